Background: an optimization exercise with open tools, aiming at small area. Do not read the settings as production practice.
The RTL was checked by simulation tests, not by an equivalence proof against the original design.
Order is by start time. A run may have started before the one above it ended, and the first run may already hold edits.
Some runs may be left out. An edit can pass the tests and still lose a function that they never use.
Power is estimated from default activity; no workload was simulated.

==> flow/design.v <==
module mbus_ascii_core (
    input             clk,
    input             rst,          
    input             host_valid,
    output            host_ready,
    input      [2:0]  host_op,      
    input      [15:0] host_addr,    
    input      [15:0] host_wdata,
    output reg        rsp_valid,
    output reg [15:0] rsp_data
);
    localparam integer N = 48;      
    localparam [2:0] OP_RDREG = 3'd0, OP_WRREG = 3'd1, OP_RDIB = 3'd2,
                     OP_WRIB  = 3'd3, OP_RDOB  = 3'd4;
    localparam [7:0] STX = 8'h02, ETX = 8'h03, ACK = 8'h06, NAK = 8'h15;
    localparam [2:0] M_NONE = 3'd0, M_DPDEC = 3'd1, M_DPENC = 3'd2, M_CKSUM = 3'd3,
                     M_BUILD = 3'd4, M_ACK = 3'd5, M_NAK = 3'd6;
    function [7:0] hex_digit(input [3:0] v);
        hex_digit = (v < 4'd10) ? (8'h30 + {4'd0, v}) : (8'h37 + {4'd0, v});
    endfunction
    function is_digit(input [7:0] b);
        is_digit = (b >= 8'h30) && (b <= 8'h39);
    endfunction
    reg [8*N-1:0] ra;       
    reg [7*N-1:0] rb;       
    reg [5:0]     pos;
    reg [7:0]  arg0, arg1, arg2;
    reg [15:0] ilen;
    reg [3:0]  status;
    reg [1:0]  flags;       
    reg [5:0]  olen;
    reg [2:0]  mode;
    reg [20:0] hdr;         
    reg [7:0]  sum;
    reg [7:1]  hb;          
    reg        busy;
    reg [1:0]  lap;
    reg        sent_bad, is_nak, etx_bad, ckm_bad, non_ascii;
    wire [7:0] a0 = ra[7:0];
    wire [7:0] a1 = ra[15:8];
    wire [6:0] b0 = rb[6:0];
    wire [6:0] b1 = rb[13:7];
    wire       last = (pos == 6'd47);
    wire [5:0] L    = ilen[5:0];
    reg        hA, hB;
    always @(*) begin
        case (pos[2:1])
            2'd0:    begin hA = hb[1]; hB = hb[2]; end
            2'd1:    begin hA = hb[3]; hB = hb[4]; end
            default: begin hA = hb[5]; hB = hb[6]; end
        endcase
    end
    wire [15:0] dec = {8'd0, hA, b0} * 16'd10 + {8'd0, hB, b1} - 16'd528;
    reg  [1:0] fsel;
    reg  [6:0] fld;
    always @(*) begin
        case (fsel)
            2'd0:    fld = hdr[6:0];
            2'd1:    fld = hdr[13:7];
            default: fld = hdr[20:14];
        endcase
    end
    wire [3:0] f_tens  = fld / 7'd10;
    wire [3:0] f_units = fld - f_tens * 7'd10;
    reg        hsel;
    wire [7:0] hexc = hex_digit(hsel ? sum[3:0] : sum[7:4]);
    wire [7:0] radr  = host_addr[7:0];
    wire       ib_in = (host_addr < 16'd48);
    wire       ob_in = (host_addr < 16'd58);
    wire [5:0] oi    = host_addr[5:0];
    wire m_parse = (mode == M_ACK) || (mode == M_NAK);
    wire ck      = flags[1];
    reg        rr_wait;
    reg  [5:0] rr_tgt;
    always @(*) begin
        rr_wait = 1'b1;
        case (radr)
            8'h0C:        rr_tgt = 6'd1;
            8'h0D:        rr_tgt = 6'd3;
            8'h0E:        rr_tgt = 6'd5;
            8'h0F:        rr_tgt = 6'd1;
            8'h10, 8'h11: rr_tgt = 6'd7;
            default: begin rr_tgt = 6'd1; rr_wait = 1'b0; end
        endcase
    end
    wire [5:0] b_end   = olen - (ck ? 6'd3 : 6'd1);    
    wire       b_item  = (oi >= 6'd7) && (oi < b_end);
    wire [5:0] b_d     = oi - b_end;                    
    wire [6:0] p_slot  = {1'b0, oi} + 7'd7;
    wire       ob_wait = ob_in && ((mode == M_BUILD) ? b_item : (m_parse && !p_slot[6] && p_slot < 7'd48));
    wire [5:0] ob_tgt  = (mode == M_BUILD) ? (oi - 6'd7) : p_slot[5:0];
    reg        need_wait;
    reg  [5:0] tgt;
    always @(*) begin
        case (host_op)
            OP_RDIB, OP_WRIB: begin need_wait = ib_in;   tgt = host_addr[5:0]; end
            OP_RDREG:         begin need_wait = rr_wait; tgt = rr_tgt; end
            OP_RDOB:          begin need_wait = ob_wait; tgt = ob_tgt; end
            default:          begin need_wait = 1'b0;    tgt = rr_tgt; end
        endcase
    end
    assign host_ready = !busy && (!need_wait || pos == tgt);
    wire accept = host_valid && host_ready;
    function [7:0] nak_desc(input [7:0] code);
        case (code)
            8'h43:   nak_desc = 8'd1;
            8'h44:   nak_desc = 8'd2;
            8'h49:   nak_desc = 8'd3;
            8'h4D:   nak_desc = 8'd4;
            8'h4F:   nak_desc = 8'd5;
            8'h54:   nak_desc = 8'd6;
            8'h56:   nak_desc = 8'd7;
            8'h58:   nak_desc = 8'd8;
            default: nak_desc = 8'd9;
        endcase
    endfunction
    wire [7:0] pbyte = {hb[7], b0};
    reg [15:0] reg_rdata;
    always @(*) begin
        case (radr)
            8'h01:   reg_rdata = {8'd0, arg0};
            8'h02:   reg_rdata = {8'd0, arg1};
            8'h03:   reg_rdata = {8'd0, arg2};
            8'h04:   reg_rdata = ilen;
            8'h08:   reg_rdata = {12'd0, status};
            8'h09:   reg_rdata = {14'd0, flags};
            8'h0A:   reg_rdata = {10'd0, olen};
            8'h0B:   reg_rdata = {14'd0, mode == M_NAK, mode == M_ACK};
            8'h0C, 8'h0D, 8'h0E:
                     reg_rdata = m_parse ? dec : 16'd0;
            8'h0F:   reg_rdata = (mode == M_DPDEC) ? dec :
                                 ((mode == M_CKSUM) || ck) ? {8'd0, sum} : 16'd0;
            8'h10:   reg_rdata = (mode == M_NAK) ? {8'd0, pbyte} : 16'd0;
            8'h11:   reg_rdata = (mode == M_NAK) ? {8'd0, nak_desc(pbyte)} : 16'd0;
            default: reg_rdata = 16'h0000;
        endcase
    end
    reg [7:0] ob_rdata;
    always @(*) begin
        case (mode)
            M_DPENC: ob_rdata = 8'h30 + {4'd0, oi[0] ? f_units : f_tens};
            M_CKSUM: ob_rdata = hexc;
            M_BUILD: begin
                if (oi == 6'd0)
                    ob_rdata = STX;
                else if (oi < 6'd7)
                    ob_rdata = 8'h30 + {4'd0, oi[0] ? f_tens : f_units};
                else if (b_item)
                    ob_rdata = {1'b0, b0};
                else if (ck && b_d[5:1] == 5'd0)
                    ob_rdata = hexc;
                else
                    ob_rdata = ETX;
            end
            default: ob_rdata = pbyte;
        endcase
    end
    reg [15:0] rdata;
    always @(*) begin
        case (host_op)
            OP_RDREG: rdata = reg_rdata;
            OP_RDIB:  rdata = ib_in ? {8'd0, a0} : 16'd0;
            default:  rdata = ob_in ? {8'd0, ob_rdata} : 16'd0;
        endcase
    end
    always @(posedge clk) begin
        rsp_data  <= rdata;
        rsp_valid <= !rst && accept &&
                     (host_op == OP_RDREG || host_op == OP_RDIB || host_op == OP_RDOB);
    end
    wire p1 = busy && (lap == 2'd1);
    wire p2 = busy && (lap == 2'd2);
    wire [6:0] r = {1'b0, L} - 7'd1 - {1'b0, pos};
    wire in_L = !r[6];
    always @(*) begin
        if (busy)
            fsel = pos[1:0];
        else if (mode == M_DPENC)
            fsel = 2'd0;
        else
            fsel = oi[2:1] - {1'b0, ~oi[0]};   
    end
    always @(*) begin
        if (busy)
            hsel = (r == 7'd1);
        else if (mode == M_CKSUM)
            hsel = oi[0];
        else
            hsel = b_d[0];
    end
    wire [7:0] ins = (mode == M_DPDEC) ? (pos[1] ? arg1 : arg0) : a0;
    wire [7:0] dsum = 8'h60 + {4'd0, f_tens} + {4'd0, f_units};
    wire build_hdr = (mode == M_BUILD) && p1;
    wire do_sum = ((mode == M_BUILD) && ((p1 && pos < 6'd3) || (p2 && in_L))) ||
                  ((mode == M_CKSUM) && p1 && in_L) ||
                  ((mode == M_ACK) && p1 && pos != 6'd0 && in_L && r > 7'd2);
    wire na_chk = ((mode == M_BUILD) && p1 && in_L) ||
                  ((mode == M_ACK) && p2 && pos >= 6'd7 && in_L && r > (ck ? 7'd2 : 7'd0));
    wire final_lap = (mode == M_BUILD || mode == M_ACK) ? (lap == 2'd2) : (lap == 2'd1);
    wire [3:0] parse_code =
        sent_bad                        ? 4'h2 :
        etx_bad                         ? 4'h3 :
        (ck && L < 6'd10)               ? 4'h4 :
        (ck && ckm_bad)                 ? 4'h5 :
        !is_nak ? (non_ascii ? 4'hA : 4'h0) :
        (L != (ck ? 6'd11 : 6'd9))      ? 4'h9 : 4'h0;
    wire ilen_big = (ilen > 16'd48);
    task result(input [3:0] st, input [2:0] md, input [1:0] fl, input [5:0] ol);
        begin
            status <= st;
            mode   <= md;
            flags  <= fl;
            olen   <= ol;
        end
    endtask
    always @(posedge clk) begin
        ra  <= {((accept && host_op == OP_WRIB && ib_in) ? host_wdata[7:0] : a0), ra[8*N-1:8]};
        rb  <= {(p1 ? ins[6:0] : b0), rb[7*N-1:7]};
        pos <= (rst || last) ? 6'd0 : pos + 6'd1;
        if (rst) begin
            arg0 <= 8'h00;
            arg1 <= 8'h00;
            arg2 <= 8'h00;
            ilen <= 16'h0000;
            busy <= 1'b0;
            result(4'h0, M_NONE, 2'b00, 6'd0);
        end else if (!busy) begin
            if (accept && host_op == OP_WRREG) begin
                case (radr)
                    8'h00: begin
                        lap       <= 2'd0;
                        sum       <= 8'h00;
                        non_ascii <= 1'b0;
                        ckm_bad   <= 1'b0;
                        case (host_wdata[7:0])
                            8'h01: begin
                                hdr <= {arg2[6:0], arg1[6:0], arg0[6:0]};
                                if (arg0 > 8'd99) result(4'h6, M_NONE, 2'b00, 6'd0);
                                else              result(4'h0, M_DPENC, 2'b00, 6'd2);
                            end
                            8'h02: begin
                                busy <= 1'b1;
                                result(4'h0, M_DPDEC, 2'b01, 6'd0);
                            end
                            8'h03: begin
                                if (ilen_big) result(4'hB, M_NONE, 2'b00, 6'd0);
                                else begin
                                    busy <= 1'b1;
                                    result(4'h0, M_CKSUM, 2'b00, 6'd2);
                                end
                            end
                            8'h04: begin
                                hdr <= {arg2[6:0], arg1[6:0], arg0[6:0]};
                                if (ilen_big) result(4'hB, M_NONE, 2'b00, 6'd0);
                                else if (arg0 > 8'd99 || arg1 > 8'd99 || arg2 > 8'd99)
                                    result(4'h6, M_NONE, 2'b00, 6'd0);
                                else begin
                                    busy <= 1'b1;
                                    result(4'h0, M_BUILD, 2'b00, 6'd0);
                                end
                            end
                            8'h05: begin
                                if (ilen_big) result(4'hB, M_NONE, 2'b00, 6'd0);
                                else if (ilen < 16'd8) result(4'h1, M_NONE, 2'b00, 6'd0);
                                else begin
                                    busy <= 1'b1;
                                    result(4'h0, M_ACK, 2'b01, 6'd0);
                                end
                            end
                            default: result(4'hC, M_NONE, 2'b00, 6'd0);
                        endcase
                    end
                    8'h01: arg0 <= host_wdata[7:0];
                    8'h02: arg1 <= host_wdata[7:0];
                    8'h03: arg2 <= host_wdata[7:0];
                    8'h04: ilen <= host_wdata;
                    default: ;
                endcase
            end
        end else begin
            if (last) lap <= lap + 2'd1;
            if (p1 && pos >= 6'd1 && pos <= 6'd7) hb[pos[2:0]] <= ins[7];
            if (p1 && pos >= 6'd1 && pos <= ((mode == M_DPDEC) ? 6'd2 : 6'd6) && !is_digit(ins))
                flags[0] <= 1'b0;
            if (do_sum) sum <= sum + (build_hdr ? dsum : a0);
            if (na_chk && a0[7]) non_ascii <= 1'b1;
            if (p1 && pos == 6'd0) begin
                sent_bad <= (a0 != ACK) && (a0 != NAK);
                is_nak   <= (a0 == NAK);
            end
            if (p1 && r == 7'd0) etx_bad <= (a0 != ETX);
            if (mode == M_ACK && p2) begin
                if (pos == 6'd3) flags[1] <= (dec == 16'd1);
                if ((r == 7'd2 || r == 7'd1) && a0 != hexc) ckm_bad <= 1'b1;
            end
            if (last && final_lap) begin
                busy <= 1'b0;
                case (mode)
                    M_BUILD: begin
                        if (non_ascii) result(4'h7, M_NONE, 2'b00, 6'd0);
                        else begin
                            flags <= {hdr[13:7] == 7'd1, 1'b0};
                            olen  <= L + ((hdr[13:7] == 7'd1) ? 6'd10 : 6'd8);
                        end
                    end
                    M_ACK: begin
                        if (parse_code != 4'h0) result(parse_code, M_NONE, 2'b00, 6'd0);
                        else if (is_nak) begin
                            mode <= M_NAK;
                            olen <= 6'd1;
                        end else
                            olen <= L - (ck ? 6'd10 : 6'd8);
                    end
                    default: ;
                endcase
            end
        end
    end
endmodule
==> flow/run.sh <==
#!/bin/bash
# synth_recipe.tcl (not shown) runs the flow's synth.tcl, then flattens the netlist and writes it again
# the make line also repeats each setting of config.mk as NAME=value (left out here)
make -C /OpenROAD-flow-scripts/flow DESIGN_CONFIG=/design/flow/config.mk WORK_HOME=/design/flow/orfs CLKGATE_MAP_FILE= SYNTH_SCRIPT=/design/flow/synth_recipe.tcl finish
==> flow/config.mk <==
export PLATFORM = sky130hd
export DESIGN_NAME = mbus_ascii_core
export DESIGN_NICKNAME = mbus_ascii_core
export VERILOG_FILES = /design/flow/design.v
export SDC_FILE = /design/flow/constraint.sdc
export NUM_CORES = 4
export LEC_CHECK = 0
export ABC_AREA = 1
export CAP_MARGIN = 20
export CORE_MARGIN = 2
export CORE_UTILIZATION = 40
export PLACE_DENSITY = 0.6
export SLEW_MARGIN = 20
==> flow/constraint.sdc <==
create_clock -name core_clock -period 10.0 [get_ports {clk}]
set_input_delay 2.0000 -clock core_clock [delete_from_list [all_inputs] [get_ports {clk}]]
set_output_delay 2.0000 -clock core_clock [all_outputs]
set_load 0.01 [all_outputs]
==> flow_metrics.py, run 1 <==
metrics = {
    "cells_and_area": {
        "stdcell_area_um2": 29400,
        "drive_above_1_share": 0.0889,
        "nets": 2526,
        "areaGrowthSynthToFinish_pct": 17.4,
        "antennaDiodeCount": 0,
        "fillers": 5675,
    },
    "global_route": {
        "grt_pass1_vias": 15300,
        "grt_max_degree": 46,
        "grt_pass1_wl_mm": 91.3,
        "grt_antenna_before_repair": 1,
        "grt_overflow_total": 0,
        "track_usage": 0.188,
    },
    "sta": {
        "max_slew.worst_pin.slew_ns": 1.02,
        "layout_setup_ws_ns": 1.18,
        "max_clock_freq_ghz": 0.113,
        "maxSlewViolCount": 0,
        "clock_skew_ns": 0.0321,
        "setup-violations-final": 0,
        "fin_crit_ns": 8.82,
        "rsz0062_at_grt": "false",
        "finalCritPeriodShare": 0.882,
        "finalSetupTns_ns": 0,
        "slew_headroom": 0.312,
        "hold_violations": 0,
    },
    "logic_synthesis": {
        "synthArstFlopShare": 0,
        "synth.avg_cell_area_um2": 11.0,
        "synth_area_leaders": "dfxtp_1, edfxtp_1, ha_1, nand2_1, inv_1",
        "synth.distinct_cells": 65,
        "syn-num-nets": 2400,
        "synth_cells": 2273,
        "synth-seq-cells": 842,
        "synth_top_area_cell": "dfxtp_1",
        "yosysTopAreaCellShare": 0.639,
        "ys.flop_type": "dfxtp_1",
        "synth_edf_count": 43,
        "seq_area_frac_synth": 0.691,
        "syn_area_um2": 25000,
        "synth-warning-count": 1,
    },
    "min_path": {
        "holdCritStartpoint": "rb[28]$_DFF_P_",
        "holdCritPathClass": "register to register",
    },
    "cts": {
        "cts_tree": "done",
        "h-tree-depth": 3,
        "cts.sinks": 842,
        "cts.repair.resized": 0,
        "cts_made_buffers": 79,
        "holdBufCountCts": 0,
        "post_cts_buffers": 0,
        "insertion_delay_ns": 0.64,
        "cts_buffer_depth": 3,
        "clkTransAtPathRegs_ns": 0.06,
        "root_buffer": "clkbuf_16",
    },
    "power_and_ir_drop": {
        "switching_share": 0.220,
        "p_int_uw": 5280,
        "power_frac_seq": 0.500,
        "power_leakage_uw": 0.0122,
        "power_density_nw_per_um2": 230,
        "ir_worst_vdd_mv": 0.156,
        "clockPowerShare": 0.454,
        "switchingPower_uw": 1490,
        "p_comb_frac": 0.046,
    },
    "detailed_routing": {
        "drc_errors": 0,
        "vias": 15900,
        "drt_iter0_drc": 1263,
        "avgRoutedWirePerCell_um": 18.2,
        "firstDrtPassIters": 5,
        "drt_wl_total_mm": 60.1,
        "ant_nets": 0,
        "avgViaCountPerCell": 4.82,
    },
    "place": {
        "dp_hpwl_mm": 43.6,
        "portBuffers": 55,
        "dp_slack_ns": 0.550,
        "gp_congestion": 1.00,
        "postPlaceCellArea_um2": 26600,
    },
    "setup_path": {
        "crit_family": "simple AND/OR/NAND/NOR gates",
        "crit_path_max_fanout": 7,
        "critPathSlowestCell": "clkdlybuf4s50_1",
        "setup.worst_path.end_class": "register",
        "cp.arrival_ns": 9.30,
        "cp-startpoint": "host_addr[0]",
        "cp_num_buf_inv": 12,
        "path_class": "primary input to register",
        "timing.rr.start": "busy$_SDFF_PP0_",
        "cp_data_required_time_ns": 10.49,
        "start_kind": "primary input",
        "cp_common_cell": "inv_1",
        "cpPeakStageDelay_ns": 0.47,
    },
    "floorplanning": {
        "coreArea_um2": 61800,
        "start_util": 0.405,
        "dieArea_um2": 64600,
        "die_y_um": 254,
        "rows": 91,
        "chipWidth_um": 254,
        "io_pins": 56,
    },
    "flow_run": {
        "max_cap_viol_count": 0,
    },
    "status": {
        "status": "timing/DRC/antenna clean",
    },
}
flip-flops by register name, indices dropped and copies added (netlist names), 3 cells and up:
signal	flops
ra	384
rb	336
hdr	21
ilen	16
rsp_data	16
arg0	8
arg1	8
arg2	8
sum	8
hb	7
olen	6
pos	6
status	4
mode	3
per-stage QoR:
step	util	cells	hold WS, ns	power, uW
after floorplan	-	2273	0.310	3680
after global placement	0.431	3155	0.310	3760
after detailed placement	0.431	3155	0.312	3770
after CTS	0.475	3300	0.307	6860
after global routing	0.475	3300	0.312	7030
final	0.475	3300	0.306	6770
worst register-to-register path, delay by kind of cell (launching register included):
kind	cells	cell delay, ns
xor gates and xnor gates	1	0.28
AOI/OAI and AO/OA	6	0.77
buffers and inverters	11	1.04
and+or+nand+nor	26	2.63
adders and majority gates	7	2.07
DFF	1	0.65
power by group through the flow:
stage / Combinational, uW / Clock (uW) / Sequential, uW
CTS: 311 / 3160 / 3380
detailed placement: 310 / 0 / 3460
global route: 349 / 3300 / 3380
global placement: 304 / 0 / 3460
floorplan: 227 / 0 / 3460
finish: 311 / 3080 / 3380
layer usage:
metal  wire, um  global-route usage  up-vias
met5          0                   0        -
met4       2210              0.0765        0
met3       4420              0.0376      124
met2      25100               0.280      590
met1      28300               0.268     7471
li1           -                   -     7728
synthesized netlist by cell type (4+ instances only):
| master | count |
|---|---|
| buf_2 | 7 |
| nand3_2 | 5 |
| nor4_1 | 10 |
| inv_2 | 16 |
| dfxtp_1 | 799 |
| clkbuf_1 | 14 |
| or4_1 | 4 |
| nand2_1 | 263 |
| a21oi_1 | 128 |
| o21bai_1 | 7 |
| a22oi_1 | 9 |
| nand3b_1 | 5 |
| nor3_1 | 46 |
| or2_2 | 5 |
| ha_1 | 81 |
| nand4_1 | 22 |
| o2111ai_1 | 4 |
| nand2_4 | 6 |
| o21ai_0 | 131 |
| nor2_4 | 4 |
| a211oi_1 | 13 |
| xor2_1 | 36 |
| o31ai_1 | 5 |
| o21ai_1 | 13 |
| buf_4 | 4 |
| o211ai_1 | 17 |
| clkinv_1 | 5 |
| inv_1 | 238 |
| edfxtp_1 | 43 |
| nor2_1 | 153 |
| a2111oi_0 | 4 |
| o22ai_1 | 16 |
| nand2_2 | 18 |
| xnor2_1 | 5 |
| nand3_1 | 74 |
| fa_1 | 8 |
| a31oi_1 | 10 |
worst paths after layout:
check / endpoint / slack [ns] / cells after the start
worst max-delay path: sum[7]$_SDFFCE_PN0P_ / 1.18 / 54
worst min-delay path: rb[21]$_DFF_P_ / 0.31 / 0
worst max register to register: sum[7]$_SDFFCE_PN0P_ / 2.44 / 51
worst min register to register: rb[21]$_DFF_P_ / 0.31 / 0
placed cells by master (no fill, tap or decap), drive strengths merged, types with 9 or more instances in the layout:
cell,Yosys,layout
buf,14,18
inv,255,267
ha,81,81
nor3,47,47
a31oi,10,10
clkinv,5,20
dfxtp,799,799
clkdlybuf4s50,0,55
o21ai,145,145
nand4,22,22
clkbuf,14,109
xor2,36,36
nor4,10,10
o22ai,16,16
nand2,287,287
a22oi,9,9
nand3,82,82
edfxtp,43,43
nor2,160,160
a21oi,129,129
a211oi,13,13
o211ai,17,17
final cells by class:
type | instances | area [um^2] | share of cell area
Multi-Input combinational cell | 1143 | 6630 | 0.226
Clock inverter | 36 | 475 | 0.0162
Inverter | 260 | 978 | 0.0333
Sequential cell | 842 | 17300 | 0.588
Clock buffer | 109 | 2280 | 0.0776
Tap cell | 837 | 1050 | 0.0356
Timing Repair Buffer | 73 | 686 | 0.0233
logic make-up (layout without fill, tap and decap cells):
| family | count (synthesis) | after routing | share of synthesized area |
|---|---|---|---|
| AO/OA/AOI/OAI | 380 | 380 | 0.0869 |
| XOR/XNOR | 41 | 41 | 0.0143 |
| adder cells (fa/ha/maj) | 89 | 89 | 0.0469 |
| buffers and inverters | 288 | 478 | 0.0446 |
| flip-flops | 842 | 842 | 0.691 |
| multiplexers | 3 | 3 | 0.00120 |
| AND/OR/NAND/NOR | 630 | 630 | 0.115 |
==> run 2: changes to the inputs <==
==> flow/design.v (replaced) <==
module mbus_ascii_core (
    input             clk,
    input             rst,          
    input             host_valid,
    output            host_ready,
    input      [2:0]  host_op,      
    input      [15:0] host_addr,    
    input      [15:0] host_wdata,
    output reg        rsp_valid,
    output reg [15:0] rsp_data
);
    localparam integer N = 48;      
    localparam [2:0] OP_RDREG = 3'd0, OP_WRREG = 3'd1, OP_RDIB = 3'd2,
                     OP_WRIB  = 3'd3, OP_RDOB  = 3'd4;
    localparam [7:0] STX = 8'h02, ETX = 8'h03, ACK = 8'h06, NAK = 8'h15;
    localparam [2:0] M_NONE = 3'd0, M_DPDEC = 3'd1, M_DPENC = 3'd2, M_CKSUM = 3'd3,
                     M_BUILD = 3'd4, M_ACK = 3'd6, M_NAK = 3'd7;
    function [16:0] radd(input [15:0] a, input [15:0] b, input ci);
        integer k;
        reg c;
        begin
            c = ci;
            for (k = 0; k < 16; k = k + 1) begin
                radd[k] = a[k] ^ b[k] ^ c;
                c = (a[k] & b[k]) | (c & (a[k] ^ b[k]));
            end
            radd[16] = c;
        end
    endfunction
    function ge(input [15:0] a, input [15:0] b);
        reg [16:0] s;
        begin
            s  = radd(a, ~b, 1'b1);
            ge = s[16];
        end
    endfunction
    function [7:0] hex_digit(input [3:0] v);
        reg [16:0] s;
        begin
            s = radd({13'd0, v[2:0]}, 16'hFFFF, 1'b0);
            hex_digit = (v[3] & (v[2] | v[1])) ? {5'b01000, s[2:0]} : {4'h3, v};
        end
    endfunction
    function is_digit(input [7:0] b);
        is_digit = (b[7:4] == 4'h3) && (!b[3] || b[2:1] == 2'b00);
    endfunction
    function [7:0] nak_desc(input [7:0] code);
        case (code)
            8'h43:   nak_desc = 8'd1;
            8'h44:   nak_desc = 8'd2;
            8'h49:   nak_desc = 8'd3;
            8'h4D:   nak_desc = 8'd4;
            8'h4F:   nak_desc = 8'd5;
            8'h54:   nak_desc = 8'd6;
            8'h56:   nak_desc = 8'd7;
            8'h58:   nak_desc = 8'd8;
            default: nak_desc = 8'd9;
        endcase
    endfunction
    reg [8*N-1:0] ra;       
    reg [7*N-1:0] rb;       
    reg [5:0]     pos;
    reg [7:0]  arg0, arg1, arg2;
    reg [15:0] ilen;
    reg [3:0]  status;
    reg [1:0]  flags;       
    reg [5:0]  olen;
    reg [2:0]  mode;
    reg [22:0] hdr;         
    reg [7:0]  sum;
    reg [7:1]  hb;          
    reg        busy;
    reg [1:0]  lap;
    reg        sent_bad, is_nak, etx_bad, ckm_bad, non_ascii;
    wire [7:0] a0 = ra[7:0];
    wire [7:0] a1 = ra[15:8];
    wire [6:0] b0 = rb[6:0];
    wire [6:0] b1 = rb[13:7];
    wire       last  = (pos == 6'd47);
    wire [16:0] pos_s = radd({10'd0, pos}, 16'd0, 1'b1);
    wire [5:0]  pos_n = pos_s[5:0];
    wire [5:0] L     = ilen[5:0];
    wire m_dpdec = (mode == M_DPDEC);
    wire m_dpenc = (mode == M_DPENC);
    wire m_cksum = (mode == M_CKSUM);
    wire m_build = (mode == M_BUILD);
    wire m_parse = mode[2] & mode[1];
    wire ck      = flags[1];
    reg        hA, hB;
    always @(*) begin
        case (pos[2:1])
            2'd0:    begin hA = hb[1]; hB = hb[2]; end
            2'd1:    begin hA = hb[3]; hB = hb[4]; end
            default: begin hA = hb[5]; hB = hb[6]; end
        endcase
    end
    wire [7:0]  dx  = m_dpdec ? hdr[7:0]  : {hA, b0};
    wire [7:0]  dy  = m_dpdec ? hdr[15:8] : {hB, b1};
    wire [16:0] dx5 = radd({6'd0, dx, 2'b00}, {8'd0, dx}, 1'b0);
    wire [16:0] dxy = radd({dx5[14:0], 1'b0}, {8'd0, dy}, 1'b0);
    wire [16:0] d13 = radd(dxy[15:0], 16'hFDF0, 1'b0);
    wire [15:0] dec = {{3{d13[12]}}, d13[12:0]};
    reg  [5:0] hidx;
    reg  [6:0] fld;
    always @(*) begin
        case (hidx[2:0])                           
            3'd3, 3'd4: fld = hdr[14:8];
            3'd5, 3'd6: fld = hdr[22:16];
            default:    fld = hdr[6:0];
        endcase
        if (m_dpenc) fld = hdr[6:0];
    end
    reg  [3:0] f_tens;
    always @(*) begin
        if      (ge({9'd0, fld}, 16'd90)) f_tens = 4'd9;
        else if (ge({9'd0, fld}, 16'd80)) f_tens = 4'd8;
        else if (ge({9'd0, fld}, 16'd70)) f_tens = 4'd7;
        else if (ge({9'd0, fld}, 16'd60)) f_tens = 4'd6;
        else if (ge({9'd0, fld}, 16'd50)) f_tens = 4'd5;
        else if (ge({9'd0, fld}, 16'd40)) f_tens = 4'd4;
        else if (ge({9'd0, fld}, 16'd30)) f_tens = 4'd3;
        else if (ge({9'd0, fld}, 16'd20)) f_tens = 4'd2;
        else if (ge({9'd0, fld}, 16'd10)) f_tens = 4'd1;
        else                   f_tens = 4'd0;
    end
    wire [16:0] f_u     = radd({12'd0, fld[3:0]}, ~{12'd0, f_tens[2] ^ f_tens[0], f_tens[1:0], 1'b0}, 1'b1);
    wire [3:0]  f_units = f_u[3:0];                   
    wire [7:0] hchar   = {4'h3, (hidx[0] ^ m_dpenc) ? f_tens : f_units};
    reg        hsel;
    wire [7:0] hexc = hex_digit(hsel ? sum[3:0] : sum[7:4]);
    wire [7:0] radr  = host_addr[7:0];
    wire       hi0   = (host_addr[15:6] == 10'd0);
    wire [5:0] oi    = host_addr[5:0];
    wire       ib_in = hi0 && (oi[5:4] != 2'b11);
    wire       ob_in = hi0 && !ge({10'd0, oi}, 16'd58);
    reg        rr_wait;
    reg  [5:0] rr_tgt;
    always @(*) begin
        rr_wait = 1'b1;
        case (radr)
            8'h0C:        rr_tgt = 6'd1;
            8'h0D:        rr_tgt = 6'd3;
            8'h0E:        rr_tgt = 6'd5;
            8'h10, 8'h11: rr_tgt = 6'd7;
            default: begin rr_tgt = 6'd1; rr_wait = 1'b0; end
        endcase
    end
    wire [16:0] t_s    = radd({10'd0, oi}, ~{10'd0, olen}, 1'b1);
    wire [6:0] t       = t_s[6:0];
    wire       b_item  = ge({10'd0, oi}, 16'd7) && t[6] && (ck ? (t[5:2] != 4'b1111 || t[1:0] == 2'b00) : (t[5:0] != 6'b111111));
    wire [16:0] tg_s   = radd({10'd0, oi}, {10'd0, m_build ? 6'b111001 : 6'd7}, 1'b0);
    wire [5:0] ob_tgt  = tg_s[5:0];
    wire       ob_wait = ob_in && (m_build ? b_item : (m_parse && !ge({10'd0, oi}, 16'd41)));
    reg        need_wait;
    reg  [5:0] tgt;
    always @(*) begin
        case (host_op)
            OP_RDIB, OP_WRIB: begin need_wait = ib_in;   tgt = oi; end
            OP_RDREG:         begin need_wait = rr_wait; tgt = rr_tgt; end
            default:          begin need_wait = ob_wait; tgt = ob_tgt; end
        endcase
    end
    assign host_ready = !busy && (!need_wait || pos == tgt);
    wire accept = host_valid && host_ready;
    wire [7:0] pbyte = {hb[7], b0};
    reg [15:0] reg_rdata;
    always @(*) begin
        case (radr)
            8'h01:   reg_rdata = {8'd0, arg0};
            8'h02:   reg_rdata = {8'd0, arg1};
            8'h03:   reg_rdata = {8'd0, arg2};
            8'h04:   reg_rdata = ilen;
            8'h08:   reg_rdata = {12'd0, status};
            8'h09:   reg_rdata = {14'd0, flags};
            8'h0A:   reg_rdata = {10'd0, olen};
            8'h0B:   reg_rdata = {14'd0, m_parse & mode[0], m_parse & ~mode[0]};
            8'h0C, 8'h0D, 8'h0E:
                     reg_rdata = m_parse ? dec : 16'd0;
            8'h0F:   reg_rdata = m_dpdec ? dec : (m_cksum || ck) ? {8'd0, sum} : 16'd0;
            8'h10:   reg_rdata = (mode == M_NAK) ? {8'd0, pbyte} : 16'd0;
            8'h11:   reg_rdata = (mode == M_NAK) ? {8'd0, nak_desc(pbyte)} : 16'd0;
            default: reg_rdata = 16'h0000;
        endcase
    end
    reg [7:0] ob_rdata;
    always @(*) begin
        if (m_dpenc)
            ob_rdata = hchar;
        else if (m_cksum)
            ob_rdata = hexc;
        else if (m_build) begin
            if (oi == 6'd0)
                ob_rdata = STX;
            else if (!ge({10'd0, oi}, 16'd7))
                ob_rdata = hchar;
            else if (b_item)
                ob_rdata = {1'b0, b0};
            else if (ck && t[5:2] == 4'b1111 && t[1] != t[0])
                ob_rdata = hexc;
            else
                ob_rdata = ETX;
        end else
            ob_rdata = pbyte;
    end
    reg [15:0] rdata;
    always @(*) begin
        case (host_op)
            OP_RDREG: rdata = reg_rdata;
            OP_RDIB:  rdata = ib_in ? {8'd0, a0} : 16'd0;
            default:  rdata = ob_in ? {8'd0, ob_rdata} : 16'd0;
        endcase
    end
    always @(posedge clk) begin
        rsp_data  <= rdata;
        rsp_valid <= !rst && accept && host_op != OP_WRREG && host_op != OP_WRIB;
    end
    wire p1 = busy && (lap == 2'd1);
    wire p2 = busy && (lap == 2'd2);
    wire [16:0] r_s = radd({10'd0, L}, ~{10'd0, pos}, 1'b0);
    wire [6:0] r = r_s[6:0];
    wire in_L = !r[6];
    always @(*) begin
        hidx = busy ? pos_n : oi;
        if (busy)
            hsel = (r == 7'd1);
        else if (m_cksum)
            hsel = oi[0];
        else
            hsel = !t[0];
    end
    wire do_sum = (m_build && ((p1 && !ge({10'd0, pos}, 16'd6)) || (p2 && in_L))) ||
                  (m_cksum && p1 && in_L) ||
                  (m_parse && p1 && pos != 6'd0 && in_L && ge({9'd0, r}, 16'd3));
    wire na_chk = (m_build && p1 && in_L) ||
                  (m_parse && p2 && ge({10'd0, pos}, 16'd7) && in_L && ge({9'd0, r}, {14'd0, ck, 1'b1}));
    wire [16:0] sum_s = radd({8'd0, sum}, {8'd0, (m_build && p1) ? hchar : a0}, 1'b0);
    wire [5:0]  ooff  = {2'b10, ck, 1'b0};
    wire [16:0] ol_s  = radd({10'd0, L}, m_build ? {10'd0, ooff} : ~{10'd0, ooff}, !m_build);
    wire final_lap = (m_build || m_parse) ? lap[1] : lap[0];
    wire [3:0] parse_code =
        sent_bad                        ? 4'h2 :
        etx_bad                         ? 4'h3 :
        (ck && !ge({10'd0, L}, 16'd10))               ? 4'h4 :
        (ck && ckm_bad)                 ? 4'h5 :
        !is_nak ? (non_ascii ? 4'hA : 4'h0) :
        (L != {4'b0010, ck, 1'b1})      ? 4'h9 : 4'h0;
    wire ilen_big = ge(ilen, 16'd49);
    task result(input [3:0] st, input [2:0] md, input [1:0] fl, input [5:0] ol);
        begin
            status <= st;
            mode   <= md;
            flags  <= fl;
            olen   <= ol;
        end
    endtask
    always @(posedge clk) begin
        ra  <= {((accept && host_op == OP_WRIB && ib_in) ? host_wdata[7:0] : a0), ra[8*N-1:8]};
        rb  <= {(p1 ? a0[6:0] : b0), rb[7*N-1:7]};
        pos <= (rst || last) ? 6'd0 : pos_n;
        if (rst) begin
            arg0 <= 8'h00;
            arg1 <= 8'h00;
            arg2 <= 8'h00;
            ilen <= 16'h0000;
            busy <= 1'b0;
            result(4'h0, M_NONE, 2'b00, 6'd0);
        end else if (!busy) begin
            if (accept && host_op == OP_WRREG) begin
                case (radr)
                    8'h00: begin
                        lap       <= 2'd0;
                        sum       <= 8'h00;
                        non_ascii <= 1'b0;
                        ckm_bad   <= 1'b0;
                        hdr       <= {arg2[6:0], arg1, arg0};
                        case (host_wdata[7:0])
                            8'h01: begin
                                if (ge({8'd0, arg0}, 16'd100)) result(4'h6, M_NONE, 2'b00, 6'd0);
                                else              result(4'h0, M_DPENC, 2'b00, 6'd2);
                            end
                            8'h02: result(4'h0, M_DPDEC, {1'b0, is_digit(arg0) && is_digit(arg1)}, 6'd0);
                            8'h03: begin
                                if (ilen_big) result(4'hB, M_NONE, 2'b00, 6'd0);
                                else begin
                                    busy <= 1'b1;
                                    result(4'h0, M_CKSUM, 2'b00, 6'd2);
                                end
                            end
                            8'h04: begin
                                if (ilen_big) result(4'hB, M_NONE, 2'b00, 6'd0);
                                else if (ge({8'd0, arg0}, 16'd100) || ge({8'd0, arg1}, 16'd100) || ge({8'd0, arg2}, 16'd100))
                                    result(4'h6, M_NONE, 2'b00, 6'd0);
                                else begin
                                    busy <= 1'b1;
                                    result(4'h0, M_BUILD, {arg1 == 8'd1, 1'b0}, 6'd0);
                                end
                            end
                            8'h05: begin
                                if (ilen_big) result(4'hB, M_NONE, 2'b00, 6'd0);
                                else if (ilen[15:3] == 13'd0) result(4'h1, M_NONE, 2'b00, 6'd0);
                                else begin
                                    busy <= 1'b1;
                                    result(4'h0, M_ACK, 2'b01, 6'd0);
                                end
                            end
                            default: result(4'hC, M_NONE, 2'b00, 6'd0);
                        endcase
                    end
                    8'h01: arg0 <= host_wdata[7:0];
                    8'h02: arg1 <= host_wdata[7:0];
                    8'h03: arg2 <= host_wdata[7:0];
                    8'h04: ilen <= host_wdata;
                    default: ;
                endcase
            end
        end else begin
            if (last) lap <= {lap[1] ^ lap[0], ~lap[0]};
            if (p1 && pos[5:3] == 3'd0 && pos[2:0] != 3'd0) hb[pos[2:0]] <= a0[7];
            if (m_parse && p1 && pos[5:3] == 3'd0 && pos[2:0] != 3'd0 && pos[2:0] != 3'd7 && !is_digit(a0))
                flags[0] <= 1'b0;
            if (do_sum) sum <= sum_s[7:0];
            if (na_chk && a0[7]) non_ascii <= 1'b1;
            if (p1 && pos == 6'd0) begin
                sent_bad <= (a0 != ACK) && (a0 != NAK);
                is_nak   <= (a0 == NAK);
            end
            if (p1 && r == 7'd0) etx_bad <= (a0 != ETX);
            if (m_parse && p2) begin
                if (pos == 6'd3) flags[1] <= (dec == 16'd1);
                if ((r == 7'd2 || r == 7'd1) && a0 != hexc) ckm_bad <= 1'b1;
            end
            if (last && final_lap) begin
                busy <= 1'b0;
                if (m_build) begin
                    if (non_ascii) result(4'h7, M_NONE, 2'b00, 6'd0);
                    else           olen <= ol_s[5:0];
                end else if (m_parse) begin
                    if (parse_code != 4'h0) result(parse_code, M_NONE, 2'b00, 6'd0);
                    else if (is_nak) begin
                        mode <= M_NAK;
                        olen <= 6'd1;
                    end else
                        olen <= ol_s[5:0];
                end
            end
        end
    end
endmodule
==> run 2 against run 1 <==
Die area down 3.5%. Wire length down 6.1%. Sequential cell count up 2. Sequential power about the same. Power down 3.3%. Utilization down 0.40 points. Register-to-register slack better by 0.33 ns. Synthesized area down 3.6%. Fmax down 3.3%. Global-route usage down 0.39 points. Setup slack worse by 0.30 ns. Critical path type is now primary input to output pin. Largest power group unchanged.
==> flow_metrics.py, run 2 <==
metrics = {
    "logic_synthesis": {
        "synth_top_area_cell": "dfxtp_1",
        "synth_edf_count": 45,
        "synthTopCellsByCount": "dfxtp_1, nand2_1, inv_1",
        "synth-warning-count": 1,
        "synthMostInstantiatedCell": "dfxtp_1",
        "yosysTopAreaCellShare": 0.663,
        "synthArstFlopShare": 0,
        "synth.distinct_cells": 58,
        "syn-num-nets": 2186,
        "syn_area_um2": 24100,
        "synth_cells": 2075,
        "synth_area_leaders": "dfxtp_1, edfxtp_1, nand2_1, inv_1, fa_1",
        "ys.flop_type": "dfxtp_1",
        "synth-seq-cells": 844,
        "seq_area_frac_synth": 0.719,
        "synth.avg_cell_area_um2": 11.6,
    },
    "power_and_ir_drop": {
        "power_density_nw_per_um2": 231,
        "ir_worst_vdd_mv": 0.141,
        "power_leakage_uw": 0.0114,
    },
    "sta": {
        "max_clock_freq_ghz": 0.110,
        "maxSlewViolCount": 0,
        "finalCritPeriodShare": 0.911,
        "fin_crit_ns": 9.11,
        "setup-violations-final": 0,
        "finalSetupTns_ns": 0,
        "layout_setup_ws_ns": 0.886,
        "max_slew.worst_pin.slew_ns": 1.14,
        "hold_violations": 0,
        "rsz0062_at_grt": "false",
        "slew_headroom": 0.234,
        "clock_skew_ns": 0.0344,
    },
    "setup_path": {
        "cp_common_cell": "fa_1",
        "cp_num_buf_inv": 6,
        "cp_data_required_time_ns": 8.00,
        "crit_chain": "clkdlybuf4s50_1 -> inv_1 -> ha_1 -> inv_1 -> fa_1 -> fa_1 -> fa_1 -> fa_1 -> inv_1 -> fa_1 -> nor3b_1 -> a31oi_1 -> o21a_1 -> inv_2 -> o32ai_1 -> nand3_1 -> o211ai_2 -> a21oi_2 -> clkdlybuf4s50_1",
        "crit_family": "adder cells",
        "cpPeakStageDelay_ns": 0.63,
        "cp.arrival_ns": 7.11,
        "path_class": "primary input to output pin",
        "critPathSlowestCell": "clkdlybuf4s50_1",
        "crit_path_max_fanout": 8,
        "start_kind": "primary input",
        "setup.worst_path.end_class": "output pin",
    },
    "place": {
        "place_inst": 2891,
        "dp_slack_ns": 0.897,
        "portBuffers": 55,
        "gp_congestion": 0.946,
        "dp_hpwl_mm": 40.3,
    },
    "cts": {
        "cts.repair.resized": 0,
        "holdBufCountCts": 0,
        "cts.sinks": 844,
        "cts_tree": "done",
        "cts_made_buffers": 78,
        "cts_buffer_depth": 3,
        "h-tree-depth": 3,
        "insertion_delay_ns": 0.63,
        "clkTransAtPathRegs_ns": 0.06,
        "root_buffer": "clkbuf_16",
        "post_cts_buffers": 0,
    },
    "floorplanning": {
        "io_pins": 56,
        "coreArea_um2": 60000,
        "chipWidth_um": 250,
        "dieArea_um2": 62300,
        "rows": 90,
        "start_util": 0.402,
        "die_y_um": 250,
    },
    "cells_and_area": {
        "layout_commonest_cell": "dfxtp_1",
        "largest_register_ffs": 384,
        "nets": 2300,
        "areaGrowthSynthToFinish_pct": 17.2,
        "multiInputGateArea_um2": 5740,
        "reg_top3": "ra: 384 flops, rb: 336 flops, hdr: 23 flops",
        "drive_above_1_share": 0.0897,
        "seq_area_um2": 17300,
        "finalNonFillerCells": 3036,
        "final_cell_mix": "dfxtp_1, nand2_1, inv_1",
        "top_register": "ra",
        "fillers": 5444,
    },
    "status": {
        "status": "timing/DRC/antenna clean",
    },
    "flow_run": {
        "max_cap_viol_count": 0,
    },
    "detailed_routing": {
        "firstDrtPassIters": 6,
        "avgViaCountPerCell": 4.80,
        "avgRoutedWirePerCell_um": 18.6,
        "vias": 14600,
        "ant_nets": 0,
        "drt_wl_total_mm": 56.5,
        "drc_errors": 0,
        "drt_iter0_drc": 975,
    },
    "global_route": {
        "track_usage": 0.184,
        "grt_max_degree": 34,
        "grt_pass1_vias": 14300,
        "grt_overflow_total": 0,
        "grt_antenna_before_repair": 6,
        "grt_pass1_wl_mm": 86.6,
    },
    "min_path": {
        "holdCritPathClass": "register to register",
    },
}
run 2: cell types whose count changed after synthesis, sizes merged, moves of 6 or more:
| cell | change |
|---|---|
| a21oi | -60 |
| inv | -32 |
| ha | -44 |
| o21ai | -24 |
| fa | +28 |
| o21bai | -7 |
| o211ai | -11 |
| xor2 | -22 |
| nand3 | -6 |
| a211oi | +7 |
| nand2 | -18 |
| nor4 | +9 |
| or2 | -7 |
| clkbuf | +7 |
run 2: worst paths after layout:
path                     start                   end  slack (ns)  cells after the start
min            ra[338]$_DFF_P_       ra[330]$_DFF_P_        0.31                      0
min reg2reg    ra[338]$_DFF_P_       ra[330]$_DFF_P_        0.31                      0
max reg2reg  pos[0]$_SDFF_PP0_  sum[7]$_SDFFCE_PN0P_        2.77                     35
max               host_addr[0]            host_ready        0.89                     19
run 2: cells by family (layout without fill, tap and decap cells):
| group | after synthesis | after routing | share of synthesized area |
|---|---|---|---|
| flops | 844 | 844 | 0.719 |
| simple gates | 592 | 592 | 0.110 |
| compound gates | 282 | 282 | 0.0711 |
| buf+inv | 263 | 440 | 0.0434 |
| fa+ha+maj | 73 | 73 | 0.0491 |
| xor+xnor | 20 | 20 | 0.00726 |
| mux | 1 | 1 | 0.000415 |
| other cells | 0 | 2 | 0 |
run 2: power breakdown:
group          internal (uW)  total (uW)  switching, uW
clock network           1770        3020           1240
registers               3390        3400           5.53
logic                   45.2         135           89.9
total                   5210        6550           1340
run 2: worst reg2reg max path: cells and delay by family (launching register included):
kind / cells / cell delay [ns]
fa+ha+maj: 8 / 2.91
simple gates: 19 / 1.71
compound gates: 3 / 0.84
buf+inv: 4 / 0.64
flops: 1 / 0.61
xor+xnor: 1 / 0.18
run 2: layout make-up:
class	instances	area share
multi-input cells	968	0.203
clock buffers	106	0.0792
repair buffers	69	0.0232
clock inverters	37	0.0164
flip-flops and latches	844	0.613
well taps	782	0.0346
inverters	228	0.0303
diodes	2	0.000177
run 2: per-layer routing:
metal | GRT usage | share of wire | vias up
met4 | 0.0793 | 0.036 | 4
met1 | 0.266 | 0.48 | 6976
met2 | 0.268 | 0.42 | 474
met3 | 0.0372 | 0.063 | 120
met5 | 0 | 0.00048 | -
li1 | - | - | 6993
run 2: metrics by stage:
stage / hold WS (ns) / util / area (um^2) / total power [uW]
finish: 0.310 / 0.471 / 28300 / 6550
global route: 0.305 / 0.471 / 28300 / 6780
CTS: 0.302 / 0.471 / 28300 / 6630
detailed placement: 0.312 / 0.426 / 25600 / 3600
global placement: 0.310 / 0.426 / 25600 / 3600
floorplan: 0.310 / - / 24100 / 3550
==> run 3: changes to the inputs <==
==> flow/flow/run.sh (new file) <==
#!/bin/bash
# The standard layout (standard.sh, unchanged synthesis), with a
# leaner clock tree: small clock buffers in small clusters and no dummy
# balancing loads; and minimum-size buffers on the ports.
set -euo pipefail
export CTS_ARGS="-sink_clustering_enable -repair_clock_nets -dont_use_dummy_load -buf_list sky130_fd_sc_hd__clkbuf_4 -sink_clustering_size 10 -sink_clustering_max_diameter 35"
export BUFFER_PORTS_ARGS="-buffer_cell sky130_fd_sc_hd__buf_1"
bash standard.sh > standard.log 2>&1
==> flow/standard.sh (new file) <==
#!/bin/bash
# synth_recipe.tcl (not shown) runs the flow's synth.tcl, then flattens the netlist and writes it again
# the make line also repeats each setting of config.mk as NAME=value (left out here)
make -C /OpenROAD-flow-scripts/flow DESIGN_CONFIG=/design/flow/config.mk WORK_HOME=/design/flow/orfs CLKGATE_MAP_FILE= SYNTH_SCRIPT=/design/flow/synth_recipe.tcl "${@:-finish}"
removed: flow/run.sh
==> run 3 against run 2 <==
Still clean. Global-route usage is essentially flat. Utilization shrank 3.7 points. Combinational power shrank 7%. Register-to-register slack gained 0.03 ns. Die area is the same.
==> flow_metrics.py, run 3 <==
metrics = {
    "logic_synthesis": {
        "synthXorXnorAreaFrac": 0.00726,
        "synth.distinct_cells": 58,
        "synthMostInstantiatedCell": "dfxtp_1",
        "synth_area_leaders": "dfxtp_1, edfxtp_1, nand2_1, inv_1, fa_1",
        "synth_edf_count": 45,
        "synth.avg_cell_area_um2": 11.6,
        "synth_compound_gate_area_share": 0.0711,
        "seq_area_frac_synth": 0.719,
        "synthArstFlopShare": 0,
        "synthAdderAreaFrac": 0.0491,
        "syn_area_um2": 24100,
        "yosysTopAreaCellShare": 0.663,
        "synth_comb_area_leader": "simple AND/OR/NAND/NOR gates",
        "synth_cells": 2075,
        "synthSimpleGateAreaFrac": 0.110,
        "syn-num-nets": 2186,
        "synthTopCellsByCount": "dfxtp_1, nand2_1, inv_1",
        "synth_top_area_cell": "dfxtp_1",
        "synthMuxAreaShare": 0.000415,
        "synth-warning-count": 1,
        "ys.flop_type": "dfxtp_1",
        "synth-seq-cells": 844,
    },
    "floorplanning": {
        "rows": 90,
        "dieArea_um2": 62300,
        "chipWidth_um": 250,
        "start_util": 0.402,
        "die_y_um": 250,
        "io_pins": 56,
        "coreArea_um2": 60000,
    },
    "cts": {
        "cts_buffer_depth": 3,
        "holdBufCountCts": 0,
        "cts.sinks": 844,
        "insertion_delay_ns": 0.91,
        "cts_tree": "done",
        "post_cts_buffers": 0,
        "cts_made_buffers": 110,
        "h-tree-depth": 3,
        "clkTransAtPathRegs_ns": 0.10,
        "root_buffer": "clkbuf_4",
        "cts.repair.resized": 0,
    },
    "power_and_ir_drop": {
        "power_frac_seq": 0.682,
        "power_density_nw_per_um2": 191,
        "ir_worst_vdd_mv": 0.115,
        "switchingPower_uw": 1050,
        "clockPowerShare": 0.293,
        "p_comb_frac": 0.025,
        "p_int_uw": 3920,
        "power_leakage_uw": 0.0104,
        "switching_share": 0.211,
    },
    "global_route": {
        "grt_max_degree": 34,
        "grt_antenna_before_repair": 5,
        "track_usage": 0.184,
        "grt_overflow_total": 0,
        "grt_pass1_wl_mm": 86.5,
        "grt_pass1_vias": 14500,
    },
    "sta": {
        "fin_crit_ns": 8.22,
        "finalCritPeriodShare": 0.822,
        "rsz0062_at_grt": "false",
        "maxSlewViolCount": 0,
        "finalSetupTns_ns": 0,
        "max_slew.worst_pin.slew_ns": 1.08,
        "max_clock_freq_ghz": 0.122,
        "setup-violations-final": 0,
        "clock_skew_ns": 0.138,
        "hold_violations": 0,
        "slew_headroom": 0.274,
    },
    "setup_path": {
        "path_class": "primary input to output pin",
        "cp.arrival_ns": 6.22,
        "crit_path_max_fanout": 8,
        "critPathSlowestCell": "fa_1",
        "cp_common_cell": "fa_1",
        "crit_chain": "buf_1 -> inv_1 -> ha_1 -> inv_1 -> fa_1 -> fa_1 -> fa_1 -> fa_1 -> inv_1 -> fa_1 -> nor3b_1 -> nand2_1 -> o21a_1 -> inv_2 -> o32ai_1 -> nand3_1 -> o211ai_2 -> a21oi_2 -> buf_1",
        "r2r_cells": 26,
        "start_kind": "primary input",
        "cp_data_required_time_ns": 8.00,
        "cpPeakStageDelay_ns": 0.40,
        "setup.worst_path.end_class": "output pin",
    },
    "min_path": {
        "holdPathStages": 0,
        "holdCritPathClass": "register to register",
    },
    "cells_and_area": {
        "top_register": "ra",
        "drive_above_1_share": 0.0812,
        "largest_register_ffs": 384,
        "stdcell_area_um2": 26100,
        "finalNonFillerCells": 3006,
        "seq_area_um2": 17300,
        "nets": 2331,
        "reg_top3": "ra: 384 flops, rb: 336 flops, hdr: 23 flops",
        "layout_commonest_cell": "dfxtp_1",
        "multiInputGateArea_um2": 5740,
        "final_cell_mix": "dfxtp_1, nand2_1, inv_1",
        "fillers": 5721,
        "areaGrowthSynthToFinish_pct": 8.03,
        "utilization": 0.434,
    },
    "detailed_routing": {
        "vias": 14500,
        "drc_errors": 0,
        "ant_nets": 0,
        "avgViaCountPerCell": 4.83,
        "drt_iter0_drc": 1152,
        "drt_wl_total_mm": 56.4,
        "firstDrtPassIters": 6,
        "avgRoutedWirePerCell_um": 18.8,
    },
    "place": {
        "postPlaceCellArea_um2": 25200,
        "portBuffers": 55,
        "place_inst": 2890,
        "dp_hpwl_mm": 40.9,
        "gp_congestion": 0.955,
    },
    "status": {
        "status": "timing/DRC/antenna clean",
    },
    "flow_run": {
        "max_cap_viol_count": 0,
    },
}
==> run 3: cell counts after synthesis <==
No cell type changed its count.
==> run 3: cells by family after synthesis <==
family,after synthesis
flops,844
compound gates,282
mux,1
buf+inv,263
xor+xnor,20
simple gates,592
fa+ha+maj,73
==> run 3: final cells by class <==
class / instances / share of cell area
diodes: 6 / 0.000576
flip-flops and latches: 844 / 0.665
well taps: 782 / 0.0375
repair buffers: 68 / 0.0117
inverters: 228 / 0.0328
multi-input cells: 968 / 0.220
clock buffers: 110 / 0.0317
==> run 3: final timing paths <==
kind,end,from,slack (ns)
max,host_ready,host_addr[0],1.78
min,rb[195]$_DFF_P_,rb[202]$_DFF_P_,0.25
max reg2reg,flags[1]$_SDFFE_PP0P_,mode[0]$_SDFFE_PP0P_,2.80
min reg2reg,rb[195]$_DFF_P_,rb[202]$_DFF_P_,0.25
==> run 3: per-layer routing <==
metal,vias to the layer above,global-route usage,part of all wire
li1,7035,-,-
met1,6869,0.268,0.48
met2,489,0.271,0.42
met3,133,0.0367,0.062
met4,0,0.0690,0.035
met5,-,0,0
==> run 3: power groups by stage <==
| stage | combinational (uW) | sequential (uW) | clock [uW] |
|---|---|---|---|
| after global routing | 138 | 3400 | 1680 |
| final | 125 | 3390 | 1460 |
| after CTS | 125 | 3390 | 1540 |
| after floorplan | 77.7 | 3470 | 0 |
| after detailed placement | 124 | 3470 | 0 |
| after global placement | 124 | 3470 | 0 |
==> run 3: worst max-delay path, delay by kind of cell <==
kind | cells | cell delay, ns
AO/OA/AOI/OAI | 4 | 0.73
adder cells (fa/ha/maj) | 6 | 2.07
buffers and inverters | 6 | 0.90
AND/OR/NAND/NOR | 3 | 0.53
==> run 3: per-stage QoR <==
stage               total power [uW]  hold slack [ns]  worst slack (ns)
floorplan                       3550            0.310              2.24
global placement                3590            0.311              1.83
detailed placement              3590            0.312              1.76
CTS                             5060            0.249              1.81
global route                    5210            0.251              1.45
finish                          4970            0.247              1.78
==> run 4: changes to the inputs <==
==> flow/design.v (replaced) <==
module mbus_ascii_core (
    input             clk,
    input             rst,          
    input             host_valid,
    output            host_ready,
    input      [2:0]  host_op,      
    input      [15:0] host_addr,    
    input      [15:0] host_wdata,
    output reg        rsp_valid,
    output reg [15:0] rsp_data
);
    localparam integer N = 51;      
    localparam [2:0] OP_RDREG = 3'd0, OP_WRREG = 3'd1, OP_RDIB = 3'd2,
                     OP_WRIB  = 3'd3, OP_RDOB  = 3'd4;
    localparam [7:0] STX = 8'h02, ETX = 8'h03, ACK = 8'h06, NAK = 8'h15;
    localparam [2:0] M_NONE = 3'd0, M_DPDEC = 3'd1, M_DPENC = 3'd2, M_CKSUM = 3'd3,
                     M_BUILD = 3'd4, M_ACK = 3'd6, M_NAK = 3'd7;
    function [16:0] radd(input [15:0] a, input [15:0] b, input ci);
        integer k;
        reg c;
        begin
            c = ci;
            for (k = 0; k < 16; k = k + 1) begin
                radd[k] = a[k] ^ b[k] ^ c;
                c = (a[k] & b[k]) | (c & (a[k] ^ b[k]));
            end
            radd[16] = c;
        end
    endfunction
    function ge(input [15:0] a, input [15:0] b);
        reg [16:0] s;
        begin
            s  = radd(a, ~b, 1'b1);
            ge = s[16];
        end
    endfunction
    function [7:0] hex_digit(input [3:0] v);
        reg [16:0] s;
        begin
            s = radd({13'd0, v[2:0]}, 16'hFFFF, 1'b0);
            hex_digit = (v[3] & (v[2] | v[1])) ? {5'b01000, s[2:0]} : {4'h3, v};
        end
    endfunction
    function is_digit(input [7:0] b);
        is_digit = (b[7:4] == 4'h3) && (!b[3] || b[2:1] == 2'b00);
    endfunction
    function [7:0] nak_desc(input [7:0] code);
        case (code)
            8'h43:   nak_desc = 8'd1;
            8'h44:   nak_desc = 8'd2;
            8'h49:   nak_desc = 8'd3;
            8'h4D:   nak_desc = 8'd4;
            8'h4F:   nak_desc = 8'd5;
            8'h54:   nak_desc = 8'd6;
            8'h56:   nak_desc = 8'd7;
            8'h58:   nak_desc = 8'd8;
            default: nak_desc = 8'd9;
        endcase
    endfunction
    reg [8*N-1:0] ra;       
    reg [7*N-1:0] rb;       
    reg [5:0]     pos;
    reg           clr;      
    reg [15:0] ilen;
    reg [3:0]  status;
    reg [1:0]  flags;       
    reg [5:0]  olen;
    reg [2:0]  mode;
    reg [7:0]  sum;
    reg [7:1]  hb;          
    reg        h48, h49;    
    reg        busy;
    reg [1:0]  lap;
    reg        is_nak;
    wire       argslot = clr && (pos[5:4] == 2'b11);    
    wire [7:0] a0 = argslot ? 8'h00 : ra[7:0];          
    wire [6:0] b0 = rb[6:0];
    wire [6:0] b1 = rb[13:7];
    wire       lap_end = (pos == 6'd47);                
    wire [16:0] pos_s  = radd({10'd0, pos}, 16'd0, 1'b1);
    wire [5:0]  pos_n  = (pos == 6'd50) ? 6'd0 : pos_s[5:0];
    wire [5:0]  L      = ilen[5:0];
    wire m_dpdec = (mode == M_DPDEC);
    wire m_dpenc = (mode == M_DPENC);
    wire m_cksum = (mode == M_CKSUM);
    wire m_build = (mode == M_BUILD);
    wire m_parse = mode[2] & mode[1];
    wire ck      = flags[1];
    wire p1 = busy && (lap == 2'd1);
    wire p2 = busy && (lap == 2'd2);
    wire p3 = busy && (lap == 2'd3);
    reg        hA, hB;
    always @(*) begin
        if (pos[5]) begin
            hA = h48; hB = h49;
        end else begin
            case (pos[2:1])
                2'd0:    begin hA = hb[1]; hB = hb[2]; end
                2'd1:    begin hA = hb[3]; hB = hb[4]; end
                default: begin hA = hb[5]; hB = hb[6]; end
            endcase
        end
    end
    wire [7:0]  dx  = {hA, b0};
    wire [7:0]  dy  = {hB, b1};
    wire [16:0] dx5 = radd({6'd0, dx, 2'b00}, {8'd0, dx}, 1'b0);
    wire [16:0] dxy = radd({dx5[14:0], 1'b0}, {8'd0, dy}, 1'b0);
    wire [16:0] d13 = radd(dxy[15:0], 16'hFDF0, 1'b0);
    wire [15:0] dec = {{3{d13[12]}}, d13[12:0]};
    wire [6:0] fld = busy ? a0[6:0] : b0;
    reg  [3:0] f_tens;
    always @(*) begin
        if      (ge({9'd0, fld}, 16'd90)) f_tens = 4'd9;
        else if (ge({9'd0, fld}, 16'd80)) f_tens = 4'd8;
        else if (ge({9'd0, fld}, 16'd70)) f_tens = 4'd7;
        else if (ge({9'd0, fld}, 16'd60)) f_tens = 4'd6;
        else if (ge({9'd0, fld}, 16'd50)) f_tens = 4'd5;
        else if (ge({9'd0, fld}, 16'd40)) f_tens = 4'd4;
        else if (ge({9'd0, fld}, 16'd30)) f_tens = 4'd3;
        else if (ge({9'd0, fld}, 16'd20)) f_tens = 4'd2;
        else if (ge({9'd0, fld}, 16'd10)) f_tens = 4'd1;
        else                              f_tens = 4'd0;
    end
    wire [16:0] f_u     = radd({12'd0, fld[3:0]}, ~{12'd0, f_tens[2] ^ f_tens[0], f_tens[1:0], 1'b0}, 1'b1);
    wire [3:0]  f_units = f_u[3:0];                   
    reg         tsel;                                 
    wire [7:0]  hchar   = {4'h3, tsel ? f_tens : f_units};
    reg        hsel;
    wire [7:0] hexc = hex_digit(hsel ? sum[3:0] : sum[7:4]);
    wire [7:0] radr  = host_addr[7:0];
    wire       hi0   = (host_addr[15:6] == 10'd0);
    wire [5:0] oi    = host_addr[5:0];
    wire       ib_in = hi0 && (oi[5:4] != 2'b11);
    wire       ob_in = hi0 && !ge({10'd0, oi}, 16'd58);
    wire       r_arg = (radr[7:2] == 6'd0) && (radr[1:0] != 2'd0);    
    reg        rr_wait;
    reg  [5:0] rr_tgt;
    always @(*) begin
        rr_wait = 1'b1;
        case (radr)
            8'h01:        rr_tgt = 6'd48;
            8'h02:        rr_tgt = 6'd49;
            8'h03:        rr_tgt = 6'd50;
            8'h0C:        rr_tgt = 6'd1;
            8'h0D:        rr_tgt = 6'd3;
            8'h0E:        rr_tgt = 6'd5;
            8'h0F:        rr_tgt = 6'd48;
            8'h10, 8'h11: rr_tgt = 6'd7;
            default: begin rr_tgt = 6'd48; rr_wait = 1'b0; end
        endcase
    end
    wire [16:0] t_s    = radd({10'd0, oi}, ~{10'd0, olen}, 1'b1);
    wire [6:0]  t      = t_s[6:0];
    wire        b_hdr  = !ge({10'd0, oi}, 16'd7);
    wire        b_item = !b_hdr && t[6] && (ck ? (t[5:2] != 4'b1111 || t[1:0] == 2'b00) : (t[5:0] != 6'b111111));
    wire [16:0] tg_s   = radd({10'd0, oi}, {10'd0, m_build ? 6'b111001 : 6'd7}, 1'b0);
    reg         ob_wait;
    reg  [5:0]  ob_tgt;
    always @(*) begin
        ob_tgt  = tg_s[5:0];
        ob_wait = 1'b0;
        if (m_dpenc) begin
            ob_tgt  = 6'd48;
            ob_wait = 1'b1;
        end else if (m_build) begin
            if (b_hdr) begin
                ob_tgt  = {4'b1100, (oi[2:0] == 3'd5 || oi[2:0] == 3'd6), (oi[2:0] == 3'd3 || oi[2:0] == 3'd4)};
                ob_wait = (oi[2:0] != 3'd0);
            end else
                ob_wait = b_item;
        end else if (m_parse)
            ob_wait = !ge({10'd0, oi}, 16'd41);
        ob_wait = ob_wait && ob_in;
    end
    reg        need_wait;
    reg  [5:0] tgt;
    always @(*) begin
        case (host_op)
            OP_RDIB, OP_WRIB: begin need_wait = ib_in;   tgt = oi; end
            OP_RDREG:         begin need_wait = rr_wait; tgt = rr_tgt; end
            OP_WRREG:         begin need_wait = r_arg;   tgt = rr_tgt; end
            default:          begin need_wait = ob_wait; tgt = ob_tgt; end
        endcase
    end
    assign host_ready = !busy && (!need_wait || pos == tgt);
    wire accept = host_valid && host_ready;
    wire [7:0] pbyte = {hb[7], b0};
    reg [15:0] reg_rdata;
    always @(*) begin
        case (radr)
            8'h01, 8'h02, 8'h03:
                     reg_rdata = {8'd0, a0};
            8'h04:   reg_rdata = ilen;
            8'h08:   reg_rdata = {12'd0, status};
            8'h09:   reg_rdata = {14'd0, flags};
            8'h0A:   reg_rdata = {10'd0, olen};
            8'h0B:   reg_rdata = {14'd0, m_parse & mode[0], m_parse & ~mode[0]};
            8'h0C, 8'h0D, 8'h0E:
                     reg_rdata = m_parse ? dec : 16'd0;
            8'h0F:   reg_rdata = m_dpdec ? dec : (m_cksum || ck) ? {8'd0, sum} : 16'd0;
            8'h10:   reg_rdata = (mode == M_NAK) ? {8'd0, pbyte} : 16'd0;
            8'h11:   reg_rdata = (mode == M_NAK) ? {8'd0, nak_desc(pbyte)} : 16'd0;
            default: reg_rdata = 16'h0000;
        endcase
    end
    reg [7:0] ob_rdata;
    always @(*) begin
        if (m_dpenc)
            ob_rdata = hchar;
        else if (m_cksum)
            ob_rdata = hexc;
        else if (m_build) begin
            if (oi == 6'd0)
                ob_rdata = STX;
            else if (b_hdr)
                ob_rdata = hchar;
            else if (b_item)
                ob_rdata = {1'b0, b0};
            else if (ck && t[5:2] == 4'b1111 && t[1] != t[0])
                ob_rdata = hexc;
            else
                ob_rdata = ETX;
        end else
            ob_rdata = pbyte;
    end
    reg [15:0] rdata;
    always @(*) begin
        case (host_op)
            OP_RDREG: rdata = reg_rdata;
            OP_RDIB:  rdata = ib_in ? {8'd0, a0} : 16'd0;
            default:  rdata = ob_in ? {8'd0, ob_rdata} : 16'd0;
        endcase
    end
    always @(posedge clk) begin
        rsp_data  <= rdata;
        rsp_valid <= !rst && accept && host_op != OP_WRREG && host_op != OP_WRIB;
    end
    wire [16:0] r_s  = radd({10'd0, L}, ~{10'd0, pos}, 1'b0);
    wire [6:0]  r    = r_s[6:0];
    wire        in_L = !r[6];
    always @(*) begin
        if (busy) begin
            tsel = !lap[1];                   
            hsel = (r == 7'd1);
        end else begin
            tsel = oi[0] ^ m_dpenc;           
            hsel = m_cksum ? oi[0] : !t[0];
        end
    end
    wire args_at = (pos[5:4] == 2'b11);      
    wire do_sum  = (m_build && ((p1 || p2) && args_at || p2 && in_L)) ||
                   (m_cksum && p1 && in_L) ||
                   (m_parse && p1 && pos != 6'd0 && in_L && ge({9'd0, r}, 16'd3));
    wire [16:0] sum_s = radd({8'd0, sum}, {8'd0, (m_build && args_at) ? hchar : a0}, 1'b0);
    wire [5:0]  ooff  = {2'b10, ck, 1'b0};
    wire [16:0] ol_s  = radd({10'd0, L}, m_build ? {10'd0, ooff} : ~{10'd0, ooff}, !m_build);
    wire [1:0] nlaps     = m_parse ? 2'd3 : m_build ? 2'd2 : 2'd1;
    wire       final_lap = (lap == nlaps);
    reg        err;
    reg  [3:0] err_code;
    always @(*) begin
        err = 1'b0;
        err_code = 4'h0;
        if (m_build && p1) begin
            if (args_at && ge({8'd0, a0}, 16'd100)) begin err = 1'b1; err_code = 4'h6; end
            if (in_L && a0[7])                      begin err = 1'b1; err_code = 4'h7; end
        end
        if (m_dpenc && p1 && pos == 6'd48 && ge({8'd0, a0}, 16'd100)) begin err = 1'b1; err_code = 4'h6; end
        if (m_parse && p1) begin
            if (pos == 6'd0 && a0 != ACK && a0 != NAK) begin err = 1'b1; err_code = 4'h2; end
            if (r == 7'd0 && a0 != ETX)               begin err = 1'b1; err_code = 4'h3; end
        end
        if (m_parse && p2) begin
            if (pos == 6'd3 && dec == 16'd1 && !ge({10'd0, L}, 16'd10)) begin err = 1'b1; err_code = 4'h4; end
            if (ck && (r == 7'd2 || r == 7'd1) && a0 != hexc)          begin err = 1'b1; err_code = 4'h5; end
        end
        if (m_parse && p3 && !is_nak && a0[7] && ge({10'd0, pos}, 16'd7) && in_L &&
            ge({9'd0, r}, {14'd0, ck, 1'b1})) begin err = 1'b1; err_code = 4'hA; end
    end
    wire nak_bad = is_nak && (L != {4'b0010, ck, 1'b1});
    wire ilen_big = ge(ilen, 16'd49);
    task result(input [3:0] st, input [2:0] md, input [1:0] fl, input [5:0] ol);
        begin
            status <= st;
            mode   <= md;
            flags  <= fl;
            olen   <= ol;
        end
    endtask
    task start(input [2:0] md, input [1:0] fl, input [5:0] ol);
        begin
            busy <= 1'b1;
            result(4'h0, md, fl, ol);
        end
    endtask
    always @(posedge clk) begin
        ra  <= {((accept && (host_op == OP_WRIB && ib_in || host_op == OP_WRREG && r_arg)) ? host_wdata[7:0] : a0),
                ra[8*N-1:8]};
        rb  <= {(p1 ? a0[6:0] : b0), rb[7*N-1:7]};
        pos <= rst ? 6'd0 : pos_n;
        if (rst)
            clr <= 1'b1;
        else if (pos == 6'd50)
            clr <= 1'b0;
        if (rst) begin
            ilen <= 16'h0000;
            busy <= 1'b0;
            result(4'h0, M_NONE, 2'b00, 6'd0);
        end else if (!busy) begin
            if (accept && host_op == OP_WRREG) begin
                case (radr)
                    8'h00: begin
                        lap <= 2'd0;
                        sum <= 8'h00;
                        case (host_wdata[7:0])
                            8'h01: start(M_DPENC, 2'b00, 6'd2);
                            8'h02: start(M_DPDEC, 2'b01, 6'd0);
                            8'h03: begin
                                if (ilen_big) result(4'hB, M_NONE, 2'b00, 6'd0);
                                else          start(M_CKSUM, 2'b00, 6'd2);
                            end
                            8'h04: begin
                                if (ilen_big) result(4'hB, M_NONE, 2'b00, 6'd0);
                                else          start(M_BUILD, 2'b00, 6'd0);
                            end
                            8'h05: begin
                                if (ilen_big) result(4'hB, M_NONE, 2'b00, 6'd0);
                                else if (ilen[15:3] == 13'd0) result(4'h1, M_NONE, 2'b00, 6'd0);
                                else          start(M_ACK, 2'b01, 6'd0);
                            end
                            default: result(4'hC, M_NONE, 2'b00, 6'd0);
                        endcase
                    end
                    8'h04: ilen <= host_wdata;
                    default: ;
                endcase
            end
        end else begin
            if (lap_end) lap <= {lap[1] ^ lap[0], ~lap[0]};
            if (p1 && pos[5:3] == 3'd0 && pos[2:0] != 3'd0) hb[pos[2:0]] <= a0[7];
            if (p1 && pos == 6'd48) h48 <= a0[7];
            if (p1 && pos == 6'd49) h49 <= a0[7];
            if (p1 && !is_digit(a0) &&
                ((m_parse && pos[5:3] == 3'd0 && pos[2:0] != 3'd0 && pos[2:0] != 3'd7) ||
                 (m_dpdec && (pos == 6'd48 || pos == 6'd49))))
                flags[0] <= 1'b0;
            if (m_build && p1 && pos == 6'd49) flags[1] <= (a0 == 8'd1);
            if (m_parse && p2 && pos == 6'd3)  flags[1] <= (dec == 16'd1);
            if (p1 && pos == 6'd0) is_nak <= (a0 == NAK);
            if (do_sum) sum <= sum_s[7:0];
            if (err && status == 4'h0) status <= err_code;
            if (lap_end && final_lap) begin
                busy <= 1'b0;
                if (status != 4'h0 || (m_parse && nak_bad)) begin
                    result((status != 4'h0) ? status : 4'h9, M_NONE, 2'b00, 6'd0);
                end else if (m_build) begin
                    olen <= ol_s[5:0];
                end else if (m_parse) begin
                    if (is_nak) begin
                        mode <= M_NAK;
                        olen <= 6'd1;
                    end else
                        olen <= ol_s[5:0];
                end
            end
        end
    end
endmodule
==> run 4 against run 3 <==
Still clean on timing, DRC and antenna. Power down 1.1%. Cell area down 3.4%. Register-to-register slack better by 0.60 ns. Die area down 3.6%. Setup slack worse by 0.22 ns. Clock skew down 0.052 ns. Sequential power about the same. Largest cell class unchanged.
==> flow_metrics.py, run 4 <==
metrics = {
    "power_and_ir_drop": {
        "p_int_uw": 3900,
        "p_comb_frac": 0.023,
        "power_density_nw_per_um2": 195,
        "power_frac_seq": 0.684,
        "switching_share": 0.208,
        "clockPowerShare": 0.293,
        "switchingPower_uw": 1020,
        "ir_worst_vdd_mv": 0.113,
        "power_leakage_uw": 0.0104,
    },
    "sta": {
        "max_slew.worst_pin.slew_ns": 1.10,
        "finalSetupTns_ns": 0,
        "slew_headroom": 0.258,
        "rsz0062_at_grt": "false",
        "fin_crit_ns": 8.43,
        "maxSlewViolCount": 0,
        "finalCritPeriodShare": 0.843,
        "max_clock_freq_ghz": 0.119,
        "hold_violations": 0,
        "setup-violations-final": 0,
        "clock_skew_ns": 0.0861,
    },
    "cts": {
        "clkTransAtPathRegs_ns": 0.09,
        "post_cts_buffers": 0,
        "root_buffer": "clkbuf_4",
        "cts_buffer_depth": 3,
        "cts.sinks": 841,
        "cts_made_buffers": 110,
        "h-tree-depth": 3,
        "cts.repair.resized": 0,
        "insertion_delay_ns": 0.84,
        "holdBufCountCts": 0,
        "cts_tree": "done",
    },
    "place": {
        "dp_hpwl_mm": 35.7,
        "postPlaceCellArea_um2": 24400,
        "gp_congestion": 0.929,
        "portBuffers": 55,
    },
    "cells_and_area": {
        "seq_area_um2": 17000,
        "stdcell_area_um2": 25200,
        "reg_top3": "ra: 408 flops, rb: 357 flops",
        "layout_commonest_cell": "dfxtp_1",
        "areaGrowthSynthToFinish_pct": 8.36,
        "fillers": 5476,
        "top_register": "ra",
        "largest_register_ffs": 408,
        "nets": 2258,
        "multiInputGateArea_um2": 5300,
        "final_cell_mix": "dfxtp_1, nand2_1, inv_1",
        "drive_above_1_share": 0.0700,
    },
    "flow_run": {
        "max_cap_viol_count": 0,
    },
    "floorplanning": {
        "start_util": 0.404,
        "dieArea_um2": 60100,
        "chipWidth_um": 245,
        "die_y_um": 245,
        "io_pins": 56,
        "rows": 88,
        "coreArea_um2": 57600,
    },
    "detailed_routing": {
        "drc_errors": 0,
        "avgViaCountPerCell": 4.71,
        "ant_nets": 0,
        "drt_iter0_drc": 981,
        "firstDrtPassIters": 6,
        "avgRoutedWirePerCell_um": 17.1,
        "vias": 13700,
        "drt_wl_total_mm": 49.8,
    },
    "setup_path": {
        "cp.arrival_ns": 6.43,
        "path_class": "primary input to output pin",
        "crit_path_max_fanout": 9,
        "setup.worst_path.end_class": "output pin",
        "r2r_cells": 29,
        "timing.rr.start": "pos[4]$_SDFF_PP0_",
        "timing.rr.end": "sum[7]$_SDFFCE_PN0P_",
        "rrSetupSlack_ns": 3.40,
        "cp_data_required_time_ns": 8.00,
        "start_kind": "primary input",
    },
    "min_path": {
        "holdPathStages": 0,
        "holdCritStartpoint": "rb[17]$_DFF_P_",
        "whs_endpoint": "rb[10]$_DFF_P_",
        "holdCritPathClass": "register to register",
    },
    "logic_synthesis": {
        "synthArstFlopShare": 0,
        "synth_top_area_cell": "dfxtp_1",
        "synth-warning-count": 1,
        "synthTopCellsByCount": "dfxtp_1, nand2_1, inv_1",
        "syn_area_um2": 23200,
        "synthMostInstantiatedCell": "dfxtp_1",
        "ys.flop_type": "dfxtp_1",
        "seq_area_frac_synth": 0.733,
        "syn-num-nets": 2111,
        "synth_cells": 1998,
        "synth.distinct_cells": 52,
        "synth_edf_count": 20,
        "synth-seq-cells": 841,
        "synth.avg_cell_area_um2": 11.6,
        "synth_area_leaders": "dfxtp_1, nand2_1, fa_1, inv_1, nor2_1",
        "yosysTopAreaCellShare": 0.707,
    },
    "global_route": {
        "grt_antenna_before_repair": 4,
        "track_usage": 0.168,
        "grt_pass1_vias": 13600,
        "grt_pass1_wl_mm": 76.5,
        "grt_max_degree": 33,
        "grt_overflow_total": 0,
    },
    "status": {
        "status": "timing/DRC/antenna clean",
    },
}
==> run 4: cell types whose count changed after synthesis, sizes merged, moves of 13 or more <==
cell,previous run,this run
inv,223,201
a211oi,20,4
nor2,156,169
dfxtp,799,821
edfxtp,45,20
o21ai,121,107
==> run 4: how the worst max path moves through the flow <==
stage	from	to	slack, ns	cells past startpoint
floorplan	host_addr[0]	host_ready	2.43	21
detailed placement	host_addr[0]	host_ready	1.54	22
finish	host_addr[0]	host_ready	1.57	22
global placement	host_addr[0]	host_ready	1.56	22
CTS	host_addr[0]	host_ready	1.53	22
global route	host_addr[0]	host_ready	1.23	22
==> run 4: cells by family (layout without fill, tap and decap cells) <==
family | Yosys count | in the layout | synth area share
AOI/OAI and AO/OA | 234 | 234 | 0.0577
other | 0 | 2 | 0
muxes | 3 | 3 | 0.00140
xor gates and xnor gates | 13 | 13 | 0.00490
DFF | 841 | 841 | 0.733
buffers and inverters | 237 | 382 | 0.0394
and+or+nand+nor | 595 | 595 | 0.112
adders and majority gates | 75 | 75 | 0.0523
==> run 4: cell type report <==
class                   count  share of cell area
clock buffers             110              0.0328
flip-flops and latches    841               0.676
inverters                 205              0.0305
diodes                      2            0.000199
well taps                 765              0.0380
repair buffers             67              0.0118
multi-input cells         920               0.210
==> run 4: metal layers <==
metal  up-vias  wire length (um)  GRT usage
met4         4              1510     0.0689
met5         -                25    0.00327
met1      6473             23700      0.233
li1       6689                 -          -
met3       110              3380     0.0418
met2       441             21200      0.249
==> run 4: critical path, cell delays in order <==
cell	delay, ns
buf_1	0.24
inv_1	0.28
ha_1	0.18
inv_1	0.04
fa_1	0.38
fa_1	0.39
fa_1	0.39
fa_1	0.37
inv_1	0.08
fa_1	0.40
nor2_1	0.11
nand3_1	0.11
nor2_1	0.11
nand2_1	0.05
nand2_1	0.20
inv_1	0.10
o21ai_0	0.26
nand3_1	0.13
nand3_1	0.13
nand2_1	0.13
a21oi_4	0.18
buf_1	0.18
==> run 4: stage by stage <==
stage | hold WS (ns) | cells | total power [uW] | setup WS (ns) | util
2_1_floorplan | 0.310 | 1998 | 3510 | 2.43 | -
3_5_place_dp | 0.312 | 2798 | 3550 | 1.54 | 0.423
6_report | 0.249 | 2910 | 4920 | 1.57 | 0.437
5_1_grt | 0.217 | 2910 | 5150 | 1.23 | 0.437
4_1_cts | 0.225 | 2908 | 5010 | 1.53 | 0.437
3_3_place_gp | 0.310 | 2798 | 3550 | 1.56 | 0.423
==> run 4: power groups by stage <==
stage,Clock [uW],Sequential (uW),Combinational (uW)
floorplan,0,3440,70.0
global placement,0,3440,110
detailed placement,0,3440,111
CTS,1530,3360,112
global route,1660,3370,125
finish,1440,3360,112
==> run 5: changes to the inputs <==
--- a/flow/design.v
+++ b/flow/design.v
@@ -184,53 +184,45 @@
     end
     assign host_ready = !busy && (!need_wait || pos == tgt);
     wire accept = host_valid && host_ready;
+    wire rd_reg = (host_op == OP_RDREG);
+    wire rd_ob  = (host_op == OP_RDOB) && ob_in;
+    wire ra_lo  = (radr[7:4] == 4'h0);
+    wire ra_hi  = (radr[7:4] == 4'h1);
     wire [7:0] pbyte = {hb[7], b0};
-    reg [15:0] reg_rdata;
-    always @(*) begin
-        case (radr)
-            8'h01, 8'h02, 8'h03:
-                     reg_rdata = {8'd0, a0};
-            8'h04:   reg_rdata = ilen;
-            8'h08:   reg_rdata = {12'd0, status};
-            8'h09:   reg_rdata = {14'd0, flags};
-            8'h0A:   reg_rdata = {10'd0, olen};
-            8'h0B:   reg_rdata = {14'd0, m_parse & mode[0], m_parse & ~mode[0]};
-            8'h0C, 8'h0D, 8'h0E:
-                     reg_rdata = m_parse ? dec : 16'd0;
-            8'h0F:   reg_rdata = m_dpdec ? dec : (m_cksum || ck) ? {8'd0, sum} : 16'd0;
-            8'h10:   reg_rdata = (mode == M_NAK) ? {8'd0, pbyte} : 16'd0;
-            8'h11:   reg_rdata = (mode == M_NAK) ? {8'd0, nak_desc(pbyte)} : 16'd0;
-            default: reg_rdata = 16'h0000;
-        endcase
-    end
-    reg [7:0] ob_rdata;
-    always @(*) begin
-        if (m_dpenc)
-            ob_rdata = hchar;
-        else if (m_cksum)
-            ob_rdata = hexc;
-        else if (m_build) begin
-            if (oi == 6'd0)
-                ob_rdata = STX;
-            else if (b_hdr)
-                ob_rdata = hchar;
-            else if (b_item)
-                ob_rdata = {1'b0, b0};
-            else if (ck && t[5:2] == 4'b1111 && t[1] != t[0])
-                ob_rdata = hexc;
-            else
-                ob_rdata = ETX;
-        end else
-            ob_rdata = pbyte;
-    end
-    reg [15:0] rdata;
-    always @(*) begin
-        case (host_op)
-            OP_RDREG: rdata = reg_rdata;
-            OP_RDIB:  rdata = ib_in ? {8'd0, a0} : 16'd0;
-            default:  rdata = ob_in ? {8'd0, ob_rdata} : 16'd0;
-        endcase
-    end
+    wire s_a0    = (host_op == OP_RDIB && ib_in) || (rd_reg && r_arg);
+    wire s_ilen  = rd_reg && ra_lo && radr[3:0] == 4'h4;
+    wire s_stat  = rd_reg && ra_lo && radr[3:0] == 4'h8;
+    wire s_flags = rd_reg && ra_lo && radr[3:0] == 4'h9;
+    wire s_olen  = rd_reg && ra_lo && radr[3:0] == 4'hA;
+    wire s_kind  = rd_reg && ra_lo && radr[3:0] == 4'hB && m_parse;
+    wire s_dec   = rd_reg && ra_lo && ((radr[3:2] == 2'b11 && radr[1:0] != 2'b11 && m_parse) ||
+                                       (radr[3:0] == 4'hF && m_dpdec));
+    wire s_sum   = rd_reg && ra_lo && radr[3:0] == 4'hF && (m_cksum || ck);
+    wire s_code  = rd_reg && ra_hi && radr[3:0] == 4'h0 && mode == M_NAK;
+    wire s_desc  = rd_reg && ra_hi && radr[3:0] == 4'h1 && mode == M_NAK;
+    wire ob_b    = m_build && !b_hdr && !b_item;          
+    wire s_pb    = s_code || rd_ob && !m_dpenc && !m_cksum && !m_build;
+    wire s_b0    = s_pb || rd_ob && m_build && b_item;
+    wire s_hch   = rd_ob && (m_dpenc || m_build && b_hdr && oi != 6'd0);
+    wire s_hex   = rd_ob && (m_cksum || ob_b && ck && t[5:2] == 4'b1111 && t[1] != t[0]);
+    wire s_stx   = rd_ob && m_build && oi == 6'd0;
+    wire s_etx   = rd_ob && ob_b && !(ck && t[5:2] == 4'b1111 && t[1] != t[0]);
+    wire [15:0] rdata =
+        ({16{s_a0}}    & {8'd0, a0}) |
+        ({16{s_ilen}}  & ilen) |
+        ({16{s_stat}}  & {12'd0, status}) |
+        ({16{s_flags}} & {14'd0, flags}) |
+        ({16{s_olen}}  & {10'd0, olen}) |
+        ({16{s_kind}}  & {14'd0, mode[0], ~mode[0]}) |
+        ({16{s_dec}}   & dec) |
+        ({16{s_sum}}   & {8'd0, sum}) |
+        ({16{s_pb}}    & {8'd0, hb[7], 7'd0}) |
+        ({16{s_b0}}    & {9'd0, b0}) |
+        ({16{s_desc}}  & {8'd0, nak_desc(pbyte)}) |
+        ({16{s_hch}}   & {8'd0, hchar}) |
+        ({16{s_hex}}   & {8'd0, hexc}) |
+        ({16{s_stx}}   & {8'd0, STX}) |
+        ({16{s_etx}}   & {8'd0, ETX});
     always @(posedge clk) begin
         rsp_data  <= rdata;
         rsp_valid <= !rst && accept && host_op != OP_WRREG && host_op != OP_WRIB;
==> run 5 against run 4 <==
First-iteration DRC count is 18% lower. Fmax is 11% higher. Non-clock buffer count fell by 4. Utilization up 0.18 points. Critical path depth fell by 2. Sequential power about the same. Hold slack better by 0.015 ns. Critical endpoint unchanged. Highest routed layer is now met4.
==> flow_metrics.py, run 5 <==
metrics = {
    "detailed_routing": {
        "ant_nets": 0,
        "drt_wl_total_mm": 45.8,
        "drt_iter0_drc": 803,
        "avgRoutedWirePerCell_um": 16.2,
        "avgViaCountPerCell": 4.64,
        "vias": 13100,
        "drc_errors": 0,
        "firstDrtPassIters": 6,
    },
    "setup_path": {
        "cp_data_required_time_ns": 8.00,
        "crit_family": "adder cells",
        "cp_common_cell": "fa_1",
        "start_kind": "primary input",
        "cp.arrival_ns": 5.61,
        "path_class": "primary input to output pin",
        "timing.rr.start": "pos[5]$_SDFF_PP0_",
        "cp_num_buf_inv": 5,
        "crit_cells": 20,
        "setup.worst_path.end_class": "output pin",
        "cp-startpoint": "host_addr[0]",
        "cpPeakStageDelay_ns": 0.49,
        "critPathSlowestCell": "fa_1",
        "r2r_cells": 26,
        "crit_chain": "buf_1 -> inv_2 -> ha_1 -> fa_1 -> inv_1 -> fa_1 -> fa_1 -> fa_1 -> fa_1 -> nand4_1 -> nor3_1 -> inv_1 -> nand3_1 -> nand2_1 -> nand2_1 -> nand3_1 -> a21oi_1 -> nor2_1 -> nor2_4 -> buf_1",
        "crit_path_max_fanout": 9,
    },
    "cells_and_area": {
        "utilization": 0.439,
        "drive_above_1_share": 0.0727,
        "reg_top3": "ra: 408 flops, rb: 357 flops",
        "layout_commonest_cell": "dfxtp_1",
        "largest_register_ffs": 408,
        "fillers": 5300,
        "final_cell_mix": "dfxtp_1, nand2_1, inv_1",
        "nets": 2178,
        "areaGrowthSynthToFinish_pct": 8.43,
        "top_register": "ra",
    },
    "sta": {
        "slew_headroom": 0.342,
        "hold_violations": 0,
        "max_clock_freq_ghz": 0.131,
        "fin_crit_ns": 7.61,
        "finalSetupTns_ns": 0,
        "setup-violations-final": 0,
        "max_slew.worst_pin.slew_ns": 0.981,
        "rsz0062_at_grt": "false",
        "maxSlewViolCount": 0,
        "holdWs_ns": 0.264,
        "clock_skew_ns": 0.145,
        "layout_setup_ws_ns": 2.39,
        "finalCritPeriodShare": 0.761,
    },
    "cts": {
        "holdBufCountCts": 0,
        "cts_made_buffers": 108,
        "clkTransAtPathRegs_ns": 0.09,
        "cts_buffer_depth": 3,
        "cts_tree": "done",
        "root_buffer": "clkbuf_4",
        "h-tree-depth": 3,
        "post_cts_buffers": 0,
        "cts.sinks": 841,
        "cts.repair.resized": 0,
        "insertion_delay_ns": 0.89,
    },
    "min_path": {
        "holdCritPathClass": "register to register",
        "holdPathStages": 0,
        "holdCritStartpoint": "ra[357]$_DFF_P_",
    },
    "flow_run": {
        "max_cap_viol_count": 0,
    },
    "floorplanning": {
        "die_y_um": 243,
        "chipWidth_um": 243,
        "dieArea_um2": 59100,
        "io_pins": 56,
        "rows": 87,
        "coreArea_um2": 56500,
        "start_util": 0.405,
    },
    "logic_synthesis": {
        "synth_edf_count": 20,
        "seq_area_frac_synth": 0.744,
        "synth-warning-count": 1,
        "syn_area_um2": 22900,
        "synthTopCellsByCount": "dfxtp_1, nand2_1, inv_1",
        "synth-seq-cells": 841,
        "synth_area_leaders": "dfxtp_1, nand2_1, inv_1, fa_1, edfxtp_1",
        "synth_top_area_cell": "dfxtp_1",
        "synthMostInstantiatedCell": "dfxtp_1",
        "synthArstFlopShare": 0,
        "synth_cells": 1916,
        "ys.flop_type": "dfxtp_1",
        "syn-num-nets": 2029,
        "synth.distinct_cells": 55,
        "yosysTopAreaCellShare": 0.718,
        "synth.avg_cell_area_um2": 11.9,
    },
    "global_route": {
        "grt_pass1_wl_mm": 72.5,
        "grt_max_degree": 30,
        "grt_overflow_total": 0,
        "grt_pass1_vias": 13000,
        "grt_antenna_before_repair": 2,
        "track_usage": 0.159,
    },
    "place": {
        "dp_hpwl_mm": 32.5,
        "dp_slack_ns": 2.34,
        "portBuffers": 55,
        "gp_congestion": 0.947,
    },
    "power_and_ir_drop": {
        "power_leakage_uw": 0.0102,
        "power_density_nw_per_um2": 197,
        "finalPower_uw": 4900,
        "ir_worst_vdd_mv": 0.118,
    },
    "status": {
        "status": "timing/DRC/antenna clean",
    },
}
-- run 5: cell count changes in the layout (fill, tap and decap cells not counted), moves of 4 or more --
cell,before,now
o21ai_0,85,67
inv_2,5,10
o31ai_1,0,5
o21ai_1,22,31
nand2_1,256,217
a21oi_1,67,62
nor2_1,166,140
buf_4,12,8
nor3_1,35,31
nand4_1,24,28
a22oi_1,7,1
-- run 5: worst reg2reg max path, stage by stage, from the launching register on --
cell     delay, ns
dfxtp_1       0.53
nand2_1       0.15
inv_2         0.11
nand2_2       0.16
nand2_1       0.26
nand2_1       0.07
o21ai_1       0.29
nand2_1       0.10
o21ai_0       0.23
inv_1         0.13
a21oi_1       0.13
o21ai_1       0.07
nand2_1       0.06
nand2_1       0.12
inv_1         0.08
ha_1          0.22
o21ai_0       0.41
o21ai_0       0.21
fa_1          0.44
fa_1          0.39
fa_1          0.39
fa_1          0.39
fa_1          0.38
inv_1         0.08
fa_1          0.41
nand2_1       0.08
inv_1         0.04
-- run 5: cell type report --
cell class,instances,area [um^2],share of cell area
diodes,2,5.00,0.000202
clock buffers,108,811,0.0327
inverters,210,788,0.0318
multi-input cells,841,4960,0.200
flip-flops and latches,841,17000,0.687
well taps,756,946,0.0381
repair buffers,63,267,0.0107
-- run 5: metrics by stage --
step / cell area, um^2 / instances
after global placement: 24000 / 2711
after global routing: 24800 / 2820
after detailed placement: 24000 / 2711
after CTS: 24800 / 2819
final: 24800 / 2821
after floorplan: 22900 / 1916
-- run 5: per-layer routing --
layer,part of all wire,wire length [um],vias to the layer above,track usage
met5,0,0,-,0
met3,0.056,2550,78,0.0342
met2,0.43,19800,369,0.238
met1,0.48,22100,6203,0.222
li1,-,-,6447,-
met4,0.029,1350,0,0.0651
-- run 5: final timing paths --
kind | slack, ns | endpoint
worst min register to register | 0.26 | ra[349]$_DFF_P_
worst max-delay path | 2.39 | host_ready
worst max register to register | 3.85 | sum[6]$_SDFFCE_PN0P_
worst min-delay path | 0.26 | ra[349]$_DFF_P_
-- run 5: logic make-up (layout without fill, tap and decap cells) --
kind of cell,after synthesis,after routing,synth area share
buf+inv,234,381,0.0393
simple gates,536,536,0.104
xor+xnor,13,13,0.00497
flops,841,841,0.744
compound gates,217,217,0.0548
other cells,0,2,0
fa+ha+maj,75,75,0.0528
-- run 5: power by group --
group / switching (uW) / internal (uW) / total [uW]
Sequential: 2.60 / 3360 / 3360
Clock: 944 / 493 / 1440
Combinational: 70.5 / 30.2 / 101
==> run 6: changes to the inputs <==
--- a/flow/design.v
+++ b/flow/design.v
@@ -244,31 +244,20 @@
                    (m_cksum && p1 && in_L) ||
                    (m_parse && p1 && pos != 6'd0 && in_L && ge({9'd0, r}, 16'd3));
     wire [16:0] sum_s = radd({8'd0, sum}, {8'd0, (m_build && args_at) ? hchar : a0}, 1'b0);
-    wire [5:0]  ooff  = {2'b10, ck, 1'b0};
-    wire [16:0] ol_s  = radd({10'd0, L}, m_build ? {10'd0, ooff} : ~{10'd0, ooff}, !m_build);
+    wire        pay   = m_parse && p3 && ge({10'd0, pos}, 16'd7) && in_L && ge({9'd0, r}, {14'd0, ck, 1'b1});
+    wire        ol_up = pay || m_build && p2 && (in_L || ck && args_at && !pos[1]);
+    wire [16:0] ol_s  = radd({10'd0, olen}, 16'd0, 1'b1);
     wire [1:0] nlaps     = m_parse ? 2'd3 : m_build ? 2'd2 : 2'd1;
     wire       final_lap = (lap == nlaps);
-    reg        err;
-    reg  [3:0] err_code;
-    always @(*) begin
-        err = 1'b0;
-        err_code = 4'h0;
-        if (m_build && p1) begin
-            if (args_at && ge({8'd0, a0}, 16'd100)) begin err = 1'b1; err_code = 4'h6; end
-            if (in_L && a0[7])                      begin err = 1'b1; err_code = 4'h7; end
-        end
-        if (m_dpenc && p1 && pos == 6'd48 && ge({8'd0, a0}, 16'd100)) begin err = 1'b1; err_code = 4'h6; end
-        if (m_parse && p1) begin
-            if (pos == 6'd0 && a0 != ACK && a0 != NAK) begin err = 1'b1; err_code = 4'h2; end
-            if (r == 7'd0 && a0 != ETX)               begin err = 1'b1; err_code = 4'h3; end
-        end
-        if (m_parse && p2) begin
-            if (pos == 6'd3 && dec == 16'd1 && !ge({10'd0, L}, 16'd10)) begin err = 1'b1; err_code = 4'h4; end
-            if (ck && (r == 7'd2 || r == 7'd1) && a0 != hexc)          begin err = 1'b1; err_code = 4'h5; end
-        end
-        if (m_parse && p3 && !is_nak && a0[7] && ge({10'd0, pos}, 16'd7) && in_L &&
-            ge({9'd0, r}, {14'd0, ck, 1'b1})) begin err = 1'b1; err_code = 4'hA; end
-    end
+    wire e6 = (m_build || m_dpenc && pos[1:0] == 2'd0) && p1 && args_at && ge({8'd0, a0}, 16'd100);
+    wire e7 = m_build && p1 && in_L && a0[7];
+    wire e2 = m_parse && p1 && pos == 6'd0 && a0 != ACK && a0 != NAK;
+    wire e3 = m_parse && p1 && r == 7'd0 && a0 != ETX;
+    wire e4 = m_parse && p2 && pos == 6'd3 && dec == 16'd1 && !ge({10'd0, L}, 16'd10);
+    wire e5 = m_parse && p2 && ck && (r == 7'd2 || r == 7'd1) && a0 != hexc;
+    wire eA = pay && !is_nak && a0[7];
+    wire       err      = e6 | e7 | e2 | e3 | e4 | e5 | eA;
+    wire [3:0] err_code = {eA, e6 | e7 | e4 | e5, e6 | e7 | e2 | e3 | eA, e7 | e3 | e5};
     wire nak_bad = is_nak && (L != {4'b0010, ck, 1'b1});
     wire ilen_big = ge(ilen, 16'd49);
     task result(input [3:0] st, input [2:0] md, input [1:0] fl, input [5:0] ol);
@@ -313,7 +302,7 @@
                             end
                             8'h04: begin
                                 if (ilen_big) result(4'hB, M_NONE, 2'b00, 6'd0);
-                                else          start(M_BUILD, 2'b00, 6'd0);
+                                else          start(M_BUILD, 2'b00, 6'd8);
                             end
                             8'h05: begin
                                 if (ilen_big) result(4'hB, M_NONE, 2'b00, 6'd0);
@@ -340,19 +329,15 @@
             if (m_parse && p2 && pos == 6'd3)  flags[1] <= (dec == 16'd1);
             if (p1 && pos == 6'd0) is_nak <= (a0 == NAK);
             if (do_sum) sum <= sum_s[7:0];
+            if (ol_up) olen <= ol_s[5:0];
             if (err && status == 4'h0) status <= err_code;
             if (lap_end && final_lap) begin
                 busy <= 1'b0;
                 if (status != 4'h0 || (m_parse && nak_bad)) begin
                     result((status != 4'h0) ? status : 4'h9, M_NONE, 2'b00, 6'd0);
-                end else if (m_build) begin
-                    olen <= ol_s[5:0];
-                end else if (m_parse) begin
-                    if (is_nak) begin
-                        mode <= M_NAK;
-                        olen <= 6'd1;
-                    end else
-                        olen <= ol_s[5:0];
+                end else if (m_parse && is_nak) begin
+                    mode <= M_NAK;
+                    olen <= 6'd1;
                 end
             end
         end
==> run 6 against run 5 <==
Sequential share of layout area is 0.49 points higher. Sequential power hardly changed. Power is 0.92% lower. Wire length is 3.1% lower. Clock-buffer cell count is 5 lower. Fmax is 0.57% lower. Synthesized area is 0.38% lower. First-iteration DRC count is 20% higher. Critical endpoint unchanged. Largest cell class unchanged.
==> flow_metrics.py, run 6 <==
metrics = {
    "status": {
        "status": "timing/DRC/antenna clean",
    },
    "cts": {
        "root_buffer": "clkbuf_4",
        "cts.sinks": 841,
        "h-tree-depth": 3,
        "cts_buffer_depth": 3,
        "cts.repair.resized": 0,
        "holdBufCountCts": 0,
        "insertion_delay_ns": 0.85,
        "cts_made_buffers": 103,
        "cts_tree": "done",
        "clkTransAtPathRegs_ns": 0.09,
        "post_cts_buffers": 0,
    },
    "setup_path": {
        "cp_data_required_time_ns": 8.00,
        "critPathSlowestCell": "fa_1",
        "path_class": "primary input to output pin",
        "start_kind": "primary input",
        "setup.worst_path.end_class": "output pin",
        "cp_common_cell": "fa_1",
        "cpPeakStageDelay_ns": 0.49,
        "crit_chain": "buf_1 -> inv_1 -> ha_1 -> fa_1 -> inv_1 -> fa_1 -> fa_1 -> fa_1 -> fa_1 -> nand4_1 -> inv_1 -> nand2_1 -> o21ai_0 -> o21a_1 -> o21ai_1 -> a21oi_2 -> buf_1",
        "cp.arrival_ns": 5.65,
        "crit_path_max_fanout": 8,
    },
    "cells_and_area": {
        "reg_top3": "ra: 408 flops, rb: 357 flops",
        "final_cell_mix": "dfxtp_1, nand2_1, inv_1",
        "layout_commonest_cell": "dfxtp_1",
        "fillers": 5400,
        "top_register": "ra",
        "seq_area_um2": 17000,
        "areaGrowthSynthToFinish_pct": 8.06,
        "multiInputGateArea_um2": 4940,
        "nets": 2157,
        "utilization": 0.437,
        "drive_above_1_share": 0.0617,
        "largest_register_ffs": 408,
    },
    "floorplanning": {
        "io_pins": 56,
        "rows": 87,
        "start_util": 0.404,
        "die_y_um": 243,
        "chipWidth_um": 243,
        "coreArea_um2": 56400,
        "dieArea_um2": 58900,
    },
    "power_and_ir_drop": {
        "ir_worst_vdd_mv": 0.148,
        "power_frac_seq": 0.693,
        "switching_share": 0.205,
        "power_density_nw_per_um2": 197,
        "finalPower_uw": 4860,
        "power_leakage_uw": 0.0101,
        "switchingPower_uw": 995,
        "p_int_uw": 3860,
        "clockPowerShare": 0.288,
        "p_comb_frac": 0.019,
    },
    "sta": {
        "finalSetupTns_ns": 0,
        "hold_violations": 0,
        "slew_headroom": 0.350,
        "setup-violations-final": 0,
        "maxSlewViolCount": 0,
        "rsz0062_at_grt": "false",
        "max_slew.worst_pin.slew_ns": 0.972,
        "max_clock_freq_ghz": 0.131,
        "fin_crit_ns": 7.65,
        "finalCritPeriodShare": 0.765,
        "clock_skew_ns": 0.114,
    },
    "logic_synthesis": {
        "yosysTopAreaCellShare": 0.721,
        "synth_area_leaders": "dfxtp_1, nand2_1, inv_1, fa_1, edfxtp_1",
        "synth_cells": 1906,
        "synthMostInstantiatedCell": "dfxtp_1",
        "ys.flop_type": "dfxtp_1",
        "synth.distinct_cells": 55,
        "synth.avg_cell_area_um2": 12.0,
        "synth-seq-cells": 841,
        "syn_area_um2": 22800,
        "seq_area_frac_synth": 0.747,
        "syn-num-nets": 2019,
        "synthTopCellsByCount": "dfxtp_1, nand2_1, inv_1",
        "synth_edf_count": 20,
        "synthArstFlopShare": 0,
        "synth_top_area_cell": "dfxtp_1",
        "synth-warning-count": 1,
    },
    "detailed_routing": {
        "firstDrtPassIters": 6,
        "avgViaCountPerCell": 4.65,
        "avgRoutedWirePerCell_um": 15.9,
        "vias": 13000,
        "drc_errors": 0,
        "drt_iter0_drc": 966,
        "ant_nets": 0,
        "drt_wl_total_mm": 44.4,
    },
    "place": {
        "dp_hpwl_mm": 31.3,
        "gp_congestion": 0.959,
        "portBuffers": 55,
    },
    "global_route": {
        "grt_max_degree": 30,
        "grt_pass1_wl_mm": 70.8,
        "grt_overflow_total": 0,
        "grt_antenna_before_repair": 4,
        "track_usage": 0.154,
        "grt_pass1_vias": 13000,
    },
    "min_path": {
        "holdCritPathClass": "register to register",
    },
    "flow_run": {
        "max_cap_viol_count": 0,
    },
}
==> run 6: per-layer routing <==
layer  global-route usage  up-vias  part of all wire
li1                     -     6363                 -
met3               0.0408       89             0.072
met2                0.214      419              0.41
met5                    0        -                 0
met1                0.226     6146              0.50
met4               0.0595        0             0.026
==> run 6: worst paths after layout <==
path / from / end / slack, ns / cells past startpoint
setup / recovery: host_addr[0] / host_ready / 2.35 / 17
hold / removal: rb[195]$_DFF_P_ / rb[188]$_DFF_P_ / 0.26 / 0
setup reg to reg: pos[5]$_SDFF_PP0_ / sum[7]$_SDFFCE_PN0P_ / 3.39 / 28
hold reg to reg: rb[195]$_DFF_P_ / rb[188]$_DFF_P_ / 0.26 / 0
==> run 6: power groups by stage <==
stage	sequential (uW)	combinational, uW	clock, uW
4_1_cts	3360	91.8	1490
3_3_place_gp	3440	91.6	0
5_1_grt	3370	105	1620
3_5_place_dp	3440	90.9	0
2_1_floorplan	3440	59.9	0
6_report	3360	91.9	1400
==> run 6: stage by stage <==
| stage | hold WS (ns) | instances | setup WS [ns] | area, um^2 |
|---|---|---|---|---|
| finish | 0.262 | 2799 | 2.35 | 24600 |
| detailed placement | 0.312 | 2695 | 2.31 | 23900 |
| global placement | 0.310 | 2695 | 2.38 | 23900 |
| global route | 0.265 | 2799 | 2.13 | 24600 |
| CTS | 0.246 | 2798 | 2.32 | 24600 |
| floorplan | 0.310 | 1906 | 3.05 | 22800 |
==> run 6: area by class of cell <==
cell class,instances,share of cell area
Sequential cell,841,0.691
Multi-Input combinational cell,851,0.200
Tap cell,756,0.0384
Clock buffer,103,0.0314
Inverter,189,0.0289
Timing Repair Buffer,58,0.00929
Antenna cell,1,0.000102
==> run 6: kinds of logic after synthesis <==
family                     Yosys count  share of synthesized area
AOI/OAI and AO/OA                  188                     0.0477
xor gates and xnor gates            14                    0.00538
adders and majority gates           75                     0.0520
buffers and inverters              214                     0.0364
DFF                                841                      0.747
muxes                                8                    0.00362
and+or+nand+nor                    566                      0.108
==> run 6: critical path: cells and delay by family <==
family                   cells  cell delay (ns)
AO/OA/AOI/OAI                4             0.71
adder cells (fa/ha/maj)      6             2.02
buffers and inverters        5             0.77
AND/OR/NAND/NOR              2             0.15
==> run 7: changes to the inputs <==
--- a/flow/design.v
+++ b/flow/design.v
@@ -67,8 +67,8 @@
     reg [5:0]  olen;
     reg [2:0]  mode;
     reg [7:0]  sum;
-    reg [7:1]  hb;          
-    reg        h48, h49;    
+    reg        c7;          
+    reg [5:0]  dh;          
     reg        busy;
     reg [1:0]  lap;
     reg        is_nak;
@@ -89,24 +89,12 @@
     wire p1 = busy && (lap == 2'd1);
     wire p2 = busy && (lap == 2'd2);
     wire p3 = busy && (lap == 2'd3);
-    reg        hA, hB;
-    always @(*) begin
-        if (pos[5]) begin
-            hA = h48; hB = h49;
-        end else begin
-            case (pos[2:1])
-                2'd0:    begin hA = hb[1]; hB = hb[2]; end
-                2'd1:    begin hA = hb[3]; hB = hb[4]; end
-                default: begin hA = hb[5]; hB = hb[6]; end
-            endcase
-        end
-    end
-    wire [7:0]  dx  = {hA, b0};
-    wire [7:0]  dy  = {hB, b1};
+    wire [7:0]  dx  = a0;
+    wire [7:0]  dy  = argslot ? 8'h00 : ra[15:8];
     wire [16:0] dx5 = radd({6'd0, dx, 2'b00}, {8'd0, dx}, 1'b0);
     wire [16:0] dxy = radd({dx5[14:0], 1'b0}, {8'd0, dy}, 1'b0);
-    wire [16:0] d13 = radd(dxy[15:0], 16'hFDF0, 1'b0);
-    wire [15:0] dec = {{3{d13[12]}}, d13[12:0]};
+    wire [16:0] dec = radd(dxy[15:0], 16'hFDF0, 1'b0);
+    wire [15:0] fval = {{3{b1[5]}}, b1[5:0], b0};     
     wire [6:0] fld = busy ? a0[6:0] : b0;
     reg  [3:0] f_tens;
     always @(*) begin
@@ -188,7 +176,7 @@
     wire rd_ob  = (host_op == OP_RDOB) && ob_in;
     wire ra_lo  = (radr[7:4] == 4'h0);
     wire ra_hi  = (radr[7:4] == 4'h1);
-    wire [7:0] pbyte = {hb[7], b0};
+    wire [7:0] pbyte = {c7, b0};
     wire s_a0    = (host_op == OP_RDIB && ib_in) || (rd_reg && r_arg);
     wire s_ilen  = rd_reg && ra_lo && radr[3:0] == 4'h4;
     wire s_stat  = rd_reg && ra_lo && radr[3:0] == 4'h8;
@@ -214,9 +202,9 @@
         ({16{s_flags}} & {14'd0, flags}) |
         ({16{s_olen}}  & {10'd0, olen}) |
         ({16{s_kind}}  & {14'd0, mode[0], ~mode[0]}) |
-        ({16{s_dec}}   & dec) |
+        ({16{s_dec}}   & fval) |
         ({16{s_sum}}   & {8'd0, sum}) |
-        ({16{s_pb}}    & {8'd0, hb[7], 7'd0}) |
+        ({16{s_pb}}    & {8'd0, c7, 7'd0}) |
         ({16{s_b0}}    & {9'd0, b0}) |
         ({16{s_desc}}  & {8'd0, nak_desc(pbyte)}) |
         ({16{s_hch}}   & {8'd0, hchar}) |
@@ -227,6 +215,9 @@
         rsp_data  <= rdata;
         rsp_valid <= !rst && accept && host_op != OP_WRREG && host_op != OP_WRIB;
     end
+    wire f_slot = (pos[5:3] == 3'd0) && (pos[2:0] != 3'd0) && (pos[2:0] != 3'd7);    
+    wire d_lo   = p1 && (m_parse && f_slot && pos[0] || m_dpdec && pos == 6'd48);
+    wire d_hi   = p1 && (m_parse && f_slot && !pos[0] || m_dpdec && pos == 6'd49);
     wire [16:0] r_s  = radd({10'd0, L}, ~{10'd0, pos}, 1'b0);
     wire [6:0]  r    = r_s[6:0];
     wire        in_L = !r[6];
@@ -253,7 +244,7 @@
     wire e7 = m_build && p1 && in_L && a0[7];
     wire e2 = m_parse && p1 && pos == 6'd0 && a0 != ACK && a0 != NAK;
     wire e3 = m_parse && p1 && r == 7'd0 && a0 != ETX;
-    wire e4 = m_parse && p2 && pos == 6'd3 && dec == 16'd1 && !ge({10'd0, L}, 16'd10);
+    wire e4 = m_parse && p2 && pos == 6'd3 && ck && !ge({10'd0, L}, 16'd10);
     wire e5 = m_parse && p2 && ck && (r == 7'd2 || r == 7'd1) && a0 != hexc;
     wire eA = pay && !is_nak && a0[7];
     wire       err      = e6 | e7 | e2 | e3 | e4 | e5 | eA;
@@ -277,7 +268,8 @@
     always @(posedge clk) begin
         ra  <= {((accept && (host_op == OP_WRIB && ib_in || host_op == OP_WRREG && r_arg)) ? host_wdata[7:0] : a0),
                 ra[8*N-1:8]};
-        rb  <= {(p1 ? a0[6:0] : b0), rb[7*N-1:7]};
+        rb  <= {(d_lo ? dec[6:0] : d_hi ? {1'b0, dh} : p1 ? a0[6:0] : b0), rb[7*N-1:7]};
+        dh  <= dec[12:7];
         pos <= rst ? 6'd0 : pos_n;
         if (rst)
             clr <= 1'b1;
@@ -318,15 +310,13 @@
             end
         end else begin
             if (lap_end) lap <= {lap[1] ^ lap[0], ~lap[0]};
-            if (p1 && pos[5:3] == 3'd0 && pos[2:0] != 3'd0) hb[pos[2:0]] <= a0[7];
-            if (p1 && pos == 6'd48) h48 <= a0[7];
-            if (p1 && pos == 6'd49) h49 <= a0[7];
+            if (p1 && pos == 6'd7) c7 <= a0[7];
             if (p1 && !is_digit(a0) &&
                 ((m_parse && pos[5:3] == 3'd0 && pos[2:0] != 3'd0 && pos[2:0] != 3'd7) ||
                  (m_dpdec && (pos == 6'd48 || pos == 6'd49))))
                 flags[0] <= 1'b0;
             if (m_build && p1 && pos == 6'd49) flags[1] <= (a0 == 8'd1);
-            if (m_parse && p2 && pos == 6'd3)  flags[1] <= (dec == 16'd1);
+            if (m_parse && p1 && pos == 6'd3)  flags[1] <= (dec[12:0] == 13'd1);
             if (p1 && pos == 6'd0) is_nak <= (a0 == NAK);
             if (do_sum) sum <= sum_s[7:0];
             if (ol_up) olen <= ol_s[5:0];
--- a/flow/config.mk
+++ b/flow/config.mk
@@ -5,7 +5,8 @@
 export SDC_FILE = /design/flow/constraint.sdc
 export NUM_CORES = 4
 export LEC_CHECK = 0
-export ABC_AREA = 1
+export ABC_AREA = 0
+export ABC_CLOCK_PERIOD_IN_PS = 10000
 export CAP_MARGIN = 20
 export CORE_MARGIN = 2
 export CORE_UTILIZATION = 40
==> run 7 against run 6 <==
Still clean. Synthesized cell count is 10% lower. Sequential cell count is 2 lower. First-iteration DRC count is 3.4% lower. Critical endpoint unchanged. Highest routed layer is now met5.
==> flow_metrics.py, run 7 <==
metrics = {
    "floorplanning": {
        "io_pins": 56,
        "dieArea_um2": 58600,
        "rows": 87,
        "start_util": 0.404,
        "chipWidth_um": 242,
        "coreArea_um2": 56200,
        "die_y_um": 242,
    },
    "sta": {
        "hold_violations": 0,
        "max_slew.worst_pin.slew_ns": 1.02,
        "fin_crit_ns": 8.63,
        "max_clock_freq_ghz": 0.116,
        "rsz0062_at_grt": "false",
        "finalSetupTns_ns": 0,
        "maxSlewViolCount": 0,
        "finalCritPeriodShare": 0.863,
        "clock_skew_ns": 0.126,
        "setup-violations-final": 0,
        "slew_headroom": 0.317,
        "holdWs_ns": 0.203,
    },
    "logic_synthesis": {
        "synth_cells": 1707,
        "synthArstFlopShare": 0,
        "synth_top_area_cell": "dfxtp_1",
        "synth-warning-count": 1,
        "synth.distinct_cells": 82,
        "synth.avg_cell_area_um2": 13.3,
        "synth_edf_count": 12,
        "ys.flop_type": "dfxtp_1",
        "syn_area_um2": 22700,
        "seq_area_frac_synth": 0.746,
        "synthTopCellsByCount": "dfxtp_1, nand2_1, nor2_1",
        "syn-num-nets": 1817,
        "synth_area_leaders": "dfxtp_1, fa_1, ha_1, nand2_1, edfxtp_1",
        "synth-seq-cells": 839,
        "yosysTopAreaCellShare": 0.730,
        "synthMostInstantiatedCell": "dfxtp_1",
    },
    "cells_and_area": {
        "nets": 1944,
        "top_register": "ra",
        "drive_above_1_share": 0.0813,
        "areaGrowthSynthToFinish_pct": 8.19,
        "reg_top3": "ra: 408 flops, rb: 357 flops",
        "layout_commonest_cell": "dfxtp_1",
        "largest_register_ffs": 408,
        "final_cell_mix": "dfxtp_1, clkbuf_4, nand2_1",
    },
    "cts": {
        "clkTransAtPathRegs_ns": 0.09,
        "cts_buffer_depth": 3,
        "holdBufCountCts": 0,
        "h-tree-depth": 3,
        "cts_tree": "done",
        "post_cts_buffers": 0,
        "cts_made_buffers": 107,
        "cts.repair.resized": 0,
        "cts.sinks": 839,
        "root_buffer": "clkbuf_4",
        "insertion_delay_ns": 0.87,
    },
    "global_route": {
        "grt_pass1_wl_mm": 68.9,
        "grt_use_met2": 0.209,
        "met1_usage": 0.210,
        "grt_pass1_vias": 12300,
        "grtUsageMet3": 0.0514,
        "grt_overflow_total": 0,
        "grt_max_degree": 44,
        "track_usage": 0.150,
        "top_usage_layer": "met1",
        "grt_antenna_before_repair": 7,
    },
    "detailed_routing": {
        "vias": 12400,
        "firstDrtPassIters": 7,
        "drt_iter0_drc": 933,
        "drt_wl_total_mm": 43.0,
        "drc_errors": 0,
        "ant_nets": 0,
        "avgRoutedWirePerCell_um": 16.6,
        "avgViaCountPerCell": 4.79,
    },
    "power_and_ir_drop": {
        "power_density_nw_per_um2": 197,
        "power_leakage_uw": 0.00958,
        "ir_worst_vdd_mv": 0.102,
    },
    "setup_path": {
        "cp.arrival_ns": 6.63,
        "setup.worst_path.end_class": "output pin",
        "start_kind": "primary input",
        "cp_data_required_time_ns": 8.00,
        "path_class": "primary input to output pin",
        "crit_path_max_fanout": 15,
    },
    "flow_run": {
        "max_cap_viol_count": 0,
    },
    "place": {
        "dp_hpwl_mm": 29.7,
        "gp_congestion": 0.896,
        "portBuffers": 55,
    },
    "status": {
        "status": "timing/DRC/antenna clean",
    },
    "min_path": {
        "holdCritPathClass": "register to register",
    },
}
==> run 7: cell count changes after synthesis, sizes merged, moves of 15 or more <==
| cell | change |
|---|---|
| nand2 | -143 |
| inv | -109 |
| nor2 | -65 |
| nand3 | -42 |
| o21ai | -36 |
| nand4 | -22 |
| mux2i | +21 |
| clkbuf | +20 |
| and2 | +18 |
| nor2b | +17 |
| a31oi | +15 |
| nor3 | -15 |
==> run 7: kinds of logic after synthesis <==
group | count (synthesis) | share of synthesized area
compound gates | 239 | 0.0727
xor+xnor | 22 | 0.00850
fa+ha+maj | 73 | 0.0511
buf+inv | 128 | 0.0220
flops | 839 | 0.746
mux | 42 | 0.0207
simple gates | 364 | 0.0789
==> run 7: final cells by class <==
type	count	area, um^2
fill	5214	31600
sequential	839	16900
multi-input combinational	740	5260
tap	756	946
clock buffer	107	803
inverter	80	300
timing repair buffer	66	290
antenna	5	12.5
==> run 7: worst paths after layout <==
kind              startpoint                    to  slack [ns]  cells after the start
min reg2reg  ra[253]$_DFF_P_       ra[245]$_DFF_P_        0.20                      0
max             host_addr[0]            host_ready        1.37                     17
max reg2reg  busy$_SDFF_PP0_  sum[7]$_SDFFCE_PN0P_        2.91                     23
min          ra[253]$_DFF_P_       ra[245]$_DFF_P_        0.20                      0
==> run 7: worst max-delay path, cell delays in order <==
cell       delay [ns]
buf_1            0.29
clkinv_1         0.32
ha_1             0.22
fa_1             0.17
inv_1            0.05
fa_1             0.38
fa_1             0.39
fa_1             0.39
fa_1             0.48
and4_1           0.20
a31oi_1          0.16
mux2_2           0.30
a2111oi_0        0.44
o31a_1           0.28
a41o_1           0.12
buf_4            0.25
buf_1            0.18
==> run 7: metrics by stage <==
stage | setup WS [ns] | utilization | power, uW | std cells | instance area, um^2
after floorplan | 2.41 | - | 3470 | 1707 | 22700
after global placement | 1.50 | 0.422 | 3500 | 2481 | 23700
after detailed placement | 1.43 | 0.422 | 3500 | 2481 | 23700
after CTS | 1.41 | 0.436 | 4920 | 2588 | 24500
after global routing | 0.983 | 0.437 | 5090 | 2590 | 24500
final | 1.37 | 0.437 | 4840 | 2593 | 24500
==> run 7: per-layer routing <==
layer  vias to the layer above  wire, um
met1                      5905     20500
met2                       412     17300
met4                         4      1390
li1                       6000         -
met5                         -        25
met3                       111      3790
==> run 7: where the power goes <==
group	internal (uW)	switching (uW)	total, uW	leakage (uW)
clock network	489	932	1420	0.000492
logic	24.6	47.6	72.1	0.00232
registers	3350	3.14	3350	0.00677
total	3860	982	4840	0.00958
==> run 8: changes to the inputs <==
==> flow/flow/run.sh (replaced) <==
#!/bin/bash
# The standard layout (standard.sh, unchanged synthesis), with a
# leaner clock tree: small clock buffers in small clusters and no dummy
# balancing loads; and minimum-size buffers on the ports.
set -euo pipefail
export CTS_ARGS="-sink_clustering_enable -repair_clock_nets -dont_use_dummy_load -buf_list sky130_fd_sc_hd__clkbuf_4 -sink_clustering_size 11 -sink_clustering_max_diameter 40"
export BUFFER_PORTS_ARGS="-buffer_cell sky130_fd_sc_hd__buf_1"
bash standard.sh > standard.log 2>&1
==> run 8 against run 7 <==
First-iteration DRC count shrank 9.2%. Clock-buffer cell count shrank 11. Die area is the same. Synthesized cell count is the same. Hold slack gained 0.046 ns. Utilization shrank 0.14 points. Non-clock buffer count is the same. Still clean. Setup slack gained 0.0074 ns.
==> flow_metrics.py, run 8 <==
metrics = {
    "place": {
        "portBuffers": 55,
        "dp_hpwl_mm": 29.7,
        "gp_congestion": 0.896,
        "place_inst": 2481,
    },
    "cts": {
        "cts_buffer_depth": 3,
        "cts.sinks": 839,
        "cts_made_buffers": 96,
        "holdBufCountCts": 0,
        "cts_tree": "done",
        "clkTransAtPathRegs_ns": 0.10,
        "insertion_delay_ns": 0.83,
        "post_cts_buffers": 0,
        "h-tree-depth": 3,
        "cts.repair.resized": 0,
        "root_buffer": "clkbuf_4",
    },
    "setup_path": {
        "timing.rr.start": "busy$_SDFF_PP0_",
        "cp.arrival_ns": 6.62,
        "setup.worst_path.end_class": "output pin",
        "start_kind": "primary input",
        "r2r_cells": 23,
        "cp_data_required_time_ns": 8.00,
        "timing.rr.end": "sum[7]$_SDFFCE_PN0P_",
        "rrSetupSlack_ns": 2.86,
        "path_class": "primary input to output pin",
        "crit_path_max_fanout": 15,
    },
    "sta": {
        "max_slew.worst_pin.slew_ns": 1.03,
        "fin_crit_ns": 8.62,
        "hold_violations": 0,
        "finalCritPeriodShare": 0.862,
        "max_clock_freq_ghz": 0.116,
        "finalSetupTns_ns": 0,
        "rsz0062_at_grt": "false",
        "slew_headroom": 0.310,
        "setup-violations-final": 0,
        "maxSlewViolCount": 0,
        "clock_skew_ns": 0.0939,
    },
    "global_route": {
        "grt_max_degree": 44,
        "grt_overflow_total": 0,
        "track_usage": 0.150,
        "grt_antenna_before_repair": 7,
        "grt_pass1_vias": 12300,
        "grt_pass1_wl_mm": 68.7,
    },
    "logic_synthesis": {
        "ys.flop_type": "dfxtp_1",
        "synth.avg_cell_area_um2": 13.3,
        "synth-warning-count": 1,
        "synth_cells": 1707,
        "syn_area_um2": 22700,
        "synth-seq-cells": 839,
        "seq_area_frac_synth": 0.746,
        "synthArstFlopShare": 0,
        "synth.distinct_cells": 82,
        "synth_edf_count": 12,
        "synthTopCellsByCount": "dfxtp_1, nand2_1, nor2_1",
        "syn-num-nets": 1817,
        "synthMostInstantiatedCell": "dfxtp_1",
        "synth_top_area_cell": "dfxtp_1",
        "yosysTopAreaCellShare": 0.730,
        "synth_area_leaders": "dfxtp_1, fa_1, ha_1, nand2_1, edfxtp_1",
    },
    "cells_and_area": {
        "finalNonFillerCells": 2583,
        "layout_commonest_cell": "dfxtp_1",
        "reg_top3": "ra: 408 flops, rb: 357 flops",
        "areaGrowthSynthToFinish_pct": 7.84,
        "drive_above_1_share": 0.0758,
        "nets": 1933,
        "largest_register_ffs": 408,
        "top_register": "ra",
        "final_cell_mix": "dfxtp_1, nand2_1, clkbuf_4",
    },
    "min_path": {
        "holdCritStartpoint": "ra[253]$_DFF_P_",
        "holdPathStages": 0,
        "whs_endpoint": "ra[245]$_DFF_P_",
        "holdCritPathClass": "register to register",
    },
    "detailed_routing": {
        "drt_wl_total_mm": 43.1,
        "avgViaCountPerCell": 4.77,
        "vias": 12300,
        "ant_nets": 0,
        "drc_errors": 0,
        "firstDrtPassIters": 5,
        "drt_iter0_drc": 847,
        "avgRoutedWirePerCell_um": 16.7,
    },
    "floorplanning": {
        "chipWidth_um": 242,
        "io_pins": 56,
        "coreArea_um2": 56200,
        "die_y_um": 242,
        "rows": 87,
        "start_util": 0.404,
        "dieArea_um2": 58600,
    },
    "power_and_ir_drop": {
        "power_density_nw_per_um2": 196,
        "p_int_uw": 3810,
        "switching_share": 0.204,
        "clockPowerShare": 0.285,
        "power_frac_seq": 0.700,
        "power_leakage_uw": 0.00952,
        "ir_worst_vdd_mv": 0.118,
        "finalPower_uw": 4790,
        "p_comb_frac": 0.015,
        "switchingPower_uw": 975,
    },
    "flow_run": {
        "max_cap_viol_count": 0,
    },
    "status": {
        "status": "timing/DRC/antenna clean",
    },
}
run 8: critical path, cell delays in order:
cell       delay (ns)
buf_1            0.29
clkinv_1         0.32
ha_1             0.22
fa_1             0.17
inv_1            0.05
fa_1             0.38
fa_1             0.39
fa_1             0.39
fa_1             0.48
and4_1           0.20
a31oi_1          0.15
mux2_2           0.30
a2111oi_0        0.44
o31a_1           0.29
a41o_1           0.12
buf_4            0.25
buf_1            0.18
run 8: cell families after synthesis:
group / synth area share
multiplexers: 0.0207
buffers and inverters: 0.0220
AO/OA/AOI/OAI: 0.0727
AND/OR/NAND/NOR: 0.0789
adder cells (fa/ha/maj): 0.0511
flip-flops: 0.746
XOR/XNOR: 0.00850
run 8: worst max-delay path by stage:
| stage | endpoint | cells after the start | start | slack (ns) |
|---|---|---|---|---|
| after floorplan | host_ready | 15 | host_addr[0] | 2.41 |
| after global placement | host_ready | 17 | host_addr[0] | 1.50 |
| after detailed placement | host_ready | 17 | host_addr[0] | 1.43 |
| after CTS | host_ready | 17 | host_addr[0] | 1.41 |
| after global routing | host_ready | 17 | host_addr[0] | 0.98 |
| final | host_ready | 17 | host_addr[0] | 1.38 |
run 8: power groups by stage:
stage	combinational (uW)	clock (uW)	sequential, uW
finish	72.2	1360	3350
global route	79.4	1590	3350
CTS	71.6	1450	3350
detailed placement	71.1	0	3430
global placement	71.6	0	3430
floorplan	45.1	0	3430
run 8: area by class of cell:
cell class,count,area (um^2)
inverters,80,300
clock buffers,96,721
diodes,6,15.0
well taps,756,946
multi-input cells,740,5260
fillers,5223,31700
repair buffers,66,290
flip-flops and latches,839,16900
run 8: per-layer routing:
metal / share of wire / up-vias / wire length (um) / GRT usage
met4: 0.035 / 4 / 1520 / 0.0657
met3: 0.089 / 107 / 3850 / 0.0520
met1: 0.47 / 5798 / 20400 / 0.209
met2: 0.40 / 444 / 17300 / 0.209
li1: - / 5973 / - / -
met5: 0.00058 / - / 25 / 0
run 8: through the flow:
stage / cell area (um^2) / setup WS, ns / hold slack [ns] / util
2_1_floorplan: 22700 / 2.41 / 0.310 / -
3_3_place_gp: 23700 / 1.50 / 0.310 / 0.422
3_5_place_dp: 23700 / 1.43 / 0.312 / 0.422
4_1_cts: 24400 / 1.41 / 0.228 / 0.435
5_1_grt: 24400 / 0.982 / 0.257 / 0.435
6_report: 24500 / 1.38 / 0.249 / 0.435

-- afterwards: timing with drivers on the ports --
The results above use ideal ports. As a check the final layouts listed here were re-extracted and re-timed, cells and wires unchanged. Step 1 sets driving cells, clkbuf_16 on the clock port and buf_2 on the other inputs (assumed; they add their load-dependent delay and slew). Step 2 adds t to the input delays and takes it off the output delays; t is the mean of the earliest and latest rising clock arrival at the registers after step 1. Input paths then give back, and output paths get back, about the clock's delay inside the block. Slacks: ideal / step 1 / step 2; pairs: ideal / step 1.
run | t (ns) | setup slack, ns | worst data-port slew with drivers (ns)
run 1 | 0.685 | 1.185 / 1.192 / 0.507 | 0.06
run 2 | 0.680 | 0.886 / 0.781 / 0.781 | 0.15
run 3 | 0.891 | 1.783 / 1.697 / 1.615 | 0.12
run 4 | 0.842 | 1.567 / 1.540 / 1.540 | 0.07
run 5 | 0.873 | 2.390 / 2.367 / 2.367 | 0.04
run 6 | 0.851 | 2.346 / 2.319 / 2.319 | 0.06
run 7 | 0.853 | 1.368 / 1.349 / 1.349 | 0.09
run 8 | 0.842 | 1.375 / 1.356 / 1.356 | 0.09
After both steps every run listed still meets setup and hold. The setup slack of run 1, which loses most, moves by +0.007 ns with the drivers and by -0.678 ns with both steps.
